What follows belongs to an exercise in optimizing a design on an open flow for small area, a short achievable clock period and few clock cycles; a production flow would make more cautious choices.
In this exercise RTL edits were held to simulation tests only and were not proved equivalent to the original.
The runs stand in the order in which they began. Some may have run side by side, so a run need not build on the results above it, and the first need not be the original design.
The series may have gaps, and a smaller design here may also do less where the tests do not look.
Power figures rest on the tool's default switching activity, not on a simulated workload.

==> design.v <==
module bits33_core (
    input  wire         clk,
    input  wire         rst,           
    input  wire [31:0]  count,         
    output wire [31:0]  imem_addr,     
    input  wire [127:0] imem_rdata,    
    input  wire         ld_we,         
    input  wire [2:0]   ld_addr,
    input  wire [31:0]  ld_data,
    output wire [1:0]   status,        
    output wire [2:0]   fault_kind,
    output wire [31:0]  fault_pc,
    output wire [31:0]  fault_detail,
    output wire [31:0]  pc_out,
    input  wire [2:0]   dbg_sel,
    output wire [31:0]  dbg_reg,
    output wire [31:0]  dbg_mem
);
    localparam ST_RUN = 2'd0, ST_HALT = 2'd1, ST_FAULT = 2'd2;
    localparam S_FETCH = 2'd0, S_EXEC = 2'd1, S_DIV = 2'd2, S_DONE = 2'd3;
    localparam F_DIV0 = 3'd1, F_REG = 3'd2, F_MEM = 3'd3, F_SHIFT = 3'd4,
               F_PCOV = 3'd5, F_ILL = 3'd6;
    reg [31:0] regs [0:7];
    reg [7:0]  mem  [0:31];
    reg [31:0] pc;
    reg [1:0]  st;
    reg [2:0]  fk;
    reg [31:0] fpc, fdet;
    reg [1:0]  phase;
    assign imem_addr    = pc;
    assign status       = st;
    assign fault_kind   = fk;
    assign fault_pc     = fpc;
    assign fault_detail = fdet;
    assign pc_out       = pc;
    assign dbg_reg      = regs[dbg_sel];
    assign dbg_mem      = {mem[{dbg_sel, 2'd3}], mem[{dbg_sel, 2'd2}],
                           mem[{dbg_sel, 2'd1}], mem[{dbg_sel, 2'd0}]};
    wire [7:0] B [0:15];
    genvar gi;
    generate
        for (gi = 0; gi < 16; gi = gi + 1) begin : g_bytes
            assign B[gi] = imem_rdata[8*gi +: 8];
        end
    endgenerate
    wire [7:0] tag = B[0];
    wire fmt_n  = (tag == 8'd0);
    wire fmt_t  = (tag >= 8'd1)  && (tag <= 8'd9);
    wire fmt_b  = (tag >= 8'd10) && (tag <= 8'd16);
    wire fmt_u  = (tag == 8'd17);
    wire fmt_j  = (tag == 8'd18);
    wire fmt_jc = (tag == 8'd19) || (tag == 8'd20);
    wire fmt_l  = (tag == 8'd21) || (tag == 8'd23);
    wire fmt_s  = (tag == 8'd22);
    wire        v1_reg = (B[1] == 8'd0), v2_reg = (B[2] == 8'd0);
    wire        v5_reg = (B[5] == 8'd0), v6_reg = (B[6] == 8'd0);
    wire        v1_ok  = (B[1] == 8'd0) ? ({B[3], B[4], B[5]} == 24'd0) : (B[1] == 8'd1);
    wire        v2_ok  = (B[2] == 8'd0) ? ({B[4], B[5], B[6]} == 24'd0) : (B[2] == 8'd1);
    wire        v5_ok  = (B[5] == 8'd0) ? ({B[7], B[8], B[9]} == 24'd0) : (B[5] == 8'd1);
    wire        v6_ok  = (B[6] == 8'd0) ? ({B[8], B[9], B[10]} == 24'd0) : (B[6] == 8'd1);
    reg [15:0] zmask;
    always @(*) begin
        zmask = 16'h0000;
        if (fmt_n)  zmask = 16'hFFFE;
        if (fmt_t)  zmask = 16'hE000;
        if (fmt_b)  zmask = 16'hF000;
        if (fmt_u)  zmask = 16'hFF80;
        if (fmt_j)  zmask = 16'hFFE0;
        if (fmt_jc) zmask = 16'hFC00;
        if (fmt_l)  zmask = 16'hFF80;
        if (fmt_s)  zmask = 16'hF800;
    end
    reg pad_ok;
    integer k;
    always @(*) begin
        pad_ok = 1'b1;
        for (k = 1; k < 16; k = k + 1)
            if (zmask[k] && B[k] != 8'd0) pad_ok = 1'b0;
    end
    wire [7:0] optype = B[12];
    wire float_arith = fmt_t && (tag <= 8'd5) && (optype == 8'd0);
    reg values_ok;
    always @(*) begin
        values_ok = 1'b1;
        if (fmt_t || fmt_b || fmt_s) values_ok = v1_ok && v6_ok;
        if (fmt_u)  values_ok = v1_ok;
        if (fmt_jc) values_ok = v5_ok;
        if (fmt_l)  values_ok = v2_ok;
    end
    wire legal = (tag <= 8'd23) && pad_ok && values_ok &&
                 !(fmt_t && optype > 8'd2) && !float_arith;
    reg        a_used, b_used, a_isreg, b_isreg, d_used;
    reg [7:0]  a_idx, b_idx, d_idx;
    reg [31:0] a_imm, b_imm;
    always @(*) begin
        a_used = 1'b0; b_used = 1'b0; d_used = 1'b0;
        a_isreg = 1'b0; b_isreg = 1'b0;
        a_idx = B[2]; b_idx = B[7]; d_idx = B[11];
        a_imm = {B[5], B[4], B[3], B[2]};
        b_imm = {B[10], B[9], B[8], B[7]};
        if (fmt_t || fmt_b || fmt_s) begin
            a_used = 1'b1; b_used = 1'b1; d_used = !fmt_s;
            a_isreg = v1_reg; b_isreg = v6_reg;
        end
        if (fmt_u) begin
            a_used = 1'b1; d_used = 1'b1; a_isreg = v1_reg; d_idx = B[6];
        end
        if (fmt_jc) begin
            a_used = 1'b1; a_isreg = v5_reg; a_idx = B[6];
            a_imm = {B[9], B[8], B[7], B[6]};
        end
        if (fmt_l) begin
            a_used = 1'b1; d_used = 1'b1; a_isreg = v2_reg; a_idx = B[3];
            a_imm = {B[6], B[5], B[4], B[3]};
            d_idx = B[1];
        end
    end
    wire a_oor = a_used && a_isreg && (a_idx > 8'd7);
    wire b_oor = b_used && b_isreg && (b_idx > 8'd7);
    wire d_oor = d_used && (d_idx > 8'd7);
    wire [31:0] a = a_isreg ? regs[a_idx[2:0]] : a_imm;
    wire [31:0] b = b_isreg ? regs[b_idx[2:0]] : b_imm;
    wire [31:0] jdest = {B[4], B[3], B[2], B[1]};
    wire s_lt = ($signed(a) < $signed(b));
    wire u_lt = (a < b);
    wire a_nan = (&a[30:23]) && (|a[22:0]);
    wire b_nan = (&b[30:23]) && (|b[22:0]);
    wire both_zero = (a[30:0] == 31'd0) && (b[30:0] == 31'd0);
    wire [31:0] ka = a[31] ? ~a : {1'b1, a[30:0]};
    wire [31:0] kb = b[31] ? ~b : {1'b1, b[30:0]};
    wire f_unord = a_nan || b_nan;
    wire f_eq = !f_unord && (both_zero || (a == b));
    wire f_lt = !f_unord && !both_zero && (ka < kb);
    reg c_lt, c_eq;
    always @(*) begin
        case (optype[1:0])
            2'd0:    begin c_lt = f_lt; c_eq = f_eq;   end
            2'd1:    begin c_lt = s_lt; c_eq = (a == b); end
            default: begin c_lt = u_lt; c_eq = (a == b); end
        endcase
    end
    wire c_gt = !c_lt && !c_eq && !(optype == 8'd0 && f_unord);
    wire        mem_oob = (a > 32'd28);
    wire [4:0]  ma = a[4:0];
    wire [31:0] mem_rd = {mem[ma + 5'd3], mem[ma + 5'd2], mem[ma + 5'd1], mem[ma]};
    wire shift_bad = (b > 32'd31);
    wire is_divmod = (tag == 8'd4) || (tag == 8'd5);
    reg [31:0] res;
    reg        wr_en, mem_we, taken, opfault;
    reg [2:0]  op_fk;
    reg [31:0] op_det;
    always @(*) begin
        res = 32'd0; wr_en = 1'b0; mem_we = 1'b0; taken = 1'b0;
        opfault = 1'b0; op_fk = 3'd0; op_det = 32'd0;
        case (tag)
            8'd1:  begin res = a + b; wr_en = 1'b1; end
            8'd2:  begin res = a - b; wr_en = 1'b1; end
            8'd3:  begin res = a * b; wr_en = 1'b1; end
            8'd4, 8'd5: begin
                if (b == 32'd0) begin opfault = 1'b1; op_fk = F_DIV0; op_det = b; end
            end
            8'd6:  begin res = {31'd0, c_gt || c_eq}; wr_en = 1'b1; end
            8'd7:  begin res = {31'd0, c_lt || c_eq}; wr_en = 1'b1; end
            8'd8:  begin res = {31'd0, c_gt};         wr_en = 1'b1; end
            8'd9:  begin res = {31'd0, c_lt};         wr_en = 1'b1; end
            8'd10: begin res = a & b; wr_en = 1'b1; end
            8'd11: begin res = a | b; wr_en = 1'b1; end
            8'd12: begin res = a ^ b; wr_en = 1'b1; end
            8'd13: begin
                if (shift_bad) begin opfault = 1'b1; op_fk = F_SHIFT; op_det = b; end
                res = a << b[4:0]; wr_en = 1'b1;
            end
            8'd14: begin
                if (shift_bad) begin opfault = 1'b1; op_fk = F_SHIFT; op_det = b; end
                res = a >> b[4:0]; wr_en = 1'b1;
            end
            8'd15: begin res = {31'd0, a == b}; wr_en = 1'b1; end
            8'd16: begin res = {31'd0, a != b}; wr_en = 1'b1; end
            8'd17: begin res = ~a; wr_en = 1'b1; end
            8'd18: taken = 1'b1;
            8'd19: taken = (a == 32'd0);
            8'd20: taken = (a != 32'd0);
            8'd21: begin
                if (mem_oob) begin opfault = 1'b1; op_fk = F_MEM; op_det = a; end
                res = mem_rd; wr_en = 1'b1;
            end
            8'd22: begin
                if (mem_oob) begin opfault = 1'b1; op_fk = F_MEM; op_det = a; end
                mem_we = 1'b1;
            end
            8'd23: begin res = a; wr_en = 1'b1; end
            default: ;
        endcase
    end
    reg        fault;
    reg [2:0]  fault_k;
    reg [31:0] fault_d;
    always @(*) begin
        fault = 1'b1; fault_k = 3'd0; fault_d = 32'd0;
        if (!legal) begin
            fault_k = F_ILL; fault_d = imem_rdata[31:0];
        end else if (a_oor) begin
            fault_k = F_REG; fault_d = {24'd0, a_idx};
        end else if (b_oor) begin
            fault_k = F_REG; fault_d = {24'd0, b_idx};
        end else if (opfault) begin
            fault_k = op_fk; fault_d = op_det;
        end else if (d_oor) begin
            fault_k = F_REG; fault_d = {24'd0, d_idx};
        end else if (taken && jdest == 32'hFFFFFFFF) begin
            fault_k = F_PCOV; fault_d = jdest;
        end else begin
            fault = 1'b0;
        end
    end
    wire [31:0] p_next = taken ? jdest + 32'd1 : pc + 32'd1;
    reg [31:0] dv_q, dv_d;
    reg [32:0] dv_r;
    reg [5:0]  dv_cnt;
    reg        dv_qneg, dv_rneg, dv_mod;
    reg [2:0]  dv_dst;
    wire        sgn = (optype == 8'd1);
    wire [31:0] a_mag = (sgn && a[31]) ? -a : a;
    wire [31:0] b_mag = (sgn && b[31]) ? -b : b;
    wire [32:0] dv_sh  = {dv_r[31:0], dv_q[31]};
    wire        dv_ge  = (dv_sh >= {1'b0, dv_d});
    wire [32:0] dv_sub = dv_sh - {1'b0, dv_d};
    wire [31:0] dv_quo = dv_qneg ? -dv_q : dv_q;
    wire [31:0] dv_rem = dv_rneg ? -dv_r[31:0] : dv_r[31:0];
    integer i;
    always @(posedge clk) begin
        if (rst) begin
            for (i = 0; i < 8; i = i + 1) regs[i] <= 32'd0;
            pc    <= 32'd0;
            st    <= ST_RUN;
            fk    <= 3'd0;
            fpc   <= 32'd0;
            fdet  <= 32'd0;
            phase <= S_FETCH;
            if (ld_we) begin
                mem[{ld_addr, 2'd0}] <= ld_data[7:0];
                mem[{ld_addr, 2'd1}] <= ld_data[15:8];
                mem[{ld_addr, 2'd2}] <= ld_data[23:16];
                mem[{ld_addr, 2'd3}] <= ld_data[31:24];
            end
        end else begin
            case (phase)
                S_FETCH: phase <= S_EXEC;
                S_EXEC: begin
                    if (fault) begin
                        st    <= ST_FAULT;
                        fk    <= fault_k;
                        fpc   <= pc;
                        fdet  <= fault_d;
                        phase <= S_DONE;
                    end else if (is_divmod) begin
                        dv_q    <= a_mag;
                        dv_d    <= b_mag;
                        dv_r    <= 33'd0;
                        dv_cnt  <= 6'd0;
                        dv_qneg <= sgn && (a[31] ^ b[31]);
                        dv_rneg <= sgn && a[31];
                        dv_mod  <= (tag == 8'd5);
                        dv_dst  <= d_idx[2:0];
                        phase   <= S_DIV;
                    end else begin
                        if (wr_en) regs[d_idx[2:0]] <= res;
                        if (mem_we) begin
                            mem[ma]         <= b[7:0];
                            mem[ma + 5'd1]  <= b[15:8];
                            mem[ma + 5'd2]  <= b[23:16];
                            mem[ma + 5'd3]  <= b[31:24];
                        end
                        pc <= p_next;
                        if (p_next >= count) begin
                            st    <= ST_HALT;
                            phase <= S_DONE;
                        end else begin
                            phase <= S_FETCH;
                        end
                    end
                end
                S_DIV: begin
                    if (dv_cnt == 6'd32) begin
                        regs[dv_dst] <= dv_mod ? dv_rem : dv_quo;
                        pc <= pc + 32'd1;
                        if (pc + 32'd1 >= count) begin
                            st    <= ST_HALT;
                            phase <= S_DONE;
                        end else begin
                            phase <= S_FETCH;
                        end
                    end else begin
                        dv_r   <= dv_ge ? dv_sub : dv_sh;
                        dv_q   <= {dv_q[30:0], dv_ge};
                        dv_cnt <= dv_cnt + 6'd1;
                    end
                end
                default: ;
            endcase
        end
    end
endmodule
==> run.sh <==
#!/bin/bash
# synth_recipe.tcl (not shown) runs the flow's synth.tcl, then flattens the netlist and writes it again
# the make line also repeats each setting of config.mk as NAME=value (left out here)
make -C /OpenROAD-flow-scripts/flow DESIGN_CONFIG=/design/flow/config.mk WORK_HOME=/design/flow/orfs CLKGATE_MAP_FILE= SYNTH_SCRIPT=/design/flow/synth_recipe.tcl finish
==> config.mk <==
export PLATFORM = sky130hd
export DESIGN_NAME = bits33_core
export DESIGN_NICKNAME = bits33_core
export VERILOG_FILES = /design/flow/design.v
export SDC_FILE = /design/flow/constraint.sdc
export NUM_CORES = 4
export LEC_CHECK = 0
export CAP_MARGIN = 20
export CORE_MARGIN = 2
export CORE_UTILIZATION = 30
export PLACE_DENSITY = 0.5
export SETUP_SLACK_MARGIN = 0.2
export SLEW_MARGIN = 20
==> constraint.sdc <==
create_clock -name core_clock -period 14.0 [get_ports {clk}]
set_input_delay 2.8000 -clock core_clock [delete_from_list [all_inputs] [get_ports {clk}]]
set_output_delay 2.8000 -clock core_clock [all_outputs]
set_load 0.01 [all_outputs]
==> run notes, run 1 <==
outcome=timing/DRC/antenna clean; first-pass GRT wire length=between 900,000 and 1,000,000 um; Setup crit start kind=input port; gr ovfl total=0; Crit. End Element=flop; most used cell, CP=fa_1; Hold Path End=fpc[20]; FMAX=between 70 and 80 MHz; cell family with most CP delay=adder cells; H-tree Lvls=3; adder-cell share of the synthesized area=0.138; R2R Path End=regs[7][31]; Clock Skews=0.0992 ns; Placer Congestion=around 1.1; leakage power=approximately 43 nW; Core ar.=approximately 300,000 um2; vias in the first global route=between 90,000 and 100k; Vias/cell=approximately 6.5; PwrDens=around 210 nW/um2; largest cells by area after synthesis=edfxtp_1, fa_1, mux2i_1; Hold WC Path Type=reg -> reg; insertion delay of the later-clocked pin in the worst-skew pair=approximately 0.91 ns; DRC viols=0; Fin Setup TNS=0 ns; Crit Path Class=in -> reg; DR vias=a little over 100k; NumNets Final=between 10,000 and 15,000; Mapped Avg Cell Area=between 8 and 9 um2; post-route ant nets=0; Post-Syn Area=92,000 um2; critical path required time=between 10 and 15 ns; io pins=between 300 and 400; Fin. Hold Viols=0; WHS Path Cells=2; unrepaired setup endpoints after global routing=false; largest family of logic cells by synthesized area=simple AND/OR/NAND/NOR gates; fin crit share=0.978; final setup violation count=0; count of cell types in the netlist=120; Post-synth EDFFs=620; worst min-delay path startpoint=fpc[20]; flops & latches, synth=roughly 720; CP max stage delay=~0.86 ns; slowest stage cell on the critical path=a21oi_1; Post-Place Cells=roughly 15,000; Top FF cell, synth=edfxtp_1; die area=between 300,000 and 400,000 um2; cell count after synthesis=10,900; Clock transition at path regs=about 0.06 ns; post-place setup slack=-0.414 ns; count of pins over their slew limit=0; Die W=558 um; initial core utilization=0.301; Post-CTS Hold Buffers=0; Inserted Clock Buffers=~100; relative slew slack=0.0990; Setup WS post-layout=just over 0.3 ns; leading area contributor after synthesis=edfxtp_1; reg2reg start=regs[7][7]; Critical Path AT=about 14 ns; mux cell area share after synthesis=0.158; synth warn=1; clock sink total=just over 700; worst-margin pin slew=1.35 ns; die span in y=558 um; Detailed Route Iter0 Violations=17,300; Compound-Gate Fraction of Synth Area=0.183; Site Rows=approximately 200; worst ir drop on vdd=approximately 2300 uV; Max clock buf depth=4; Max FO, Critical Path=13; hpwl dp=around 540,000 um; Area growth syn-to-layout=19.4%; wire per inst=around 44 um; Port Buf Inserts=397; Final Non-Filler Cells=between 15,000 and 20,000; Buf/Inv on CP=10; routed wire length=approximately 700,000 um; CTS tree=done; Finished Core Util=0.359; Simple-Gate Fraction of Synth Area=0.192; Tmin final=between 10 and 15 ns; FF-to-FF path depth=35; drt pass-1 iters=10; Design Area, Final=between 100,000 and 150,000 um2; largest net degree at the start of global routing=roughly 130; Synth async-reset ratio=0; max-cap violations=0; post-synthesis sequential area ratio=0.225; xor/xnor share of the synthesized area=0.0365; R2R setup slack=approximately 3.7 ns; initial antenna violation count=~100; Root Buffer Master=clkbuf_16; Total GRT Usage=0.436; post-synth top area share=0.202; share of layout cells above drive strength 1=0.163; syn nets=approximately 12,000; Placed Instance Area=approximately 110,000 um2
-- synthesized netlist by cell type (44+ instances only) --
| cell type | n |
|---|---|
| a211oi_1 | 131 |
| a21o_1 | 89 |
| a21oi_1 | 686 |
| a22oi_1 | 62 |
| a311oi_1 | 49 |
| a31oi_1 | 115 |
| and2_1 | 80 |
| and3_1 | 138 |
| buf_1 | 145 |
| buf_2 | 144 |
| clkbuf_1 | 588 |
| dfxtp_1 | 103 |
| edfxtp_1 | 620 |
| fa_1 | 410 |
| ha_1 | 355 |
| inv_1 | 570 |
| mux2_2 | 196 |
| mux2i_1 | 648 |
| mux4_2 | 251 |
| nand2_1 | 1660 |
| nand2b_1 | 44 |
| nand3_1 | 416 |
| nand4_1 | 58 |
| nor2_1 | 991 |
| nor2b_1 | 158 |
| nor3_1 | 160 |
| nor4_1 | 53 |
| o211ai_1 | 97 |
| o21a_1 | 51 |
| o21ai_0 | 380 |
| o221ai_1 | 147 |
| o22ai_1 | 223 |
| o31ai_1 | 47 |
| or3_1 | 44 |
| xnor2_1 | 288 |
| xor2_1 | 81 |
-- kinds of logic after synthesis --
logic type	after synthesis
AO/OA/AOI/OAI	2488
multiplexers	1114
AND/OR/NAND/NOR	3945
buffers and inverters	1537
adder cells (fa/ha/maj)	765
flip-flops	723
XOR/XNOR	375
-- report_power, final --
group	switching (mW)	leakage [nW]	internal (mW)	total, mW
Clock	1.15	1.63	1.60	2.75
Combinational	10.5	34.7	7.52	18.0
Sequential	0.244	6.78	2.52	2.76
Total	11.9	43.1	11.6	23.6
-- worst max-delay path by stage --
stage                         from     endpoint  slack (ns)  cells after the start
finish               imem_rdata[5]  regs[7][31]        0.30                     37
global route         imem_rdata[5]  regs[5][31]        0.21                     37
CTS                  imem_rdata[5]  regs[7][31]        0.46                     40
detailed placement   imem_rdata[5]  regs[7][31]       -0.41                     40
global placement     imem_rdata[5]  regs[2][31]       -0.38                     44
floorplan           imem_rdata[56]  regs[0][30]        0.47                     37
-- worst reg2reg max path, delay by kind of cell (launching register included) --
kind | cells | cell delay [ns]
compound gates | 10 | 2.33
xor+xnor | 1 | 0.28
fa+ha+maj | 9 | 4.35
buf+inv | 9 | 1.58
flops | 1 | 0.43
mux | 2 | 0.81
simple gates | 4 | 0.47
-- sequential cells by signal, indices dropped and copies added, names as in the netlist --
signal,cells
fdet,32
phase,2
dv_q,32
dv_rneg,1
dv_dst,3
dv_mod,1
dv_d,32
dv_r,32
mem,256
dv_cnt,6
pc,32
fpc,32
st,2
dv_qneg,1
fk,3
regs,256
-- cell type report --
cell class                 count  area, um2
clock inverter                55        602
timing repair buffer        1386      12300
fill                       31500     196000
sequential                   723      20700
tap                         4100       5130
inverter                     604       2290
clock buffer                 126       2760
multi-input combinational   8687      66000
antenna                       51        128
-- stage by stage --
stage,hold slack [ns],power [mW]
floorplan,0.476,11.5
global placement,0.443,20.5
detailed placement,0.449,20.4
CTS,0.457,23.3
global route,0.476,24.7
finish,0.456,23.6
-- placed cells by master (no fill, tap or decap), types with 124 or more instances in the layout --
cell type,count
nand2_1,1658
nor2_1,978
buf_4,921
a21oi_1,664
mux2i_1,643
edfxtp_1,620
inv_1,563
nand3_1,414
fa_1,410
clkdlybuf4s50_1,389
o21ai_0,371
ha_1,352
xnor2_1,280
mux4_2,251
o22ai_1,222
mux2_2,196
nor2b_1,158
o221ai_1,147
and3_1,137
nor3_1,135
a211oi_1,124
-- timing repair --
item,4_1_cts,5_1_grt
setup buffers,0,0
endpoints found under the setup margin,0,24
resized for setup,0,13
-- per-layer routing --
layer  GRT usage  part of all wire  up-vias
met5     0.00232           0.00071        -
met1       0.588              0.42    52300
li1            -                 -    40700
met4       0.196             0.054       60
met3       0.205              0.15     1508
met2       0.582              0.38     8122
Testbench counts, summed over its fixed seeds: cycles 84,467.
==> inputs of run 2 (changes only) <==
==> design.v (replaced) <==
module bits33_core (
    input  wire         clk,
    input  wire         rst,           
    input  wire [31:0]  count,         
    output wire [31:0]  imem_addr,     
    input  wire [127:0] imem_rdata,    
    input  wire         ld_we,         
    input  wire [2:0]   ld_addr,
    input  wire [31:0]  ld_data,
    output wire [1:0]   status,        
    output wire [2:0]   fault_kind,
    output wire [31:0]  fault_pc,
    output wire [31:0]  fault_detail,
    output wire [31:0]  pc_out,
    input  wire [2:0]   dbg_sel,
    output wire [31:0]  dbg_reg,
    output wire [31:0]  dbg_mem
);
    localparam DK = 2;                   
    localparam MC = 8;                   
    localparam ST_RUN = 2'd0, ST_HALT = 2'd1, ST_FAULT = 2'd2;
    localparam P_START = 3'd0, P_EXEC = 3'd1, P_MUL = 3'd2, P_DNORM = 3'd3,
               P_DIV = 3'd4, P_FIX = 3'd5, P_DONE = 3'd6;
    localparam F_DIV0 = 3'd1, F_REG = 3'd2, F_MEM = 3'd3, F_SHIFT = 3'd4,
               F_PCOV = 3'd5, F_ILL = 3'd6;
    reg [31:0] regs [0:7];
    reg [7:0]  mem  [0:31];
    reg [31:0] pc;           
    reg [1:0]  st;
    reg [2:0]  fk;
    reg [31:0] fdet;
    reg [2:0]  ph;
    wire exec = (ph == P_EXEC);
    assign status       = st;
    assign fault_kind   = fk;
    assign fault_pc     = st[1] ? pc : 32'd0;
    assign fault_detail = fdet;
    assign pc_out       = pc;
    assign dbg_reg      = regs[dbg_sel];
    assign dbg_mem      = {mem[{dbg_sel, 2'd3}], mem[{dbg_sel, 2'd2}],
                           mem[{dbg_sel, 2'd1}], mem[{dbg_sel, 2'd0}]};
    wire [7:0] B [0:15];
    genvar gi;
    generate
        for (gi = 0; gi < 16; gi = gi + 1) begin : g_bytes
            assign B[gi] = imem_rdata[8*gi +: 8];
        end
    endgenerate
    wire [7:0] tag = B[0];
    wire fmt_n  = (tag == 8'd0);
    wire fmt_t  = (tag >= 8'd1)  && (tag <= 8'd9);
    wire fmt_b  = (tag >= 8'd10) && (tag <= 8'd16);
    wire fmt_u  = (tag == 8'd17);
    wire fmt_j  = (tag == 8'd18);
    wire fmt_jc = (tag == 8'd19) || (tag == 8'd20);
    wire fmt_l  = (tag == 8'd21) || (tag == 8'd23);
    wire fmt_s  = (tag == 8'd22);
    wire        v1_reg = (B[1] == 8'd0), v2_reg = (B[2] == 8'd0);
    wire        v5_reg = (B[5] == 8'd0), v6_reg = (B[6] == 8'd0);
    wire        v1_ok  = v1_reg ? ({B[3], B[4], B[5]} == 24'd0) : (B[1] == 8'd1);
    wire        v2_ok  = v2_reg ? ({B[4], B[5], B[6]} == 24'd0) : (B[2] == 8'd1);
    wire        v5_ok  = v5_reg ? ({B[7], B[8], B[9]} == 24'd0) : (B[5] == 8'd1);
    wire        v6_ok  = v6_reg ? ({B[8], B[9], B[10]} == 24'd0) : (B[6] == 8'd1);
    reg [15:0] zmask;
    always @(*) begin
        zmask = 16'h0000;
        if (fmt_n)  zmask = 16'hFFFE;
        if (fmt_t)  zmask = 16'hE000;
        if (fmt_b)  zmask = 16'hF000;
        if (fmt_u)  zmask = 16'hFF80;
        if (fmt_j)  zmask = 16'hFFE0;
        if (fmt_jc) zmask = 16'hFC00;
        if (fmt_l)  zmask = 16'hFF80;
        if (fmt_s)  zmask = 16'hF800;
    end
    reg pad_ok;
    integer k;
    always @(*) begin
        pad_ok = 1'b1;
        for (k = 1; k < 16; k = k + 1)
            if (zmask[k] && B[k] != 8'd0) pad_ok = 1'b0;
    end
    wire [7:0] optype = B[12];
    wire float_arith = fmt_t && (tag <= 8'd5) && (optype == 8'd0);
    reg values_ok;
    always @(*) begin
        values_ok = 1'b1;
        if (fmt_t || fmt_b || fmt_s) values_ok = v1_ok && v6_ok;
        if (fmt_u)  values_ok = v1_ok;
        if (fmt_jc) values_ok = v5_ok;
        if (fmt_l)  values_ok = v2_ok;
    end
    wire legal = (tag <= 8'd23) && pad_ok && values_ok &&
                 !(fmt_t && optype > 8'd2) && !float_arith;
    wire        a_isreg = fmt_l ? v2_reg : v1_reg;
    wire [7:0]  a_idx   = fmt_l ? B[3] : B[2];
    wire [31:0] a_imm   = fmt_l ? {B[6], B[5], B[4], B[3]} : {B[5], B[4], B[3], B[2]};
    wire        b_isreg = v6_reg;
    wire [7:0]  b_idx   = B[7];
    wire [31:0] b_imm   = {B[10], B[9], B[8], B[7]};
    wire        c_isreg = v5_reg;
    wire [7:0]  c_idx   = B[6];
    wire a_used = fmt_t || fmt_b || fmt_s || fmt_u || fmt_l;
    wire b_used = fmt_t || fmt_b || fmt_s;
    wire d_used = fmt_t || fmt_b || fmt_u || fmt_l;
    wire [7:0] d_idx = fmt_l ? B[1] : fmt_u ? B[6] : B[11];
    wire a_oor = a_used && a_isreg && (a_idx > 8'd7);
    wire b_oor = b_used && b_isreg && (b_idx > 8'd7);
    wire c_oor = fmt_jc && c_isreg && (c_idx > 8'd7);
    wire d_oor = d_used && (d_idx > 8'd7);
    wire [31:0] a = a_isreg ? regs[a_idx[2:0]] : a_imm;
    wire [31:0] b = b_isreg ? regs[b_idx[2:0]] : b_imm;
    wire [7:0] rz;
    generate
        for (gi = 0; gi < 8; gi = gi + 1) begin : g_rz
            assign rz[gi] = (regs[gi] == 32'd0);
        end
    endgenerate
    wire c_zero = c_isreg ? rz[c_idx[2:0]] : ({B[9], B[8], B[7], B[6]} == 32'd0);
    wire [31:0] jdest = {B[4], B[3], B[2], B[1]};
    wire [32:0] diff = {1'b0, a} - {1'b0, b};
    wire        u_lt = diff[32];
    wire        eq   = (a == b);
    wire        s_lt = u_lt ^ a[31] ^ b[31];
    wire a_nan = (&a[30:23]) && (|a[22:0]);
    wire b_nan = (&b[30:23]) && (|b[22:0]);
    wire both_zero = (a[30:0] == 31'd0) && (b[30:0] == 31'd0);
    wire f_unord = a_nan || b_nan;
    wire f_lt = !f_unord && !both_zero &&
                ((a[31] != b[31]) ? a[31] : (a[31] ? (!u_lt && !eq) : u_lt));
    wire f_eq = !f_unord && (both_zero || eq);
    reg c_lt, c_eq;
    always @(*) begin
        case (optype[1:0])
            2'd0:    begin c_lt = f_lt; c_eq = f_eq; end
            2'd1:    begin c_lt = s_lt; c_eq = eq;   end
            default: begin c_lt = u_lt; c_eq = eq;   end
        endcase
    end
    wire c_gt = !c_lt && !c_eq && !(optype[1:0] == 2'd0 && f_unord);
    wire        mem_oob = (a > 32'd28);
    wire [2:0]  mw0 = a[4:2];
    wire [2:0]  mw1 = a[4:2] + 3'd1;
    wire [31:0] w0 = {mem[{mw0, 2'd3}], mem[{mw0, 2'd2}], mem[{mw0, 2'd1}], mem[{mw0, 2'd0}]};
    wire [23:0] w1 = {mem[{mw1, 2'd2}], mem[{mw1, 2'd1}], mem[{mw1, 2'd0}]};
    reg  [31:0] mem_rd;
    always @(*) begin
        case (a[1:0])
            2'd0: mem_rd = w0;
            2'd1: mem_rd = {w1[7:0],  w0[31:8]};
            2'd2: mem_rd = {w1[15:0], w0[31:16]};
            default: mem_rd = {w1[23:0], w0[31:24]};
        endcase
    end
    reg [31:0] st_rot;
    always @(*) begin
        case (a[1:0])
            2'd0: st_rot = b;
            2'd1: st_rot = {b[23:0], b[31:24]};
            2'd2: st_rot = {b[15:0], b[31:16]};
            default: st_rot = {b[7:0], b[31:8]};
        endcase
    end
    wire shift_bad = (b > 32'd31);
    wire is_mul    = (tag == 8'd3);
    wire is_divmod = (tag == 8'd4) || (tag == 8'd5);
    reg [31:0] res;
    reg        wr_en, mem_we, taken, opfault;
    reg [2:0]  op_fk;
    reg [31:0] op_det;
    always @(*) begin
        res = 32'd0; wr_en = 1'b0; mem_we = 1'b0; taken = 1'b0;
        opfault = 1'b0; op_fk = 3'd0; op_det = 32'd0;
        case (tag)
            8'd1:  begin res = a + b; wr_en = 1'b1; end
            8'd2:  begin res = diff[31:0]; wr_en = 1'b1; end
            8'd4, 8'd5: begin
                if (b == 32'd0) begin opfault = 1'b1; op_fk = F_DIV0; op_det = b; end
            end
            8'd6:  begin res = {31'd0, c_gt || c_eq}; wr_en = 1'b1; end
            8'd7:  begin res = {31'd0, c_lt || c_eq}; wr_en = 1'b1; end
            8'd8:  begin res = {31'd0, c_gt};         wr_en = 1'b1; end
            8'd9:  begin res = {31'd0, c_lt};         wr_en = 1'b1; end
            8'd10: begin res = a & b; wr_en = 1'b1; end
            8'd11: begin res = a | b; wr_en = 1'b1; end
            8'd12: begin res = a ^ b; wr_en = 1'b1; end
            8'd13: begin
                if (shift_bad) begin opfault = 1'b1; op_fk = F_SHIFT; op_det = b; end
                res = a << b[4:0]; wr_en = 1'b1;
            end
            8'd14: begin
                if (shift_bad) begin opfault = 1'b1; op_fk = F_SHIFT; op_det = b; end
                res = a >> b[4:0]; wr_en = 1'b1;
            end
            8'd15: begin res = {31'd0, eq};  wr_en = 1'b1; end
            8'd16: begin res = {31'd0, !eq}; wr_en = 1'b1; end
            8'd17: begin res = ~a; wr_en = 1'b1; end
            8'd18: taken = 1'b1;
            8'd19: taken = c_zero;
            8'd20: taken = !c_zero;
            8'd21: begin
                if (mem_oob) begin opfault = 1'b1; op_fk = F_MEM; op_det = a; end
                res = mem_rd; wr_en = 1'b1;
            end
            8'd22: begin
                if (mem_oob) begin opfault = 1'b1; op_fk = F_MEM; op_det = a; end
                mem_we = 1'b1;
            end
            8'd23: begin res = a; wr_en = 1'b1; end
            default: ;
        endcase
    end
    reg        fault;
    reg [2:0]  fault_k;
    reg [31:0] fault_d;
    always @(*) begin
        fault = 1'b1; fault_k = 3'd0; fault_d = 32'd0;
        if (!legal) begin
            fault_k = F_ILL; fault_d = imem_rdata[31:0];
        end else if (a_oor) begin
            fault_k = F_REG; fault_d = {24'd0, a_idx};
        end else if (b_oor) begin
            fault_k = F_REG; fault_d = {24'd0, b_idx};
        end else if (c_oor) begin
            fault_k = F_REG; fault_d = {24'd0, c_idx};
        end else if (opfault) begin
            fault_k = op_fk; fault_d = op_det;
        end else if (d_oor) begin
            fault_k = F_REG; fault_d = {24'd0, d_idx};
        end else if (taken && jdest == 32'hFFFFFFFF) begin
            fault_k = F_PCOV; fault_d = jdest;
        end else begin
            fault = 1'b0;
        end
    end
    wire        jump    = exec && taken;
    wire [31:0] p_next  = jump ? jdest + 32'd1 : pc + 32'd1;
    wire        p_end   = (p_next >= count);
    assign imem_addr = p_next;
    reg [32:0] ux;
    reg [31:0] uy, uz;
    reg [4:0]  ucnt;
    reg        u_mod, u_qneg, u_rneg, u_bneg;
    reg [2:0]  u_dst;
    wire [31:0] m_sum  = uz + ux[31:0] * uy[MC-1:0];
    wire        m_last = (uy[31:MC] == 0);
    wire [31:0] am = u_rneg ? -uy : uy;
    wire [31:0] bm = u_bneg ? -ux[31:0] : ux[31:0];
    reg  [5:0]  lza, lzb;
    integer z;
    always @(*) begin
        lza = 6'd32;
        for (z = 0; z < 32; z = z + 1) if (am[z]) lza = 6'd31 - z;
        lzb = 6'd32;
        for (z = 0; z < 32; z = z + 1) if (bm[z]) lzb = 6'd31 - z;
    end
    wire [6:0]  nq    = {1'b0, lzb} - {1'b0, lza} + 7'd1;
    wire        nq_z  = (am == 32'd0) || (lza > lzb);
    wire [6:0]  nsteps = (nq + DK - 1) / DK;
    wire [6:0]  nbits  = nsteps * DK;
    wire [32+DK-1:0] d_al = {{(DK-1){1'b0}}, 1'b0, bm} << (nbits - 7'd1);
    reg [31:0] dr [0:DK];
    reg [DK-1:0] qb;
    reg [33:0] dt;
    integer s;
    always @(*) begin
        dr[0] = uy;
        for (s = 0; s < DK; s = s + 1) begin
            dt = {2'b0, dr[s]} - ({1'b0, ux} >> s);
            qb[DK-1-s] = !dt[33];
            dr[s+1] = dt[33] ? dr[s] : dt[31:0];
        end
    end
    wire [31:0] q_next = {uz[31-DK:0], qb};
    wire [31:0] r_next = dr[DK];
    wire        d_fix  = u_mod ? u_rneg : u_qneg;
    wire        d_last = (ucnt == 5'd1);
    reg        rf_we;
    reg [2:0]  rf_wa;
    reg [31:0] rf_wd;
    always @(*) begin
        rf_we = 1'b0; rf_wa = u_dst; rf_wd = res;
        case (ph)
            P_EXEC: begin
                rf_we = wr_en && !fault; rf_wa = d_idx[2:0]; rf_wd = res;
            end
            P_MUL:   begin rf_we = m_last; rf_wd = m_sum; end
            P_DNORM: begin rf_we = nq_z; rf_wd = u_mod ? uy : 32'd0; end
            P_DIV:   begin rf_we = d_last && !d_fix; rf_wd = u_mod ? r_next : q_next; end
            P_FIX:   begin rf_we = 1'b1; rf_wd = -(u_mod ? uy : uz); end
            default: ;
        endcase
    end
    reg commit;
    always @(*) begin
        case (ph)
            P_START: commit = 1'b1;
            P_EXEC:  commit = !fault && !is_mul && !is_divmod;
            P_MUL:   commit = m_last;
            P_DNORM: commit = nq_z;
            P_DIV:   commit = d_last && !d_fix;
            P_FIX:   commit = 1'b1;
            default: commit = 1'b0;
        endcase
    end
    integer i;
    always @(posedge clk) begin
        if (rst) begin
            for (i = 0; i < 8; i = i + 1) regs[i] <= 32'd0;
            pc    <= 32'hFFFFFFFF;
            st    <= ST_RUN;
            fk    <= 3'd0;
            fdet  <= 32'd0;
            ph    <= P_START;
            if (ld_we) begin
                mem[{ld_addr, 2'd0}] <= ld_data[7:0];
                mem[{ld_addr, 2'd1}] <= ld_data[15:8];
                mem[{ld_addr, 2'd2}] <= ld_data[23:16];
                mem[{ld_addr, 2'd3}] <= ld_data[31:24];
            end
        end else begin
            if (rf_we) regs[rf_wa] <= rf_wd;
            if (exec && mem_we && !fault) begin
                for (i = 0; i < 32; i = i + 1)
                    if (i[4:0] - a[4:0] < 5'd4) mem[i] <= st_rot[8*(i%4) +: 8];
            end
            if (commit) begin
                pc <= p_next;
                if (p_end && ph != P_START) begin
                    st <= ST_HALT;
                    ph <= P_DONE;
                end else begin
                    ph <= P_EXEC;
                end
            end
            case (ph)
                P_EXEC: begin
                    u_dst  <= d_idx[2:0];
                    u_mod  <= (tag == 8'd5);
                    if (fault) begin
                        st   <= ST_FAULT;
                        fk   <= fault_k;
                        fdet <= fault_d;
                        ph   <= P_DONE;
                    end else if (is_mul) begin
                        ux  <= {1'b0, u_lt ? b : a};
                        uy  <= u_lt ? a : b;
                        uz  <= 32'd0;
                        ph  <= P_MUL;
                    end else if (is_divmod) begin
                        ux     <= {1'b0, b};
                        uy     <= a;
                        u_qneg <= (optype == 8'd1) && (a[31] ^ b[31]);
                        u_rneg <= (optype == 8'd1) && a[31];
                        u_bneg <= (optype == 8'd1) && b[31];
                        ph     <= P_DNORM;
                    end
                end
                P_MUL: begin
                    ux <= {1'b0, ux[31-MC:0], {MC{1'b0}}};
                    uy <= uy >> MC;
                    uz <= m_sum;
                end
                P_DNORM: begin
                    uy   <= am;
                    ux   <= d_al[32:0];
                    uz   <= 32'd0;
                    ucnt <= nsteps[4:0];
                    if (!nq_z) ph <= P_DIV;
                end
                P_DIV: begin
                    uy   <= r_next;
                    uz   <= q_next;
                    ux   <= ux >> DK;
                    ucnt <= ucnt - 5'd1;
                    if (d_last && d_fix) ph <= P_FIX;
                end
                default: ;
            endcase
        end
    end
endmodule
==> run 2 against run 1 <==
  * Still clean on timing, DRC and antenna
  * Clock-buffer cell count is 15 lower
  * Sequential power is 9.8% higher
  * Critical path depth is 13 lower
  * Design area is 20% lower
  * Power is 8.5% lower
  * Wire length is 31% lower
  * Via count is 21% lower
  * Maximum frequency is 12% higher
  * Register-to-register slack worse by 0.68 ns
  * Synthesized area is 17% lower
  * Sequential share of layout area is 4.1 points higher
  * Largest cell class unchanged
==> run notes, run 2 <==
outcome=timing/DRC/antenna clean; R2R Path End=regs[5][8]; initial core utilization=0.302; first-pass GRT wire length=~650,000 um; post-route ant nets=0; Hold Path End=fk[0]; Core ar.=between 200,000 and 300,000 um2; Tmin final=roughly 12 ns; commonest cells after routing, fill and taps aside=nand2_1, nor2_1, o21ai_0, edfxtp_1, a21oi_1; R2R setup slack=2.98 ns; count of cell types in the netlist=approximately 110; DR vias=about 81,000; vias in the first global route=around 76,000; Post-synth EDFFs=621; post-synth top area share=0.246; flops & latches, synth=~690; critical path required time=between 10 and 15 ns; Fin. Hold Viols=0; fin crit share=0.875; synth warn=2; WHS Path Cells=2; Clock transition at path regs=about 0.05 ns; Vias/cell=roughly 6.4; Final Non-Filler Cells=about 13,000; clock sink total=693; worst-margin pin slew=approximately 1.3 ns; hpwl dp=372,000 um; unrepaired setup endpoints after global routing=false; leading area contributor after synthesis=edfxtp_1; most common cell in the netlist=nand2_1; drt pass-1 iters=7; FF-to-FF path depth=23; reg2reg start=ux[5]; worst ir drop on vdd=approximately 330 uV; Clock Skews=a little over 0.09 ns; PwrDens=246 nW/um2; Crit. End Element=flop; count of pins over their slew limit=0; Max clock buf depth=3; Top FF cell, synth=edfxtp_1; Setup Buffers After CTS=0; Post-Place Cells=~12,000; FMAX=between 80 and 90 MHz; CTS resizes=0; share of layout cells above drive strength 1=0.115; initial antenna violation count=54; worst min-delay path startpoint=fk[0]; H-tree Lvls=3; Post-Syn Area=roughly 76,000 um2; NumNets Final=9,821; Largest regs=mem (256), regs (256), ux (33); max-cap violations=0; Inserted Clock Buffers=89; Critical Path AT=approximately 13 ns; Die W=507 um; Setup crit start kind=input port; post-synthesis sequential area ratio=0.265; DRC viols=0; final setup violation count=0; Crit Path Class=in -> reg; Hold WC Path Type=reg -> reg; wire per inst=between 30 and 40 um; Fillers=around 26,000; Area growth syn-to-layout=15.5%; relative slew slack=0.140; routed wire length=between 400,000 and 500,000 um; Root Buffer Master=clkbuf_16; Placer Congestion=roughly 1.1; final hold slack=0.457 ns; commonest non-fill, non-tap cell in the layout=nand2_1; Fin Setup TNS=0 ns; die area=257,000 um2; largest net degree at the start of global routing=slightly below 100; Max FO, Critical Path=33; Synth async-reset ratio=0; most common library cells after synthesis=nand2_1, nor2_1, o21ai_0; die span in y=roughly 510 um; insertion delay of the later-clocked pin in the worst-skew pair=0.82 ns; Detailed Route Iter0 Violations=approximately 11,000; CTS tree=done; io pins=between 300 and 400; Port Buf Inserts=between 300 and 400; Site Rows=184; Finished Core Util=0.349; Post-CTS Hold Buffers=0; largest cells by area after synthesis=edfxtp_1, mux4_2, nand2_1; Mapped Avg Cell Area=about 8.4 um2; Total GRT Usage=0.362; cell count after synthesis=roughly 9,000; gr ovfl total=0; leakage power=33.1 nW; syn nets=a little under 10,000
run 2: final cells by class:
type	count	area [um2]	share of cell area
Antenna cell	30	75.1	0.000857
Multi-Input combinational cell	7158	51900	0.592
Inverter	454	1710	0.0195
Clock buffer	111	2330	0.0266
Sequential cell	693	20100	0.229
Clock inverter	53	668	0.00762
Timing Repair Buffer	754	6720	0.0767
Tap cell	3348	4190	0.0478
run 2: how the worst max path moves through the flow:
stage	slack, ns	end	depth (start not counted)	startpoint
detailed placement	1.43	regs[4][27]	24	imem_rdata[3]
global route	1.66	regs[0][27]	24	imem_rdata[3]
global placement	1.02	regs[6][27]	23	imem_rdata[8]
finish	1.74	regs[7][27]	24	imem_rdata[3]
CTS	2.14	imem_addr[20]	19	imem_rdata[77]
floorplan	3.05	ux[0]	23	imem_rdata[5]
run 2: cell families after synthesis:
logic type | count (synthesis) | share of synthesized area
buf+inv | 1156 | 0.0595
fa+ha+maj | 470 | 0.0964
flops | 693 | 0.265
xor+xnor | 266 | 0.0307
mux | 784 | 0.144
compound gates | 2464 | 0.212
simple gates | 3174 | 0.193
run 2: routing by layer:
metal / GRT usage / wire length (um) / vias to the layer above
li1: - / - / 33600
met1: 0.450 / 184000 / 40600
met2: 0.546 / 207000 / 5492
met3: 0.0937 / 49400 / 1253
met4: 0.257 / 41400 / 26
met5: 0 / 168 / -
run 2: report_power, final:
| part | total, mW | internal [mW] | switching [mW] |
|---|---|---|---|
| sequential | 3.03 | 2.60 | 0.437 |
| combinational | 16.1 | 5.97 | 10.1 |
| clock | 2.45 | 1.38 | 1.07 |
| total | 21.6 | 9.95 | 11.6 |
run 2: critical path, stage by stage:
cell             delay [ns]
clkdlybuf4s50_1        0.90
and4b_1                0.94
nand3_1                0.49
nand2_2                0.23
buf_4                  0.51
nor3_4                 0.10
buf_4                  0.25
a211oi_1               0.72
and2_0                 0.21
buf_4                  0.26
ha_1                   0.42
or4_1                  0.62
or3_1                  0.43
o221ai_1               0.36
o41ai_1                0.23
o311a_1                0.40
o21ai_0                0.27
a311oi_1               0.29
o221a_2                0.36
a211oi_1               0.24
o21ai_0                0.36
a21oi_1                0.76
a31o_2                 0.42
nor2_1                 0.07
run 2: stage by stage:
step / worst slack [ns] / power, mW / cell area [um2]
2_1_floorplan: 3.05 / 13.2 / 75900
3_5_place_dp: 1.43 / 18.7 / 84500
3_3_place_gp: 1.02 / 18.6 / 84400
4_1_cts: 2.14 / 21.3 / 87500
5_1_grt: 1.66 / 23.0 / 87600
6_report: 1.74 / 21.6 / 87600
Testbench counts for the RTL of run 2, summed over its fixed seeds: cycles 32,625.
==> inputs of run 3 (changes only) <==
==> design.v (replaced) <==
module bits33_core (
    input  wire         clk,
    input  wire         rst,           
    input  wire [31:0]  count,         
    output wire [31:0]  imem_addr,     
    input  wire [127:0] imem_rdata,    
    input  wire         ld_we,         
    input  wire [2:0]   ld_addr,
    input  wire [31:0]  ld_data,
    output wire [1:0]   status,        
    output wire [2:0]   fault_kind,
    output wire [31:0]  fault_pc,
    output wire [31:0]  fault_detail,
    output wire [31:0]  pc_out,
    input  wire [2:0]   dbg_sel,
    output wire [31:0]  dbg_reg,
    output wire [31:0]  dbg_mem
);
    localparam DK = 2;                   
    localparam MC = 8;                   
    localparam ST_RUN = 2'd0, ST_HALT = 2'd1, ST_FAULT = 2'd2;
    localparam P_START = 3'd0, P_RUN = 3'd1, P_MUL = 3'd2,
               P_DIV = 3'd4, P_FIN = 3'd5, P_DONE = 3'd6;
    localparam F_DIV0 = 3'd1, F_REG = 3'd2, F_MEM = 3'd3, F_SHIFT = 3'd4,
               F_PCOV = 3'd5, F_ILL = 3'd6;
    reg [31:0] regs [0:7];
    reg [7:0]  mem  [0:31];
    reg [1:0]  st;
    reg [2:0]  ph;
    wire       done = (ph == P_DONE);
    reg [31:0] dpc;
    wire       dval = (ph != P_START);
    reg        eval;             
    reg [31:0] epc;              
    reg [31:0] opA, opB;         
    reg        opBx;             
    reg [4:0]  etag;
    reg [1:0]  eot;              
    reg [7:0]  edidx;            
    reg        ewr;              
    reg        edf;              
    reg [2:0]  edfk;
    reg        edoor;            
    reg        epred;            
    reg        ejones;           
    wire [31:0] fault_d;
    wire [2:0]  fault_k;
    wire [31:0] ra_raw, w0;
    assign status       = st;
    assign fault_kind   = st[1] ? fault_k : 3'd0;
    assign fault_pc     = st[1] ? epc : 32'd0;
    assign fault_detail = st[1] ? fault_d : 32'd0;
    assign pc_out       = epc;
    assign dbg_reg      = ra_raw;
    assign dbg_mem      = w0;
    reg        rf_we, fw_we;
    reg [2:0]  rf_wa;
    reg [31:0] rf_wd;
    wire [7:0] B [0:15];
    genvar gi;
    generate
        for (gi = 0; gi < 16; gi = gi + 1) begin : g_bytes
            assign B[gi] = imem_rdata[8*gi +: 8];
        end
    endgenerate
    wire [7:0] tag = B[0];
    wire fmt_n  = (tag == 8'd0);
    wire fmt_t  = (tag >= 8'd1)  && (tag <= 8'd9);
    wire fmt_b  = (tag >= 8'd10) && (tag <= 8'd16);
    wire fmt_u  = (tag == 8'd17);
    wire fmt_j  = (tag == 8'd18);
    wire fmt_jc = (tag == 8'd19) || (tag == 8'd20);
    wire fmt_l  = (tag == 8'd21) || (tag == 8'd23);
    wire fmt_s  = (tag == 8'd22);
    wire        v1_reg = (B[1] == 8'd0), v2_reg = (B[2] == 8'd0);
    wire        v5_reg = (B[5] == 8'd0), v6_reg = (B[6] == 8'd0);
    wire        v1_ok  = v1_reg ? ({B[3], B[4], B[5]} == 24'd0) : (B[1] == 8'd1);
    wire        v2_ok  = v2_reg ? ({B[4], B[5], B[6]} == 24'd0) : (B[2] == 8'd1);
    wire        v5_ok  = v5_reg ? ({B[7], B[8], B[9]} == 24'd0) : (B[5] == 8'd1);
    wire        v6_ok  = v6_reg ? ({B[8], B[9], B[10]} == 24'd0) : (B[6] == 8'd1);
    reg [15:0] zmask;
    always @(*) begin
        zmask = 16'h0000;
        if (fmt_n)  zmask = 16'hFFFE;
        if (fmt_t)  zmask = 16'hE000;
        if (fmt_b)  zmask = 16'hF000;
        if (fmt_u)  zmask = 16'hFF80;
        if (fmt_j)  zmask = 16'hFFE0;
        if (fmt_jc) zmask = 16'hFC00;
        if (fmt_l)  zmask = 16'hFF80;
        if (fmt_s)  zmask = 16'hF800;
    end
    reg pad_ok;
    integer k;
    always @(*) begin
        pad_ok = 1'b1;
        for (k = 1; k < 16; k = k + 1)
            if (zmask[k] && B[k] != 8'd0) pad_ok = 1'b0;
    end
    wire [7:0] optype = B[12];
    wire float_arith = fmt_t && (tag <= 8'd5) && (optype == 8'd0);
    reg values_ok;
    always @(*) begin
        values_ok = 1'b1;
        if (fmt_t || fmt_b || fmt_s) values_ok = v1_ok && v6_ok;
        if (fmt_u)  values_ok = v1_ok;
        if (fmt_jc) values_ok = v5_ok;
        if (fmt_l)  values_ok = v2_ok;
    end
    wire legal = (tag <= 8'd23) && pad_ok && values_ok &&
                 !(fmt_t && optype > 8'd2) && !float_arith;
    wire        a_isreg = fmt_jc ? v5_reg : fmt_l ? v2_reg : v1_reg;
    wire [7:0]  a_idx   = fmt_jc ? B[6] : fmt_l ? B[3] : B[2];
    wire [31:0] a_imm   = fmt_jc ? {B[9], B[8], B[7], B[6]} :
                          fmt_l  ? {B[6], B[5], B[4], B[3]} :
                                   {B[5], B[4], B[3], B[2]};
    wire        b_isreg = v6_reg;
    wire [7:0]  b_idx   = B[7];
    wire [31:0] b_imm   = {B[10], B[9], B[8], B[7]};
    wire a_used = fmt_t || fmt_b || fmt_s || fmt_u || fmt_l || fmt_jc;
    wire b_used = fmt_t || fmt_b || fmt_s;
    wire d_used = fmt_t || fmt_b || fmt_u || fmt_l;
    wire [7:0] d_idx = fmt_l ? B[1] : fmt_u ? B[6] : B[11];
    wire a_oor = a_used && a_isreg && (a_idx > 8'd7);
    wire b_oor = b_used && b_isreg && (b_idx > 8'd7);
    wire d_oor = d_used && (d_idx > 8'd7);
    wire        d_fault = !legal || a_oor || b_oor;
    wire [31:0] d_det   = !legal ? imem_rdata[31:0] : {24'd0, a_oor ? a_idx : b_idx};
    wire [31:0] jdest  = {B[4], B[3], B[2], B[1]};
    wire [31:0] jd1    = jdest + 32'd1;
    wire        d_pred = (tag == 8'd18) || (tag == 8'd20);
    wire [2:0]  ra_sel = done ? dbg_sel : a_idx[2:0];
    assign ra_raw = regs[ra_sel];
    wire [31:0] ra = (fw_we && rf_wa == a_idx[2:0]) ? rf_wd : ra_raw;
    wire [31:0] rb = (fw_we && rf_wa == b_idx[2:0]) ? rf_wd : regs[b_idx[2:0]];
    wire [31:0] opA_d = d_fault ? d_det : a_isreg ? ra : a_imm;
    wire [31:0] opB_d = (fmt_j || fmt_jc) ? jd1 : b_isreg ? rb : b_imm;
    wire [31:0] a = opA, b = opB;
    wire [32:0] diff = {1'b0, a} - {1'b0, b};
    wire        u_lt = diff[32];
    wire        eq   = (a == b);
    wire        s_lt = u_lt ^ a[31] ^ b[31];
    wire a_nan = (&a[30:23]) && (|a[22:0]);
    wire b_nan = (&b[30:23]) && (|b[22:0]);
    wire both_zero = (a[30:0] == 31'd0) && (b[30:0] == 31'd0);
    wire f_unord = a_nan || b_nan;
    wire f_lt = !f_unord && !both_zero &&
                ((a[31] != b[31]) ? a[31] : (a[31] ? (!u_lt && !eq) : u_lt));
    wire f_eq = !f_unord && (both_zero || eq);
    reg c_lt, c_eq;
    always @(*) begin
        case (eot)
            2'd0:    begin c_lt = f_lt; c_eq = f_eq; end
            2'd1:    begin c_lt = s_lt; c_eq = eq;   end
            default: begin c_lt = u_lt; c_eq = eq;   end
        endcase
    end
    wire c_gt = !c_lt && !c_eq && !(eot == 2'd0 && f_unord);
    wire        mem_oob = (a > 32'd28);
    wire [2:0]  mw0 = done ? dbg_sel : a[4:2];
    wire [2:0]  mw1 = a[4:2] + 3'd1;
    assign w0 = {mem[{mw0, 2'd3}], mem[{mw0, 2'd2}], mem[{mw0, 2'd1}], mem[{mw0, 2'd0}]};
    wire [23:0] w1 = {mem[{mw1, 2'd2}], mem[{mw1, 2'd1}], mem[{mw1, 2'd0}]};
    reg  [31:0] mem_rd;
    always @(*) begin
        case (a[1:0])
            2'd0: mem_rd = w0;
            2'd1: mem_rd = {w1[7:0],  w0[31:8]};
            2'd2: mem_rd = {w1[15:0], w0[31:16]};
            default: mem_rd = {w1[23:0], w0[31:24]};
        endcase
    end
    reg [31:0] st_rot;
    always @(*) begin
        case (a[1:0])
            2'd0: st_rot = b;
            2'd1: st_rot = {b[23:0], b[31:24]};
            2'd2: st_rot = {b[15:0], b[31:16]};
            default: st_rot = {b[7:0], b[31:8]};
        endcase
    end
    wire shift_bad = (b > 32'd31);
    function [31:0] rev32(input [31:0] x);
        integer j;
        for (j = 0; j < 32; j = j + 1) rev32[j] = x[31-j];
    endfunction
    wire        sh_l  = (etag == 5'd13);
    wire [31:0] sh_in = sh_l ? rev32(a) : a;
    wire [31:0] sh_o  = sh_in >> b[4:0];
    wire [31:0] sh_r  = sh_l ? rev32(sh_o) : sh_o;
    wire is_mul    = (etag == 5'd3);
    wire is_divmod = (etag == 5'd4) || (etag == 5'd5);
    reg [31:0] res;
    reg        mem_we, taken, opfault;
    reg [2:0]  op_fk;
    reg [31:0] op_det;
    always @(*) begin
        res = 32'd0; mem_we = 1'b0; taken = 1'b0;
        opfault = 1'b0; op_fk = 3'd0; op_det = 32'd0;
        case (etag)
            5'd1:  res = a + b;
            5'd2:  res = diff[31:0];
            5'd4, 5'd5: begin
                if (b == 32'd0) begin opfault = 1'b1; op_fk = F_DIV0; op_det = b; end
            end
            5'd6:  res = {31'd0, c_gt || c_eq};
            5'd7:  res = {31'd0, c_lt || c_eq};
            5'd8:  res = {31'd0, c_gt};
            5'd9:  res = {31'd0, c_lt};
            5'd10: res = a & b;
            5'd11: res = a | b;
            5'd12: res = a ^ b;
            5'd13: begin
                if (shift_bad) begin opfault = 1'b1; op_fk = F_SHIFT; op_det = b; end
                res = sh_r;
            end
            5'd14: begin
                if (shift_bad) begin opfault = 1'b1; op_fk = F_SHIFT; op_det = b; end
                res = sh_r;
            end
            5'd15: res = {31'd0, eq};
            5'd16: res = {31'd0, !eq};
            5'd17: res = ~a;
            5'd18: taken = 1'b1;
            5'd19: taken = (a == 32'd0);
            5'd20: taken = (a != 32'd0);
            5'd21: begin
                if (mem_oob) begin opfault = 1'b1; op_fk = F_MEM; op_det = a; end
                res = mem_rd;
            end
            5'd22: begin
                if (mem_oob) begin opfault = 1'b1; op_fk = F_MEM; op_det = a; end
                mem_we = 1'b1;
            end
            5'd23: res = a;
            default: ;
        endcase
    end
    reg        fault;
    reg [2:0]  fk_c;
    reg [31:0] fd_c;
    always @(*) begin
        fault = 1'b1; fk_c = 3'd0; fd_c = 32'd0;
        if (edf) begin
            fk_c = edfk; fd_c = opA;
        end else if (opfault) begin
            fk_c = op_fk; fd_c = op_det;
        end else if (edoor) begin
            fk_c = F_REG; fd_c = {24'd0, edidx};
        end else if (taken && ejones) begin
            fk_c = F_PCOV; fd_c = 32'hFFFFFFFF;
        end else begin
            fault = 1'b0;
        end
    end
    assign fault_k = fk_c;
    assign fault_d = fd_c;
    wire        e_act  = (ph == P_RUN) && eval;
    wire [31:0] epc1   = epc + 32'd1;
    wire [31:0] p_e    = taken ? opB : epc1;        
    wire        p_end  = (p_e >= count);
    wire        redir  = e_act && (taken != epred);
    reg [31:0] uz;
    reg [4:0]  ucnt;
    reg        u_qneg, u_rneg;
    wire [2:0] u_dst = edidx[2:0];
    wire       u_mod = (etag == 5'd5);
    wire [31:0] m_sum  = uz + opB * opA[MC-1:0];
    wire        m_last = (opA[31:MC] == 0);
    wire        sgn = (eot == 2'd1);
    wire [31:0] am = (sgn && a[31]) ? -a : a;
    wire [31:0] bm = (sgn && b[31]) ? -b : b;
    reg  [5:0]  lza, lzb;
    integer z;
    always @(*) begin
        lza = 6'd32;
        for (z = 0; z < 32; z = z + 1) if (am[z]) lza = 6'd31 - z;
        lzb = 6'd32;
        for (z = 0; z < 32; z = z + 1) if (bm[z]) lzb = 6'd31 - z;
    end
    wire [6:0]  nq     = {1'b0, lzb} - {1'b0, lza} + 7'd1;
    wire        nq_z   = (am == 32'd0) || (lza > lzb);
    wire [6:0]  nsteps = (nq + DK - 1) / DK;
    wire [6:0]  nbits  = nsteps * DK;
    wire [32+DK-1:0] d_al = {{(DK-1){1'b0}}, 1'b0, bm} << (nbits - 7'd1);
    wire [32:0] ud = {opBx, opB};
    reg [31:0] dr [0:DK];
    reg [DK-1:0] qb;
    reg [33:0] dt;
    integer s;
    always @(*) begin
        dr[0] = opA;
        for (s = 0; s < DK; s = s + 1) begin
            dt = {2'b0, dr[s]} - ({1'b0, ud} >> s);
            qb[DK-1-s] = !dt[33];
            dr[s+1] = dt[33] ? dr[s] : dt[31:0];
        end
    end
    wire [31:0] q_next = {uz[31-DK:0], qb};
    wire [31:0] r_next = dr[DK];
    wire        d_fix  = u_mod ? u_rneg : u_qneg;
    wire        d_last = (ucnt == 5'd1);
    wire [31:0] u_sel  = u_mod ? opA : uz;
    reg u_fin;
    always @(*) begin
        case (ph)
            P_MUL:   u_fin = m_last;
            P_DIV:   u_fin = d_last && !d_fix;
            P_FIN:   u_fin = 1'b1;
            default: u_fin = 1'b0;
        endcase
    end
    wire u_busy = (ph == P_MUL) || (ph == P_DIV) || (ph == P_FIN);
    wire u_end  = (epc1 >= count);
    always @(*) begin
        rf_wa = u_busy ? u_dst : edidx[2:0];
        rf_wd = res;
        fw_we = u_fin || (e_act && ewr);
        rf_we = u_fin || (e_act && ewr && !fault);
        case (ph)
            P_MUL:   rf_wd = m_sum;
            P_DIV:   rf_wd = u_mod ? r_next : q_next;
            P_FIN:   rf_wd = d_fix ? -u_sel : u_sel;
            default: rf_wd = res;
        endcase
    end
    wire stall = (e_act && (is_mul || is_divmod)) || (u_busy && !u_fin);
    assign imem_addr = redir ? p_e :
                       stall ? dpc :
                       (dval && d_pred) ? jd1 : dpc + 32'd1;
    wire adv = dval && !stall && !redir && !(e_act && fault);
    integer i;
    always @(posedge clk) begin
        if (rst) begin
            for (i = 0; i < 8; i = i + 1) regs[i] <= 32'd0;
            st    <= ST_RUN;
            ph    <= P_START;
            dpc   <= 32'hFFFFFFFF;
            eval  <= 1'b0;
            epc   <= 32'd0;
            if (ld_we) begin
                mem[{ld_addr, 2'd0}] <= ld_data[7:0];
                mem[{ld_addr, 2'd1}] <= ld_data[15:8];
                mem[{ld_addr, 2'd2}] <= ld_data[23:16];
                mem[{ld_addr, 2'd3}] <= ld_data[31:24];
            end
        end else if (ph != P_DONE) begin
            if (rf_we) regs[rf_wa] <= rf_wd;
            if (e_act && mem_we && !fault) begin
                for (i = 0; i < 32; i = i + 1)
                    if (i[4:0] - a[4:0] < 5'd4) mem[i] <= st_rot[8*(i%4) +: 8];
            end
            dpc <= imem_addr;
            if (ph == P_START) ph <= P_RUN;
            if (adv) begin
                eval   <= 1'b1;
                epc    <= dpc;
                opA    <= opA_d;
                opB    <= opB_d;
                etag   <= tag[4:0];
                eot    <= optype[1:0];
                edidx  <= d_idx;
                ewr    <= d_used && (tag != 8'd3) && (tag != 8'd4) && (tag != 8'd5);
                edf    <= d_fault;
                edfk   <= legal ? F_REG : F_ILL;
                edoor  <= d_oor;
                epred  <= d_pred;
                ejones <= (jdest == 32'hFFFFFFFF);
            end else if (ph == P_RUN) begin
                eval   <= 1'b0;
            end
            if (e_act) begin
                if (fault) begin
                    st   <= ST_FAULT;
                    ph   <= P_DONE;
                end else if (is_mul) begin
                    opB <= u_lt ? b : a;
                    opA <= u_lt ? a : b;
                    uz  <= 32'd0;
                    ph  <= P_MUL;
                end else if (is_divmod) begin
                    opA    <= am;
                    {opBx, opB} <= d_al[32:0];
                    uz     <= 32'd0;
                    ucnt   <= nsteps[4:0];
                    u_qneg <= sgn && (a[31] ^ b[31]);
                    u_rneg <= sgn && a[31];
                    ph     <= nq_z ? P_FIN : P_DIV;
                end else if (p_end) begin
                    st  <= ST_HALT;
                    ph  <= P_DONE;
                    epc <= p_e;
                end
            end
            if (!u_fin) case (ph)
                P_MUL: begin
                    opB <= {opB[31-MC:0], {MC{1'b0}}};
                    opA <= opA >> MC;
                    uz  <= m_sum;
                end
                P_DIV: begin
                    opA  <= r_next;
                    uz   <= q_next;
                    {opBx, opB} <= ud >> DK;
                    ucnt <= ucnt - 5'd1;
                    if (d_last && d_fix) ph <= P_FIN;
                end
                default: ;
            endcase
            if (u_fin) begin
                if (u_end) begin
                    st  <= ST_HALT;
                    ph  <= P_DONE;
                    epc <= epc1;
                end else begin
                    ph  <= P_RUN;
                end
            end
        end
    end
endmodule
--- a/config.mk
+++ b/config.mk
@@ -9,5 +9,5 @@
 export CORE_MARGIN = 2
 export CORE_UTILIZATION = 30
 export PLACE_DENSITY = 0.5
-export SETUP_SLACK_MARGIN = 0.2
+export SETUP_SLACK_MARGIN = 5
 export SLEW_MARGIN = 20
==> run 3 against run 2 <==
  * Still clean on timing, DRC and antenna
  * Cell count shrank 1.5%
  * Critical endpoint is now opA[3]
  * Hold slack gained 0.064 ns
  * Flip-flop and latch count increased by 14
  * Maximum frequency rose by 32%
  * Die area is 1.4% lower
==> run notes, run 3 <==
register area=around 20,000 um2; initial antenna violation count=45; cell count after synthesis=just under 9,000; Critical Path AT=9.72 ns; most used cell, CP=buf_4; share of layout cells above drive strength 1=0.143; wire per inst=between 30 and 40 um; clock sink total=approximately 710; Detailed Route Iter0 Violations=14,500; R2R setup slack=4.69 ns; Placed Instance Area=approximately 84,000 um2; drt pass-1 iters=14; CP max stage delay=between 1 and 1.5 ns; Top FF cell, synth=edfxtp_1; xor/xnor share of the synthesized area=0.0344; Post-CTS Hold Buffers=0; area of the multi-input gates=approximately 51,000 um2; initial core utilization=0.301; Crit Path Class=reg -> reg; Setup WS post-layout=between 4 and 5 ns; NumNets Final=between 9,000 and 10,000; DR vias=between 80,000 and 90,000; Simple-Gate Fraction of Synth Area=0.188; slowest stage cell on the critical path=a221oi_1; most common cell in the netlist=nand2_1; Core ar.=approximately 250,000 um2; worst-margin pin slew=~1.3 ns; Inserted Clock Buffers=84; Port Buf Inserts=a little under 400; Area growth syn-to-layout=17.5%; Post-Syn Area=between 70,000 and 80,000 um2; largest cells by area after synthesis=edfxtp_1, mux4_2, nand2_1; die span in y=~500 um; Fin Setup TNS=0 ns; count of pins over their slew limit=0; post-place setup slack=around 4.0 ns; largest net degree at the start of global routing=73; post-route ant nets=0; Setup crit start kind=flop; vias in the first global route=76,800; critical path required time=approximately 14 ns; largest family of logic cells by synthesized area=compound AO/OA/AOI/OAI gates; flops & latches, synth=~710; relative slew slack=0.0982; FMAX=between 100 and 150 MHz; unrepaired setup endpoints after global routing=true; commonest cells after routing, fill and taps aside=nand2_1, nor2_1, edfxtp_1, a21oi_1, o21ai_0; Post-synth EDFFs=~640; hpwl dp=about 360,000 um; CP cell instances=clkinvlp_4 > ha_1 > or3_1 > or4_1 > a21oi_1 > o31ai_1 > buf_4 > a21o_1 > a211o_1 > a21oi_4 > buf_4 > mux2_2 > ha_1 > and4_1 > nand3_1 > or4_1 > a211o_1 > a31oi_4 > buf_4 > buf_4 > mux2i_1 > a221oi_1 > o311ai_0; Mapped Avg Cell Area=~8.5 um2; Crit. End Element=flop; routed wire length=slightly below 500,000 um; Site Rows=183; syn nets=9,451; Fin. Hold Viols=0; die area=between 200,000 and 300,000 um2; outcome=timing/DRC/antenna clean; Fillers=approximately 26,000; synth warn=2; Design Area, Final=between 80,000 and 90,000 um2; Clock Skews=0.0585 ns; Vias/cell=roughly 6.7; Placer Congestion=1.14; fin crit share=0.665; Hold WC Path Type=reg -> reg; Root Buffer Master=clkbuf_16; count of cell types in the netlist=approximately 110; final setup violation count=0; Finished Core Util=0.354; io pins=about 400; leading area contributor after synthesis=edfxtp_1; max-cap violations=0; insertion delay of the later-clocked pin in the worst-skew pair=between 0.7 and 0.8 ns; mux cell area share after synthesis=0.137; commonest non-fill, non-tap cell in the layout=nand2_1; Max clock buf depth=3; DRC viols=0; H-tree Lvls=3; Synth async-reset ratio=0; first-pass GRT wire length=657,000 um; post-synth top area share=0.256; CTS tree=done; Largest regs=mem (256), regs (256); Clock transition at path regs=0.07 ns; gr ovfl total=0; Die W=503 um; Total GRT Usage=0.373; Max FO, Critical Path=17; Tmin final=9.31 ns; most common library cells after synthesis=nand2_1, nor2_1, edfxtp_1; post-synthesis sequential area ratio=0.274; adder-cell share of the synthesized area=0.0968; Compound-Gate Fraction of Synth Area=0.211
-- run 3: kinds of logic after synthesis --
family / count (synthesis)
compound gates: 2359
xor+xnor: 294
fa+ha+maj: 465
buf+inv: 1145
flops: 707
mux: 747
simple gates: 3068
-- run 3: layer usage --
layer | wire, um | track usage | share of wire
met1 | 178000 | 0.454 | 0.36
met5 | 780 | 0.0177 | 0.0016
met3 | 69700 | 0.148 | 0.14
met4 | 46200 | 0.285 | 0.094
met2 | 196000 | 0.524 | 0.40
-- run 3: worst paths after layout --
kind          start      to  depth (start not counted)
min            eval    eval                          1
max reg2reg  opB[5]  opA[3]                         23
min reg2reg    eval    eval                          1
max          opB[5]  opA[3]                         23
-- run 3: final cells by class --
type | count | area share
diodes | 48 | 0.00137
repair buffers | 810 | 0.0842
well taps | 3330 | 0.0474
multi-input cells | 6935 | 0.580
clock inverters | 55 | 0.00895
clock buffers | 99 | 0.0255
inverters | 432 | 0.0188
flip-flops and latches | 707 | 0.234
-- run 3: timing repair --
| item | 4_1_cts | 5_1_grt |
|---|---|---|
| pin swaps | 12 | 9 |
| setup buffers | 20 | 17 |
| cloned | 5 | 2 |
| gates resized for setup | 129 | 88 |
| setup endpoints to repair | 227 | 264 |
-- run 3: metrics by stage --
stage               hold WS (ns)  std cells
floorplan                  0.473       8785
global placement           0.494      12200
detailed placement         0.504      12200
CTS                        0.518      12300
global route               0.565      12400
finish                     0.521      12400
-- run 3: worst max-delay path: cells and delay by family, from the launching register on --
family | cells | cell delay [ns]
AOI/OAI and AO/OA | 9 | 3.60
adders and majority gates | 2 | 0.94
buffers and inverters | 5 | 1.30
DFF | 1 | 0.77
muxes | 2 | 0.58
and+or+nand+nor | 5 | 1.74
Testbench counts for the RTL of run 3, summed over its fixed seeds: cycles 32,548.
Power of run 3 is not shown: default switching activity piles up to over one toggle a cycle in this logic, so the estimate is an artifact.
==> inputs of run 4 (changes only) <==
--- a/design.v
+++ b/design.v
@@ -45,13 +45,13 @@
     reg        ejones;           
     wire [31:0] fault_d;
     wire [2:0]  fault_k;
-    wire [31:0] ra_raw, w0;
+    wire [31:0] rb_raw, w0;
     assign status       = st;
     assign fault_kind   = st[1] ? fault_k : 3'd0;
     assign fault_pc     = st[1] ? epc : 32'd0;
     assign fault_detail = st[1] ? fault_d : 32'd0;
     assign pc_out       = epc;
-    assign dbg_reg      = ra_raw;
+    assign dbg_reg      = rb_raw;
     assign dbg_mem      = w0;
     reg        rf_we, fw_we;
     reg [2:0]  rf_wa;
@@ -129,10 +129,10 @@
     wire [31:0] jdest  = {B[4], B[3], B[2], B[1]};
     wire [31:0] jd1    = jdest + 32'd1;
     wire        d_pred = (tag == 8'd18) || (tag == 8'd20);
-    wire [2:0]  ra_sel = done ? dbg_sel : a_idx[2:0];
-    assign ra_raw = regs[ra_sel];
-    wire [31:0] ra = (fw_we && rf_wa == a_idx[2:0]) ? rf_wd : ra_raw;
-    wire [31:0] rb = (fw_we && rf_wa == b_idx[2:0]) ? rf_wd : regs[b_idx[2:0]];
+    wire [2:0]  rb_sel = done ? dbg_sel : b_idx[2:0];
+    assign rb_raw = regs[rb_sel];
+    wire [31:0] ra = (fw_we && rf_wa == a_idx[2:0]) ? rf_wd : regs[a_idx[2:0]];
+    wire [31:0] rb = (fw_we && rf_wa == b_idx[2:0]) ? rf_wd : rb_raw;
     wire [31:0] opA_d = d_fault ? d_det : a_isreg ? ra : a_imm;
     wire [31:0] opB_d = (fmt_j || fmt_jc) ? jd1 : b_isreg ? rb : b_imm;
     wire [31:0] a = opA, b = opB;
@@ -325,33 +325,42 @@
         endcase
     end
     wire stall = (e_act && (is_mul || is_divmod)) || (u_busy && !u_fin);
-    assign imem_addr = redir ? p_e :
-                       stall ? dpc :
-                       (dval && d_pred) ? jd1 : dpc + 32'd1;
+    wire [31:0] f_reg  = redir ? p_e : stall ? dpc : dpc + 32'd1;
+    wire        f_pred = !redir && !stall && dval && d_pred;
+    assign imem_addr = f_pred ? jd1 : f_reg;
     wire adv = dval && !stall && !redir && !(e_act && fault);
     integer i;
+    wire        rx_we = rst || rf_we;
+    wire [31:0] rx_wd = rst ? 32'd0 : rf_wd;
+    wire [4:0]  mx_a  = rst ? {ld_addr, 2'd0} : a[4:0];
+    wire [31:0] mx_wd = rst ? ld_data : st_rot;
+    wire        mx_we = rst ? ld_we : (e_act && mem_we && !fault);
+    always @(posedge clk) begin
+        for (i = 0; i < 8; i = i + 1)
+            if (rx_we && (rst || rf_wa == i[2:0])) regs[i] <= rx_wd;
+        for (i = 0; i < 32; i = i + 1)
+            if (mx_we && (i[4:0] - mx_a < 5'd4)) mem[i] <= mx_wd[8*(i%4) +: 8];
+    end
     always @(posedge clk) begin
         if (rst) begin
-            for (i = 0; i < 8; i = i + 1) regs[i] <= 32'd0;
             st    <= ST_RUN;
             ph    <= P_START;
-            dpc   <= 32'hFFFFFFFF;
+            dpc   <= 32'd0;
             eval  <= 1'b0;
             epc   <= 32'd0;
-            if (ld_we) begin
-                mem[{ld_addr, 2'd0}] <= ld_data[7:0];
-                mem[{ld_addr, 2'd1}] <= ld_data[15:8];
-                mem[{ld_addr, 2'd2}] <= ld_data[23:16];
-                mem[{ld_addr, 2'd3}] <= ld_data[31:24];
-            end
         end else if (ph != P_DONE) begin
-            if (rf_we) regs[rf_wa] <= rf_wd;
-            if (e_act && mem_we && !fault) begin
-                for (i = 0; i < 32; i = i + 1)
-                    if (i[4:0] - a[4:0] < 5'd4) mem[i] <= st_rot[8*(i%4) +: 8];
-            end
             dpc <= imem_addr;
-            if (ph == P_START) ph <= P_RUN;
+            if (ph == P_START) begin
+                ph     <= P_RUN;
+                eval   <= 1'b1;
+                epc    <= 32'd0;
+                etag   <= 5'd0;
+                ewr    <= 1'b0;
+                edf    <= 1'b0;
+                edoor  <= 1'b0;
+                epred  <= 1'b0;
+                ejones <= 1'b0;
+            end
             if (adv) begin
                 eval   <= 1'b1;
                 epc    <= dpc;
==> flow/run.sh (new file) <==
#!/bin/bash
set -euo pipefail
MARGIN=6.0
sed -E "s/SETUP_SLACK_MARGIN=[-0-9.]+/SETUP_SLACK_MARGIN=${MARGIN}/" standard.sh > standard_m.sh
grep -q "SETUP_SLACK_MARGIN=${MARGIN}" standard_m.sh
bash standard_m.sh "BUFFER_PORTS_ARGS=-buffer_cell sky130_fd_sc_hd__buf_1" finish > standard.log 2>&1
==> standard.sh (new file) <==
#!/bin/bash
# synth_recipe.tcl (not shown) runs the flow's synth.tcl, then flattens the netlist and writes it again
# the make line also repeats each setting of config.mk as NAME=value (left out here)
make -C /OpenROAD-flow-scripts/flow DESIGN_CONFIG=/design/flow/config.mk WORK_HOME=/design/flow/orfs CLKGATE_MAP_FILE= SYNTH_SCRIPT=/design/flow/synth_recipe.tcl "${@:-finish}"
--- a/config.mk
+++ b/config.mk
@@ -7,7 +7,7 @@
 export LEC_CHECK = 0
 export CAP_MARGIN = 20
 export CORE_MARGIN = 2
-export CORE_UTILIZATION = 30
-export PLACE_DENSITY = 0.5
+export CORE_UTILIZATION = 40
+export PLACE_DENSITY = 0.6
 export SETUP_SLACK_MARGIN = 5
 export SLEW_MARGIN = 20
removed: run.sh
==> run 4 against run 3 <==
  * Still clean
  * Clock skew decreased by 0.018 ns
  * Cell count decreased by 10%
  * Via count decreased by 2.8%
  * Largest cell class unchanged
==> run notes, run 4 <==
Setup crit start kind=flop; vias in the first global route=72,500; Clock transition at path regs=0.06 ns; Final Non-Filler Cells=~11,000; Inserted Clock Buffers=83; most common library cells after synthesis=nand2_1, nor2_1, edfxtp_1; final setup violation count=0; post-synthesis sequential area ratio=0.292; first-pass GRT wire length=~600,000 um; critical path required time=~14 ns; post-route ant nets=0; max-cap violations=0; Max FO, Critical Path=43; share of layout cells above drive strength 1=0.126; gr ovfl total=0; R2R Path End=regs[1][4]; Detailed Route Iter0 Violations=15,500; NumNets Final=approximately 9,400; Post-CTS Hold Buffers=0; Core ar.=~170,000 um2; outcome=timing/DRC/antenna clean; relative slew slack=0.0417; unrepaired setup endpoints after global routing=true; Die W=between 400 and 500 um; Site Rows=around 150; Fin. Hold Viols=0; Port Buf Inserts=397; drt pass-1 iters=12; FMAX=about 120 MHz; Crit. End Element=flop; count of cell types in the netlist=roughly 120; R2R setup slack=~5.5 ns; Hold Path End=st[0]; synth warn=4; initial antenna violation count=between 50 and 60; reg2reg start=opA[9]; clock sink total=approximately 700; Root Buffer Master=clkbuf_16; syn nets=9,157; die span in y=approximately 420 um; Top FF cell, synth=edfxtp_1; leading area contributor after synthesis=edfxtp_1; commonest non-fill, non-tap cell in the layout=nand2_1; Largest regs=mem (256), regs (256); flops & latches, synth=just over 700; Vias/cell=~7.3; Crit Path Class=reg -> reg; Tmin final=roughly 8.5 ns; H-tree Lvls=3; largest net degree at the start of global routing=just under 80; initial core utilization=0.403; FF-to-FF path depth=22; Post-Place Cells=10,900; routed wire length=~450,000 um; fin crit share=0.607; CP max stage delay=1.00 ns; DRC viols=0; cell count after synthesis=8,490; wire per inst=40.7 um; CTS tree=done; commonest cells after routing, fill and taps aside=nand2_1, nor2_1, edfxtp_1, a21oi_1, o21ai_0; Mapped Avg Cell Area=slightly above 8 um2; WHS Path Cells=2; worst-margin pin slew=~1.4 ns; Synth async-reset ratio=0; worst min-delay path startpoint=st[0]; Placer Congestion=1.16; Post-Syn Area=~70,000 um2; CP cell instances=inv_1 > ha_1 > or3_1 > or3_1 > a31oi_4 > nor4_2 > o21a_2 > o21ai_4 > buf_12 > mux2i_2 > ha_1 > fa_1 > nand2b_1 > a21oi_2 > o21ai_2 > a21o_2 > a21o_1 > buf_12 > a31oi_1 > o21ai_0 > nor2_1 > nor2_1; Area growth syn-to-layout=14.1%; Max clock buf depth=3; Critical Path AT=between 8 and 9 ns; Clock Skews=~0.041 ns; hpwl dp=approximately 330,000 um; insertion delay of the later-clocked pin in the worst-skew pair=around 0.77 ns; io pins=398; Hold WC Path Type=reg -> reg; largest cells by area after synthesis=edfxtp_1, nand2_1, fa_1; slowest stage cell on the critical path=nor2_1; most common cell in the netlist=nand2_1; post-synth top area share=0.272; count of pins over their slew limit=0; die area=179,000 um2; Post-synth EDFFs=between 600 and 700; Total GRT Usage=0.484; Fin Setup TNS=0 ns; DR vias=80,800
==> run 4: cell type report <==
| cell class | count | area [um2] |
|---|---|---|
| clock buffer | 98 | 2160 |
| inverter | 411 | 1610 |
| antenna | 54 | 135 |
| clock inverter | 46 | 537 |
| sequential | 707 | 20500 |
| fill | 17200 | 94100 |
| tap | 2325 | 2910 |
| multi-input combinational | 6668 | 47200 |
| timing repair buffer | 815 | 5020 |
==> run 4: critical path: cells and delay by family, from the launching register on <==
| kind | cells | cell delay [ns] |
|---|---|---|
| simple gates | 6 | 2.51 |
| fa+ha+maj | 3 | 1.29 |
| compound gates | 9 | 2.36 |
| mux | 1 | 0.15 |
| flops | 1 | 0.76 |
| buf+inv | 3 | 0.98 |
==> run 4: kinds of logic (layout without fill, tap and decap cells) <==
group | Yosys count | count (layout) | share of synthesized area
AND/OR/NAND/NOR | 2844 | 2846 | 0.186
AO/OA/AOI/OAI | 2700 | 2702 | 0.258
buffers and inverters | 1120 | 1370 | 0.0618
flip-flops | 707 | 707 | 0.292
adder cells (fa/ha/maj) | 466 | 466 | 0.103
multiplexers | 328 | 329 | 0.0579
XOR/XNOR | 325 | 325 | 0.0405
other | 0 | 54 | 0
==> run 4: routing by layer <==
layer  vias up  wire length, um  global-route usage
li1      32000                -                   -
met1     39300           163000               0.599
met2      7456           174000               0.654
met3      1961            69400               0.218
met4        35            44800               0.358
met5         -              760              0.0288
==> run 4: timing repair <==
action                                 CTS  global route
gates cloned                             4             1
resized for setup                      217           143
pin swaps                               15            22
setup endpoints to repair              449           361
endpoints found under the hold margin    0             0
setup buffers                           28            36
==> run 4: metrics by stage <==
stage	hold WS (ns)	worst slack [ns]	utilization	cell area (um2)
after floorplan	0.458	6.25	-	70200
after global placement	0.472	3.18	0.430	75000
after detailed placement	0.474	4.04	0.431	75000
after CTS	0.486	5.98	0.453	78900
after global routing	0.507	5.94	0.459	80000
final	0.488	5.50	0.460	80100
==> run 4: worst max-delay path by stage <==
stage,from,to,slack [ns]
after floorplan,opB[1],opB[20],6.25
after global placement,opB[18],regs[0][14],3.18
after detailed placement,opB[18],regs[0][17],4.04
after CTS,imem_rdata[24],imem_addr[25],5.98
after global routing,opA[12],opA[7],5.94
final,opA[9],regs[1][4],5.50
Testbench counts for the RTL of run 4, summed over its fixed seeds: cycles 32,356.
Power of run 4 is left out for the same reason.

## port drivers added, routing unchanged
How much do the figures lean on ideal ports? The routed layouts below were timed once more, with nothing changed but the port constraints. Step 1 (the two cells are an assumption about what drives the block):
set clk [get_ports {clk}]
set_driving_cell -lib_cell sky130_fd_sc_hd__clkbuf_16 $clk
set_driving_cell -lib_cell sky130_fd_sc_hd__buf_2 [delete_from_list [all_inputs] $clk]
Step 2, shift: input delay + t, output delay - t, t = (earliest + latest rising clock arrival at the registers) / 2. This alone moves slack from input paths to output paths. Slacks: ideal ports / drivers / drivers and shift; pairs: ideal ports / drivers.
run	t (ns)	slack for setup (ns)	worst hold slack (ns)	clock arrival spread, ns	slew at the worst register clock pin (ns)
run 1	0.943	0.305 / 0.295 / -0.648	0.456 / 0.456 / 0.456	0.100 / 0.099	0.07 / 0.07
run 2	0.887	1.745 / 1.831 / 0.944	0.457 / 0.457 / 0.457	0.091 / 0.091	0.07 / 0.07
run 3	0.829	4.695 / 4.695 / 4.231	0.521 / 0.521 / 0.521	0.058 / 0.059	0.09 / 0.09
run 4	0.855	5.502 / 5.502 / 5.431	0.488 / 0.488 / 0.488	0.041 / 0.041	0.08 / 0.08
With both steps, setup timing fails in run 1, where it was met with ideal ports. The setup slack of run 1, which loses most, moves by -0.010 ns with the drivers and by -0.953 ns with both steps.
